Context: an optimization exercise on an open-source flow, tuned for small area. The choices shown serve that exercise and are no tape-out recipe.
The RTL was checked by simulation tests, not by an equivalence proof against the original design.
Runs are listed by start time; runs that overlapped did not see each other's results, and the first one shown may already differ from the original design.
The series may have gaps, and a smaller design here may also do less where the tests do not look.

==> flow/design.v <==
module simp_core (
    input  wire        clk,
    input  wire        rst,
    output wire [11:0] imem_addr,
    input  wire [47:0] imem_rdata,
    output wire [11:0] dmem_addr,
    input  wire [31:0] dmem_rdata,
    output reg         dmem_we,
    output reg  [31:0] dmem_wdata,
    input  wire        irq2,
    output reg         dma_start,
    output wire        dma_write,
    output wire [6:0]  dma_sector,
    output wire [11:0] dma_buffer,
    output reg         fb_we,
    output wire [15:0] fb_addr,
    output wire [7:0]  fb_data,
    output wire [31:0] leds,
    output wire [31:0] display7seg,
    output reg         halted,
    output reg         faulted
);
    localparam OP_ADD  = 8'd0,  OP_SUB  = 8'd1,  OP_MAC  = 8'd2,  OP_AND  = 8'd3;
    localparam OP_OR   = 8'd4,  OP_XOR  = 8'd5,  OP_SLL  = 8'd6,  OP_SRA  = 8'd7;
    localparam OP_SRL  = 8'd8,  OP_BEQ  = 8'd9,  OP_BNE  = 8'd10, OP_BLT  = 8'd11;
    localparam OP_BGT  = 8'd12, OP_BLE  = 8'd13, OP_BGE  = 8'd14, OP_JAL  = 8'd15;
    localparam OP_LW   = 8'd16, OP_SW   = 8'd17, OP_RETI = 8'd18, OP_IN   = 8'd19;
    localparam OP_OUT  = 8'd20, OP_HALT = 8'd21;
    localparam IO_IRQ0EN = 0,  IO_IRQ1EN = 1,  IO_IRQ2EN = 2;
    localparam IO_IRQ0ST = 3,  IO_IRQ1ST = 4,  IO_IRQ2ST = 5;
    localparam IO_HANDLER = 6, IO_RETURN = 7,  IO_CLKS = 8;
    localparam IO_LEDS = 9,    IO_SEG = 10,    IO_TMREN = 11;
    localparam IO_TMRCUR = 12, IO_TMRMAX = 13, IO_DISKCMD = 14;
    localparam IO_DISKSEC = 15, IO_DISKBUF = 16, IO_DISKST = 17;
    localparam IO_MONADDR = 20, IO_MONDATA = 21, IO_MONCMD = 22;
    reg [11:0] pc;
    reg [31:0] regs [0:15];      
    reg [31:0] ior  [0:22];
    reg [10:0] disk_timer;
    reg [31:0] cycle;
    wire [7:0]  op   = imem_rdata[47:40];
    wire [3:0]  rd   = imem_rdata[39:36];
    wire [3:0]  rs   = imem_rdata[35:32];
    wire [3:0]  rt   = imem_rdata[31:28];
    wire [3:0]  rm   = imem_rdata[27:24];
    wire [31:0] imm1 = {{20{imem_rdata[23]}}, imem_rdata[23:12]};
    wire [31:0] imm2 = {{20{imem_rdata[11]}}, imem_rdata[11:0]};
    function [31:0] rdreg(input [3:0] idx);
        begin
            if (idx == 4'd1)      rdreg = imm1;
            else if (idx == 4'd2) rdreg = imm2;
            else                  rdreg = regs[idx];
        end
    endfunction
    wire [31:0] va = rdreg(rs);
    wire [31:0] vb = rdreg(rt);
    wire [31:0] vc = rdreg(rm);
    wire [31:0] vd = rdreg(rd);
    wire [31:0] ea     = va + vb;
    wire        mem_ok = (ea[31:12] == 20'd0);
    wire        io_ok  = (ea < 32'd23);
    wire [4:0]  ioa    = ea[4:0];
    wire [11:0] pc_inc = pc + 12'd1;
    reg [31:0] alu;
    always @(*) begin
        case (op)
            OP_ADD:  alu = va + vb + vc;
            OP_SUB:  alu = va - vb - vc;
            OP_MAC:  alu = va * vb + vc;
            OP_AND:  alu = va & vb & vc;
            OP_OR:   alu = va | vb | vc;
            OP_XOR:  alu = va ^ vb ^ vc;
            OP_SLL:  alu = va << vb[4:0];
            OP_SRA:  alu = $signed(va) >>> vb[4:0];
            OP_SRL:  alu = va >> vb[4:0];
            default: alu = 32'd0;
        endcase
    end
    reg taken;
    always @(*) begin
        case (op)
            OP_BEQ:  taken = (va == vb);
            OP_BNE:  taken = (va != vb);
            OP_BLT:  taken = ($signed(va) <  $signed(vb));
            OP_BGT:  taken = ($signed(va) >  $signed(vb));
            OP_BLE:  taken = ($signed(va) <= $signed(vb));
            OP_BGE:  taken = ($signed(va) >= $signed(vb));
            default: taken = 1'b0;
        endcase
    end
    reg [31:0] io_rdata;
    always @(*) begin
        if (ioa == IO_CLKS)        io_rdata = cycle;
        else if (ioa == IO_IRQ2ST) io_rdata = 32'd0;
        else if (ioa < 5'd23)      io_rdata = ior[ioa];
        else                       io_rdata = 32'd0;
    end
    reg [31:0] ior_n [0:22];
    reg [11:0] pc_n;
    reg        rf_we;
    reg [31:0] rf_wd;
    reg [10:0] disk_timer_n;
    reg        issued;
    reg        halt_now;
    reg        fault_now;
    reg [31:0] tmr;
    reg        c0, c1, c2;
    integer    i;
    assign dmem_addr  = ea[11:0];
    assign dma_write  = (vc == 32'd2);
    assign dma_sector = ior[IO_DISKSEC][6:0];
    assign dma_buffer = ior[IO_DISKBUF][11:0];
    assign fb_addr    = ior[IO_MONADDR][15:0];
    assign fb_data    = ior[IO_MONDATA][7:0];
    assign imem_addr  = pc;
    assign leds        = ior[IO_LEDS];
    assign display7seg = ior[IO_SEG];
    always @(*) begin
        for (i = 0; i < 23; i = i + 1)
            ior_n[i] = ior[i];
        ior_n[IO_CLKS]   = cycle;
        ior_n[IO_IRQ2ST] = 32'd0;
        pc_n         = pc_inc;
        rf_we        = 1'b0;
        rf_wd        = alu;
        dmem_we      = 1'b0;
        dmem_wdata   = vd + vc;
        dma_start    = 1'b0;
        fb_we        = 1'b0;
        disk_timer_n = disk_timer;
        issued       = 1'b0;
        halt_now     = 1'b0;
        fault_now    = 1'b0;
        tmr          = 32'd0;
        c0 = 1'b0; c1 = 1'b0; c2 = 1'b0;
        case (op)
            OP_ADD, OP_SUB, OP_MAC, OP_AND, OP_OR, OP_XOR, OP_SLL, OP_SRA, OP_SRL: begin
                rf_we = 1'b1;
                rf_wd = alu;
            end
            OP_BEQ, OP_BNE, OP_BLT, OP_BGT, OP_BLE, OP_BGE: begin
                if (taken) pc_n = vc[11:0];
            end
            OP_JAL: begin
                rf_we = 1'b1;
                rf_wd = {20'd0, pc_inc};
                pc_n  = (rd == rm) ? pc_inc : vc[11:0];
            end
            OP_LW: begin
                if (!mem_ok) fault_now = 1'b1;
                else begin
                    rf_we = 1'b1;
                    rf_wd = dmem_rdata + vc;
                end
            end
            OP_SW: begin
                if (!mem_ok) fault_now = 1'b1;
                else dmem_we = 1'b1;
            end
            OP_RETI: begin
                if (io_ok) pc_n = ior[IO_RETURN][11:0];
            end
            OP_IN: begin
                if (io_ok) begin
                    rf_we = 1'b1;
                    rf_wd = io_rdata;
                    if (ioa == IO_MONCMD) ior_n[IO_MONCMD] = 32'd0;
                end
            end
            OP_OUT: begin
                if (io_ok) begin
                    for (i = 0; i < 23; i = i + 1)
                        if (ioa == i[4:0]) ior_n[i] = vc;
                    if (ioa == IO_DISKCMD && ior[IO_DISKST] == 32'd0 &&
                        (vc == 32'd1 || vc == 32'd2)) begin
                        if (ior[IO_DISKSEC] > 32'd127 || ior[IO_DISKBUF] > 32'd3968)
                            fault_now = 1'b1;
                        else begin
                            dma_start          = 1'b1;
                            ior_n[IO_DISKST]   = 32'd1;
                            disk_timer_n       = 11'd1024;
                            issued             = 1'b1;
                        end
                    end
                    if (ioa == IO_MONCMD && vc == 32'd1)
                        fb_we = 1'b1;
                end
            end
            OP_HALT: begin
                pc_n = pc;
                if (disk_timer == 11'd0) halt_now = 1'b1;
            end
            default: fault_now = 1'b1;
        endcase
        if (!halt_now && !fault_now) begin
            if (irq2) ior_n[IO_IRQ2ST] = 32'd1;
            if (disk_timer_n != 11'd0 && !issued) begin
                disk_timer_n = disk_timer_n - 11'd1;
                if (disk_timer_n == 11'd0) begin
                    ior_n[IO_DISKST]  = 32'd0;
                    ior_n[IO_DISKCMD] = 32'd0;
                    ior_n[IO_IRQ1ST]  = 32'd1;
                end
            end
            if (ior_n[IO_TMREN] == 32'd1) begin
                tmr = ior_n[IO_TMRCUR] + 32'd1;
                if (tmr == ior_n[IO_TMRMAX]) begin
                    ior_n[IO_IRQ0ST] = 32'd1;
                    tmr = 32'd0;
                end
                ior_n[IO_TMRCUR] = tmr;
            end
            c0 = (ior_n[IO_IRQ0EN] & ior_n[IO_IRQ0ST]) != 32'd0;
            c1 = (ior_n[IO_IRQ1EN] & ior_n[IO_IRQ1ST]) != 32'd0;
            c2 = (ior_n[IO_IRQ2EN] & ior_n[IO_IRQ2ST]) != 32'd0;
            if ((c0 || c1 || c2) && pc_n != ior_n[IO_HANDLER][11:0]) begin
                ior_n[IO_RETURN] = {20'd0, pc_n};
                pc_n = ior_n[IO_HANDLER][11:0];
                if (c0) ior_n[IO_IRQ0ST] = 32'd0;
                if (c1) ior_n[IO_IRQ1ST] = 32'd0;
                if (c2) ior_n[IO_IRQ2ST] = 32'd0;
            end
        end
        if (rst || halted || faulted || fault_now) begin
            dmem_we   = 1'b0;
            dma_start = 1'b0;
            fb_we     = 1'b0;
        end
    end
    always @(posedge clk) begin
        if (rst) begin
            pc         <= 12'd0;
            disk_timer <= 11'd0;
            cycle      <= 32'd0;
            halted     <= 1'b0;
            faulted    <= 1'b0;
            for (i = 0; i < 16; i = i + 1) regs[i] <= 32'd0;
            for (i = 0; i < 23; i = i + 1) ior[i]  <= 32'd0;
        end else if (!halted && !faulted) begin
            if (fault_now) begin
                faulted <= 1'b1;
            end else if (halt_now) begin
                halted <= 1'b1;
                cycle  <= cycle + 32'd1;
            end else begin
                pc         <= pc_n;
                disk_timer <= disk_timer_n;
                cycle      <= cycle + 32'd1;
                if (rf_we) regs[rd] <= rf_wd;
                for (i = 0; i < 23; i = i + 1) ior[i] <= ior_n[i];
            end
        end
    end
endmodule
==> flow/run.sh <==
#!/bin/bash
# synth_recipe.tcl (not shown) runs the flow's synth.tcl, then flattens the netlist and writes it again
# the make line also repeats each setting of config.mk as NAME=value (left out here)
make -C /OpenROAD-flow-scripts/flow DESIGN_CONFIG=/design/flow/config.mk WORK_HOME=/design/flow/orfs CLKGATE_MAP_FILE= SYNTH_SCRIPT=/design/flow/synth_recipe.tcl finish
==> flow/config.mk <==
export PLATFORM = sky130hd
export DESIGN_NAME = simp_core
export DESIGN_NICKNAME = simp_core
export VERILOG_FILES = /design/flow/design.v
export SDC_FILE = /design/flow/constraint.sdc
export NUM_CORES = 4
export LEC_CHECK = 0
export CAP_MARGIN = 20
export CORE_MARGIN = 2
export CORE_UTILIZATION = 35
export SLEW_MARGIN = 20
==> flow/constraint.sdc <==
create_clock -name core_clock -period 16.0 [get_ports {clk}]
set_input_delay 3.2000 -clock core_clock [delete_from_list [all_inputs] [get_ports {clk}]]
set_output_delay 3.2000 -clock core_clock [all_outputs]
set_load 0.01 [all_outputs]
==> results of run 1 <==
## routing by layer
| layer | global-route usage | vias up |
|---|---|---|
| met4 | 0.293 | 30 |
| li1 | - | 39700 |
| met3 | 0.123 | 2098 |
| met5 | 0.00312 | - |
| met2 | 0.508 | 8241 |
| met1 | 0.413 | 48000 |
## registers in the layout (all words and copies together) (netlist names)
signal,count
regs,501
faulted,1
halted,1
pc,12
ior,672
cycle,32
disk_timer,11
## stage by stage
| stage | instance area, sq um | utilization | worst slack, ns |
|---|---|---|---|
| 6_report | 114000 | 0.394 | 0.846 |
| 5_1_grt | 114000 | 0.394 | 0.554 |
| 4_1_cts | 113000 | 0.394 | 1.07 |
| 3_5_place_dp | 109000 | 0.378 | 1.08 |
| 3_3_place_gp | 109000 | 0.378 | 1.20 |
| 2_1_floorplan | 101000 | - | 1.36 |
## kinds of logic (layout without fill, tap and decap cells)
| kind of cell | Yosys count | count (layout) | share of synthesized area |
|---|---|---|---|
| simple gates | 3536 | 3536 | 0.151 |
| compound gates | 2664 | 2664 | 0.182 |
| buf+inv | 1682 | 1627 | 0.0652 |
| flops | 1230 | 1230 | 0.293 |
| fa+ha+maj | 823 | 823 | 0.137 |
| mux | 723 | 723 | 0.145 |
| xor+xnor | 321 | 321 | 0.0278 |
| other cells | 0 | 22 | 0 |
## synth_stat cells, types with 214 or more instances
cell type,n,area share
ha_1,350,0.043
edfxtp_1,501,0.15
nor2_1,1745,0.065
a22oi_1,284,0.021
dfxtp_1,729,0.14
a21oi_1,532,0.026
clkbuf_1,721,0.027
nand2_1,918,0.034
fa_1,473,0.093
inv_1,690,0.026
a211oi_1,534,0.040
o21ai_0,362,0.018
mux4_2,591,0.13
xnor2_1,214,0.019
## final timing paths
check	end	cells after the start	slack [ns]
worst min register to register	ior[22][18]	2	0.45
worst min-delay path	ior[22][18]	2	0.45
worst max-delay path	fb_we	25	0.85
worst max register to register	ior[7][10]	32	4.63
## cells in the final DEF, fill, tap and decap left out, types with 43 or more instances in the layout
cell type,instances
nor2_1,1720
nand2_1,906
dfxtp_1,729
inv_1,686
mux4_2,591
a21oi_1,523
a211oi_1,523
edfxtp_1,501
fa_1,473
buf_4,417
ha_1,350
o21ai_0,345
a22oi_1,283
clkdlybuf4s50_1,235
xnor2_1,212
nand3_1,185
nor3_1,161
clkbuf_16,147
o22ai_1,124
xor2_1,106
mux2i_1,101
nand4_1,93
a221oi_1,79
a31oi_1,69
nor4_1,68
a222oi_1,67
a21o_1,59
and3_1,51
a22o_1,46
nand2b_1,43
o211ai_1,43
o221ai_1,43
## tightest hold or removal path: cells and delay by family, from the launching register on
family           cells  cell delay, ns
AO/OA/AOI/OAI        1            0.05
AND/OR/NAND/NOR      1            0.05
flip-flops           1            0.31
## final cells by class
type / instances / share of cell area
Antenna cell: 22 / 0.000485
Clock buffer: 188 / 0.0353
Clock inverter: 55 / 0.00494
Inverter: 706 / 0.0233
Multi-Input combinational cell: 8067 / 0.582
Sequential cell: 1230 / 0.261
Tap cell: 3781 / 0.0417
Timing Repair Buffer: 678 / 0.0513
==> reports/metrics.yaml, run 1 <==
status: "complete, no violations"
fillers: 28600
root_buffer: "clkbuf_16"
tightest_slew_ns: 1.35
timing.hold.ws_ns: 0.453
cts_buffers: 144
cts.clk_slew.worst_paths_ns: 0.06
cap_violations: 0
finalClockSkew_ns: 0.0976
drt-vias-per-instance: 6.66
worst-path-max-fanout: 57
ys_seq_area_frac: 0.293
gp_congestion: 1.12
synth_flop_cell: "dfxtp_1"
num_rows: 197
clk_latency_ns: 0.89
cp_num_buf_inv: 6
core_area_sq_mm: 0.288
die_y_um: 542
hold_path_class: "register to register"
grt_pass1_wl_um: 730000
cts_hold_buf: 0
cpPeakStageDelay_ns: 0.64
ioPinCount: 252
async_reset_ff_frac: 0
routed_wl_um: 529000
synthDistinctLibCells: 117
ctsHtreeMaxLevel: 4
synthCells: 11000
first_pass_iters: 14
synth_seq_cells: 1230
antenna_found_initial: 41
hpwl_um: 379000
worstPathRequired_ns: 12.80
grt_pass1_vias: 91500
wl_met3_um: 73300
routed-wl-met2_um: 220000
critPathArrivalTime_ns: 11.95
cts-resized-gates: 0
drive_above_1_share: 0.144
post_layout_nonfiller_instances: 14700
area_growth_pct: 12.1
critPathLaunch: "imem_rdata[33]"
grt-ovfl-total: 0
critPathCaptureType: "output pin"
drt_iter0_markers: 16800
rsz0062_at_grt: "false"
syn_avg_cell_area_sq_um: 9.23
maxSlewHeadroom: 0.102
cts_setup_buffers: 0
setup_viol: 0
route.detailed.drc: 0
groute.usage.overall: 0.350
routed.top_layer: "met5"
cts.path.max_buffers: 4
drt-met1-wl_um: 179000
finalHoldViolCount: 0
syn_area_sq_mm: 0.101
start_kind: "input pin"
drtAntennaViolNets: 0
critPathKind: "input pin to output pin"
min_period_ns: 15.15
multi_input_area_sq_mm: 0.0661
fin_tns_setup_ns: 0
die_area_sq_mm: 0.294
fin_crit_sh: 0.947
initial_utilization: 0.352
synth_edf_count: 501
cp_slowest_cell: "clkdlybuf4s50_1"
final_net_count: 11700
place_inst: 14500
clock.fmax_mhz: 66.0
port_buffers: 251
slew_viol_final: 0
grt_max_degree: 197
die_x_um: 542
wl_per_cell_um: 35.9
synth_nets: 11900
r2r-start: "regs[0][4]"
vias: 98000
final-seq-area_sq_mm: 0.0296
min_from: "ior[22][18]"
cts_num_sinks: 1230
tritoncts: "done"
yosysWarnings: 3
cp_top_family: "simple AND/OR/NAND/NOR gates"
Power of run 1 is not shown: the default activity estimate is doubtful for this run.
==> run 2: changes to the inputs <==
==> flow/design.v (replaced) <==
module simp_core (
    input  wire        clk,
    input  wire        rst,
    output wire [11:0] imem_addr,
    input  wire [47:0] imem_rdata,
    output wire [11:0] dmem_addr,
    input  wire [31:0] dmem_rdata,
    output wire        dmem_we,
    output wire [31:0] dmem_wdata,
    input  wire        irq2,
    output wire        dma_start,
    output wire        dma_write,
    output wire [6:0]  dma_sector,
    output wire [11:0] dma_buffer,
    output wire        fb_we,
    output wire [15:0] fb_addr,
    output wire [7:0]  fb_data,
    output wire [31:0] leds,
    output wire [31:0] display7seg,
    output reg         halted,
    output reg         faulted
);
    reg [11:0] pc;
    reg [10:0] dtm;              
    reg [31:0] cyc;              
    reg [31:0] ie0, ie1, ie2;    
    reg [31:0] is0, is1;         
    reg [31:0] hnd;              
    reg [31:0] ret;              
    reg [31:0] led;              
    reg [31:0] seg;              
    reg [31:0] ten;              
    reg [31:0] tcur;             
    reg [31:0] tmax;             
    reg [31:0] dcmd;             
    reg [31:0] dsec;             
    reg [31:0] dbuf;             
    reg [31:0] dst;              
    reg [31:0] r18, r19;         
    reg [31:0] maddr;            
    reg [31:0] mdata;            
    reg [31:0] mcmd;             
    wire [7:0]  op = imem_rdata[47:40];
    wire [3:0]  rd = imem_rdata[39:36];
    wire [3:0]  rs = imem_rdata[35:32];
    wire [3:0]  rt = imem_rdata[31:28];
    wire [3:0]  rm = imem_rdata[27:24];
    wire [31:0] imm1 = {{20{imem_rdata[23]}}, imem_rdata[23:12]};
    wire [31:0] imm2 = {{20{imem_rdata[11]}}, imem_rdata[11:0]};
    wire hi0 = (op[7:5] == 3'd0);
    wire [31:0] opd = hi0 ? (32'd1 << op[4:0]) : 32'd0;
    wire o_add = opd[0],  o_sub = opd[1],  o_mac = opd[2];
    wire o_and = opd[3],  o_or  = opd[4],  o_xor = opd[5];
    wire o_sll = opd[6],  o_sra = opd[7],  o_srl = opd[8];
    wire o_beq = opd[9],  o_bne = opd[10], o_blt = opd[11];
    wire o_bgt = opd[12], o_ble = opd[13], o_bge = opd[14];
    wire o_jal = opd[15], o_lw  = opd[16], o_sw  = opd[17];
    wire o_reti = opd[18], o_in = opd[19], o_out = opd[20];
    wire o_halt = opd[21];
    wire o_bad  = ~(|opd[21:0]);
    wire o_br   = |opd[14:9];
    wire o_alu  = |opd[8:0];
    wire [511:0] xv;
    wire [15:0]  rf_wen;
    wire [31:0]  rf_wd;
    genvar gj;
    generate
        for (gj = 0; gj < 16; gj = gj + 1) begin : RF
            if (gj == 1) begin : I1
                assign xv[gj*32 +: 32] = imm1;
            end else if (gj == 2) begin : I2
                assign xv[gj*32 +: 32] = imm2;
            end else begin : X
                reg [31:0] q;
                always @(posedge clk)
                    if (rf_wen[gj]) q <= rf_wd;
                assign xv[gj*32 +: 32] = q;
            end
        end
    endgenerate
    function automatic [31:0] rport(input [3:0] idx, input [511:0] v);
        integer j;
        reg [31:0] o;
        begin
            o = 32'd0;
            for (j = 0; j < 16; j = j + 1)
                o = o | (v[j*32 +: 32] & {32{idx == j[3:0]}});
            rport = o;
        end
    endfunction
    wire [31:0] va = rport(rs, xv);
    wire [31:0] vb = rport(rt, xv);
    wire [31:0] vc = rport(rm, xv);
    wire [31:0] vd = rport(rd, xv);
    wire [31:0] ea;
    simp_add32 u_ea (.A(va), .B(vb ^ {32{o_br}}), .ci(o_br), .S(ea));
    wire [31:6] zt;
    genvar gz;
    generate for (gz = 6; gz < 32; gz = gz + 1) begin : ZT
        assign zt[gz] = ~((va[gz] ^ vb[gz]) ^ (va[gz-1] | vb[gz-1]));
    end endgenerate
    wire mem_ok = ~ea[12] & (&zt[31:13]);
    wire hz5    = ~ea[5] & (&zt[31:6]);
    wire io_ok  = hz5 & ~(ea[4] & (ea[3] | (ea[2] & ea[1] & ea[0])));
    wire [4:0] ioa = ea[4:0];
    wire [31:0] iod = {8'd0, hz5 ? (23'd1 << ea[4:0]) : 23'd0};
    wire b_eq = ~(|ea);
    wire b_lt = (va[31] ^ vb[31]) ? va[31] : ea[31];
    wire taken = (o_beq & b_eq) | (o_bne & ~b_eq) | (o_blt & b_lt) |
                 (o_bgt & ~b_lt & ~b_eq) | (o_ble & (b_lt | b_eq)) | (o_bge & ~b_lt);
    wire o_shr = o_sra | o_srl;
    wire [4:0] sh = vb[4:0];
    wire [31:0] va_rev;
    genvar gi;
    generate for (gi = 0; gi < 32; gi = gi + 1) begin : REV
        assign va_rev[gi] = va[31 - gi];
    end endgenerate
    wire o_lop = o_and | o_or | o_xor;
    wire [31:0] mP = (va & {32{o_add | o_sub | o_mac | o_sll | o_lop}}) |
                     (va_rev & {32{o_shr}}) |
                     (dmem_rdata & {32{o_lw}});
    wire [15:0] shd = (16'd1 << sh[4:1]);
    wire o_shift = o_sll | o_shr;
    wire o_unit  = o_add | o_sub | o_lw | o_lop;
    wire [15:0] bone, btwo, bneg;
    generate for (gi = 0; gi < 16; gi = gi + 1) begin : BENC
        wire qm = (gi == 0) ? 1'b0 : vb[2*gi-1];
        wire q0 = vb[2*gi];
        wire q1 = vb[2*gi+1];
        assign bone[gi] = (o_mac & (q0 ^ qm)) | (o_shift & shd[gi] & ~sh[0]) |
                          ((gi == 0) ? o_unit : 1'b0);
        assign btwo[gi] = (o_mac & ((q1 & ~q0 & ~qm) | (~q1 & q0 & qm))) |
                          (o_shift & shd[gi] & sh[0]);
        assign bneg[gi] = o_mac & q1;
    end endgenerate
    wire [31:0] therm;
    generate for (gi = 0; gi < 32; gi = gi + 1) begin : TH
        assign therm[gi] = (gi < sh);
    end endgenerate
    wire [31:0] mC = (vc & {32{o_add | o_mac | o_lw | o_out | o_lop}}) |
                     (~vc & {32{o_sub}}) |
                     (therm & {32{o_sra & va[31]}});
    wire [31:0] mE = (vb & {32{o_add | o_lop}}) | (~vb & {32{o_sub}});
    wire [31:0] T, LX, LM;
    simp_tree u_tree (.P(mP), .one(bone), .two(btwo), .neg(bneg),
                      .C(mC), .E(mE), .k0(o_out), .k1(o_sub),
                      .X(LX), .M(LM), .T(T));
    wire [31:0] T_rev;
    generate for (gi = 0; gi < 32; gi = gi + 1) begin : TREV
        assign T_rev[gi] = T[31 - gi];
    end endgenerate
    wire runok  = ~rst & ~halted & ~faulted;
    wire c_is1  = (vc == 32'd1);
    wire c_is2  = (vc == 32'd2);
    wire oio    = o_out & io_ok;
    wire dmareq = oio & iod[14] & (dst == 32'd0) & (c_is1 | c_is2);
    wire dmabad = (|dsec[31:7]) | (|dbuf[31:12]) | ((&dbuf[11:7]) & (|dbuf[6:0]));
    wire fault_now = o_bad | ((o_lw | o_sw) & ~mem_ok) | (dmareq & dmabad);
    wire halt_now  = o_halt & (dtm == 11'd0);
    wire go     = runok & ~fault_now & ~halt_now;
    wire gout   = go & oio;
    wire [22:0] ow = iod[22:0] & {23{gout}};
    wire issue  = go & dmareq;
    assign dmem_we    = runok & o_sw & mem_ok;
    assign dmem_addr  = ea[11:0];
    simp_add32 u_sd (.A(vd), .B(vc), .ci(1'b0), .S(dmem_wdata));
    assign dma_start  = runok & dmareq & ~dmabad;
    assign dma_write  = c_is2;
    assign dma_sector = dsec[6:0];
    assign dma_buffer = dbuf[11:0];
    assign fb_we      = runok & o_out & iod[22] & c_is1;
    assign fb_addr    = maddr[15:0];
    assign fb_data    = mdata[7:0];
    assign leds       = led;
    assign display7seg = seg;
    assign imem_addr  = pc;
    function automatic [31:0] inc32(input [31:0] x);
        integer i;
        reg c;
        begin
            c = 1'b1;
            for (i = 0; i < 32; i = i + 1) begin
                inc32[i] = x[i] ^ c;
                c = c & x[i];
            end
        end
    endfunction
    function automatic [31:0] dec32(input [31:0] x);
        integer i;
        reg b;
        begin
            b = 1'b1;
            for (i = 0; i < 32; i = i + 1) begin
                dec32[i] = x[i] ^ b;
                b = b & ~x[i];
            end
        end
    endfunction
    function automatic [10:0] dec11(input [10:0] x);
        integer i;
        reg b;
        begin
            b = 1'b1;
            for (i = 0; i < 11; i = i + 1) begin
                dec11[i] = x[i] ^ b;
                b = b & ~x[i];
            end
        end
    endfunction
    wire done = go & ~issue & (dtm == 11'd1);
    wire [10:0] dtm_n = issue ? 11'd1024 : ((dtm == 11'd0) ? 11'd0 : dec11(dtm));
    wire tmr_on = go & (ow[11] ? c_is1 : (ten == 32'd1));
    wire [31:0] tinc_r  = inc32(tcur);
    wire [31:0] tmax_m1 = dec32(tmax);
    wire twrap = ow[12] ? (vc == tmax_m1) :
                 ow[13] ? (tinc_r == vc) : (tinc_r == tmax);
    wire [31:0] tinc  = ow[12] ? T : tinc_r;
    wire tfire = tmr_on & twrap;
    wire [11:0] pc_inc = inc32({20'd0, pc});
    wire [11:0] pc_n = ((o_br & taken) | (o_jal & (rd != rm))) ? vc[11:0] :
                       (o_reti & io_ok) ? ret[11:0] :
                       o_halt ? pc : pc_inc;
    wire [11:0] hnd_n = ow[6] ? vc[11:0] : hnd[11:0];
    wire e0n0 = ow[0] ? vc[0] : ie0[0];
    wire e1n0 = ow[1] ? vc[0] : ie1[0];
    wire e2n0 = ow[2] ? vc[0] : ie2[0];
    wire ci0 = tfire ? e0n0 :
               ow[3] ? |(ie0 & vc) :
               ow[0] ? |(vc & is0) : |(ie0 & is0);
    wire ci1 = done ? e1n0 :
               ow[4] ? |(ie1 & vc) :
               ow[1] ? |(vc & is1) : |(ie1 & is1);
    wire ci2 = irq2 ? e2n0 :
               ow[5] ? |(ie2 & vc) : 1'b0;
    wire take = go & (ci0 | ci1 | ci2) & (pc_n != hnd_n);
    wire clr0 = take & ci0;
    wire clr1 = take & ci1;
    wire [11:0] pc_fin = take ? hnd_n : pc_n;
    wire [31:0] io_rd = (ie0 & {32{iod[0]}}) | (ie1 & {32{iod[1]}}) | (ie2 & {32{iod[2]}}) |
                        (is0 & {32{iod[3]}}) | (is1 & {32{iod[4]}}) |
                        (hnd & {32{iod[6]}}) | (ret & {32{iod[7]}}) | (cyc & {32{iod[8]}}) |
                        (led & {32{iod[9]}}) | (seg & {32{iod[10]}}) | (ten & {32{iod[11]}}) |
                        (tcur & {32{iod[12]}}) | (tmax & {32{iod[13]}}) | (dcmd & {32{iod[14]}}) |
                        (dsec & {32{iod[15]}}) | (dbuf & {32{iod[16]}}) | (dst & {32{iod[17]}}) |
                        (r18 & {32{iod[18]}}) | (r19 & {32{iod[19]}}) | (maddr & {32{iod[20]}}) |
                        (mdata & {32{iod[21]}}) | (mcmd & {32{iod[22]}});
    wire nr = ~rst;
    wire s_T    = nr & (o_add | o_sub | o_mac | o_sll | o_lw);
    wire s_Tr   = nr & o_shr;
    wire s_and  = nr & o_and;
    wire s_or   = nr & o_or;
    wire s_xor  = nr & o_xor;
    wire s_link = nr & o_jal;
    wire s_in   = nr & o_in;
    assign rf_wd = (T & {32{s_T}}) | (T_rev & {32{s_Tr}}) |
                   (LX & LM & {32{s_and}}) | ((LX | LM) & {32{s_or}}) |
                   (LX & {32{s_xor}}) |
                   ({20'd0, pc_inc} & {32{s_link}}) | (io_rd & {32{s_in}});
    wire rf_go = go & (o_alu | o_jal | o_lw | (o_in & io_ok));
    wire [15:0] rdd = 16'd1 << rd;
    assign rf_wen = {16{rst}} | (rdd & {16{rf_go}});
    wire [31:0] cz = vc & {32{nr}};
    always @(posedge clk) begin
        if (rst | ow[0])  ie0   <= cz;
        if (rst | ow[1])  ie1   <= cz;
        if (rst | ow[2])  ie2   <= cz;
        if (rst | ow[6])  hnd   <= cz;
        if (rst | ow[9])  led   <= cz;
        if (rst | ow[10]) seg   <= cz;
        if (rst | ow[11]) ten   <= cz;
        if (rst | ow[13]) tmax  <= cz;
        if (rst | ow[15]) dsec  <= cz;
        if (rst | ow[16]) dbuf  <= cz;
        if (rst | ow[18]) r18   <= cz;
        if (rst | ow[19]) r19   <= cz;
        if (rst | ow[20]) maddr <= cz;
        if (rst | ow[21]) mdata <= cz;
        if (rst | ow[3] | tfire | clr0)
            is0 <= {cz[31:1] & {31{~tfire & ~clr0}}, (cz[0] | tfire) & ~clr0};
        if (rst | ow[4] | done | clr1)
            is1 <= {cz[31:1] & {31{~done & ~clr1}}, (cz[0] | done) & ~clr1};
        if (rst | ow[7] | take)
            ret <= take ? {20'd0, pc_n} : cz;
        if (rst | ow[12] | tmr_on)
            tcur <= tmr_on ? (tinc & {32{~twrap}}) : cz;
        if (rst | ow[14] | done)
            dcmd <= cz & {32{~done}};
        if (rst | ow[17] | issue | done)
            dst <= {cz[31:1] & {31{~issue & ~done}}, (cz[0] | issue) & ~done};
        if (rst | ow[22] | (go & o_in & io_ok & iod[22]))
            mcmd <= cz & {32{~(o_in)}};
    end
    always @(posedge clk) begin
        if (rst) begin
            pc      <= 12'd0;
            dtm     <= 11'd0;
            cyc     <= 32'd0;
            halted  <= 1'b0;
            faulted <= 1'b0;
        end else if (runok) begin
            if (fault_now) faulted <= 1'b1;
            if (halt_now)  halted  <= 1'b1;
            if (~fault_now) cyc <= inc32(cyc);
            if (go) begin
                pc  <= pc_fin;
                dtm <= dtm_n;
            end
        end
    end
endmodule
module simp_tree (
    input  wire [31:0] P,
    input  wire [15:0] one,
    input  wire [15:0] two,
    input  wire [15:0] neg,
    input  wire [31:0] C,
    input  wire [31:0] E,
    input  wire        k0,
    input  wire        k1,
    output wire [31:0] X,
    output wire [31:0] M,
    output wire [31:0] T
);
    wire pp0_0 = (one[0] & P[0]) ^ neg[0];
    wire pp0_1 = ((one[0] & P[1]) | (two[0] & P[0])) ^ neg[0];
    wire pp0_2 = ((one[0] & P[2]) | (two[0] & P[1])) ^ neg[0];
    wire pp0_3 = ((one[0] & P[3]) | (two[0] & P[2])) ^ neg[0];
    wire pp0_4 = ((one[0] & P[4]) | (two[0] & P[3])) ^ neg[0];
    wire pp0_5 = ((one[0] & P[5]) | (two[0] & P[4])) ^ neg[0];
    wire pp0_6 = ((one[0] & P[6]) | (two[0] & P[5])) ^ neg[0];
    wire pp0_7 = ((one[0] & P[7]) | (two[0] & P[6])) ^ neg[0];
    wire pp0_8 = ((one[0] & P[8]) | (two[0] & P[7])) ^ neg[0];
    wire pp0_9 = ((one[0] & P[9]) | (two[0] & P[8])) ^ neg[0];
    wire pp0_10 = ((one[0] & P[10]) | (two[0] & P[9])) ^ neg[0];
    wire pp0_11 = ((one[0] & P[11]) | (two[0] & P[10])) ^ neg[0];
    wire pp0_12 = ((one[0] & P[12]) | (two[0] & P[11])) ^ neg[0];
    wire pp0_13 = ((one[0] & P[13]) | (two[0] & P[12])) ^ neg[0];
    wire pp0_14 = ((one[0] & P[14]) | (two[0] & P[13])) ^ neg[0];
    wire pp0_15 = ((one[0] & P[15]) | (two[0] & P[14])) ^ neg[0];
    wire pp0_16 = ((one[0] & P[16]) | (two[0] & P[15])) ^ neg[0];
    wire pp0_17 = ((one[0] & P[17]) | (two[0] & P[16])) ^ neg[0];
    wire pp0_18 = ((one[0] & P[18]) | (two[0] & P[17])) ^ neg[0];
    wire pp0_19 = ((one[0] & P[19]) | (two[0] & P[18])) ^ neg[0];
    wire pp0_20 = ((one[0] & P[20]) | (two[0] & P[19])) ^ neg[0];
    wire pp0_21 = ((one[0] & P[21]) | (two[0] & P[20])) ^ neg[0];
    wire pp0_22 = ((one[0] & P[22]) | (two[0] & P[21])) ^ neg[0];
    wire pp0_23 = ((one[0] & P[23]) | (two[0] & P[22])) ^ neg[0];
    wire pp0_24 = ((one[0] & P[24]) | (two[0] & P[23])) ^ neg[0];
    wire pp0_25 = ((one[0] & P[25]) | (two[0] & P[24])) ^ neg[0];
    wire pp0_26 = ((one[0] & P[26]) | (two[0] & P[25])) ^ neg[0];
    wire pp0_27 = ((one[0] & P[27]) | (two[0] & P[26])) ^ neg[0];
    wire pp0_28 = ((one[0] & P[28]) | (two[0] & P[27])) ^ neg[0];
    wire pp0_29 = ((one[0] & P[29]) | (two[0] & P[28])) ^ neg[0];
    wire pp0_30 = ((one[0] & P[30]) | (two[0] & P[29])) ^ neg[0];
    wire pp0_31 = ((one[0] & P[31]) | (two[0] & P[30])) ^ neg[0];
    wire pp1_0 = (one[1] & P[0]) ^ neg[1];
    wire pp1_1 = ((one[1] & P[1]) | (two[1] & P[0])) ^ neg[1];
    wire pp1_2 = ((one[1] & P[2]) | (two[1] & P[1])) ^ neg[1];
    wire pp1_3 = ((one[1] & P[3]) | (two[1] & P[2])) ^ neg[1];
    wire pp1_4 = ((one[1] & P[4]) | (two[1] & P[3])) ^ neg[1];
    wire pp1_5 = ((one[1] & P[5]) | (two[1] & P[4])) ^ neg[1];
    wire pp1_6 = ((one[1] & P[6]) | (two[1] & P[5])) ^ neg[1];
    wire pp1_7 = ((one[1] & P[7]) | (two[1] & P[6])) ^ neg[1];
    wire pp1_8 = ((one[1] & P[8]) | (two[1] & P[7])) ^ neg[1];
    wire pp1_9 = ((one[1] & P[9]) | (two[1] & P[8])) ^ neg[1];
    wire pp1_10 = ((one[1] & P[10]) | (two[1] & P[9])) ^ neg[1];
    wire pp1_11 = ((one[1] & P[11]) | (two[1] & P[10])) ^ neg[1];
    wire pp1_12 = ((one[1] & P[12]) | (two[1] & P[11])) ^ neg[1];
    wire pp1_13 = ((one[1] & P[13]) | (two[1] & P[12])) ^ neg[1];
    wire pp1_14 = ((one[1] & P[14]) | (two[1] & P[13])) ^ neg[1];
    wire pp1_15 = ((one[1] & P[15]) | (two[1] & P[14])) ^ neg[1];
    wire pp1_16 = ((one[1] & P[16]) | (two[1] & P[15])) ^ neg[1];
    wire pp1_17 = ((one[1] & P[17]) | (two[1] & P[16])) ^ neg[1];
    wire pp1_18 = ((one[1] & P[18]) | (two[1] & P[17])) ^ neg[1];
    wire pp1_19 = ((one[1] & P[19]) | (two[1] & P[18])) ^ neg[1];
    wire pp1_20 = ((one[1] & P[20]) | (two[1] & P[19])) ^ neg[1];
    wire pp1_21 = ((one[1] & P[21]) | (two[1] & P[20])) ^ neg[1];
    wire pp1_22 = ((one[1] & P[22]) | (two[1] & P[21])) ^ neg[1];
    wire pp1_23 = ((one[1] & P[23]) | (two[1] & P[22])) ^ neg[1];
    wire pp1_24 = ((one[1] & P[24]) | (two[1] & P[23])) ^ neg[1];
    wire pp1_25 = ((one[1] & P[25]) | (two[1] & P[24])) ^ neg[1];
    wire pp1_26 = ((one[1] & P[26]) | (two[1] & P[25])) ^ neg[1];
    wire pp1_27 = ((one[1] & P[27]) | (two[1] & P[26])) ^ neg[1];
    wire pp1_28 = ((one[1] & P[28]) | (two[1] & P[27])) ^ neg[1];
    wire pp1_29 = ((one[1] & P[29]) | (two[1] & P[28])) ^ neg[1];
    wire pp2_0 = (one[2] & P[0]) ^ neg[2];
    wire pp2_1 = ((one[2] & P[1]) | (two[2] & P[0])) ^ neg[2];
    wire pp2_2 = ((one[2] & P[2]) | (two[2] & P[1])) ^ neg[2];
    wire pp2_3 = ((one[2] & P[3]) | (two[2] & P[2])) ^ neg[2];
    wire pp2_4 = ((one[2] & P[4]) | (two[2] & P[3])) ^ neg[2];
    wire pp2_5 = ((one[2] & P[5]) | (two[2] & P[4])) ^ neg[2];
    wire pp2_6 = ((one[2] & P[6]) | (two[2] & P[5])) ^ neg[2];
    wire pp2_7 = ((one[2] & P[7]) | (two[2] & P[6])) ^ neg[2];
    wire pp2_8 = ((one[2] & P[8]) | (two[2] & P[7])) ^ neg[2];
    wire pp2_9 = ((one[2] & P[9]) | (two[2] & P[8])) ^ neg[2];
    wire pp2_10 = ((one[2] & P[10]) | (two[2] & P[9])) ^ neg[2];
    wire pp2_11 = ((one[2] & P[11]) | (two[2] & P[10])) ^ neg[2];
    wire pp2_12 = ((one[2] & P[12]) | (two[2] & P[11])) ^ neg[2];
    wire pp2_13 = ((one[2] & P[13]) | (two[2] & P[12])) ^ neg[2];
    wire pp2_14 = ((one[2] & P[14]) | (two[2] & P[13])) ^ neg[2];
    wire pp2_15 = ((one[2] & P[15]) | (two[2] & P[14])) ^ neg[2];
    wire pp2_16 = ((one[2] & P[16]) | (two[2] & P[15])) ^ neg[2];
    wire pp2_17 = ((one[2] & P[17]) | (two[2] & P[16])) ^ neg[2];
    wire pp2_18 = ((one[2] & P[18]) | (two[2] & P[17])) ^ neg[2];
    wire pp2_19 = ((one[2] & P[19]) | (two[2] & P[18])) ^ neg[2];
    wire pp2_20 = ((one[2] & P[20]) | (two[2] & P[19])) ^ neg[2];
    wire pp2_21 = ((one[2] & P[21]) | (two[2] & P[20])) ^ neg[2];
    wire pp2_22 = ((one[2] & P[22]) | (two[2] & P[21])) ^ neg[2];
    wire pp2_23 = ((one[2] & P[23]) | (two[2] & P[22])) ^ neg[2];
    wire pp2_24 = ((one[2] & P[24]) | (two[2] & P[23])) ^ neg[2];
    wire pp2_25 = ((one[2] & P[25]) | (two[2] & P[24])) ^ neg[2];
    wire pp2_26 = ((one[2] & P[26]) | (two[2] & P[25])) ^ neg[2];
    wire pp2_27 = ((one[2] & P[27]) | (two[2] & P[26])) ^ neg[2];
    wire pp3_0 = (one[3] & P[0]) ^ neg[3];
    wire pp3_1 = ((one[3] & P[1]) | (two[3] & P[0])) ^ neg[3];
    wire pp3_2 = ((one[3] & P[2]) | (two[3] & P[1])) ^ neg[3];
    wire pp3_3 = ((one[3] & P[3]) | (two[3] & P[2])) ^ neg[3];
    wire pp3_4 = ((one[3] & P[4]) | (two[3] & P[3])) ^ neg[3];
    wire pp3_5 = ((one[3] & P[5]) | (two[3] & P[4])) ^ neg[3];
    wire pp3_6 = ((one[3] & P[6]) | (two[3] & P[5])) ^ neg[3];
    wire pp3_7 = ((one[3] & P[7]) | (two[3] & P[6])) ^ neg[3];
    wire pp3_8 = ((one[3] & P[8]) | (two[3] & P[7])) ^ neg[3];
    wire pp3_9 = ((one[3] & P[9]) | (two[3] & P[8])) ^ neg[3];
    wire pp3_10 = ((one[3] & P[10]) | (two[3] & P[9])) ^ neg[3];
    wire pp3_11 = ((one[3] & P[11]) | (two[3] & P[10])) ^ neg[3];
    wire pp3_12 = ((one[3] & P[12]) | (two[3] & P[11])) ^ neg[3];
    wire pp3_13 = ((one[3] & P[13]) | (two[3] & P[12])) ^ neg[3];
    wire pp3_14 = ((one[3] & P[14]) | (two[3] & P[13])) ^ neg[3];
    wire pp3_15 = ((one[3] & P[15]) | (two[3] & P[14])) ^ neg[3];
    wire pp3_16 = ((one[3] & P[16]) | (two[3] & P[15])) ^ neg[3];
    wire pp3_17 = ((one[3] & P[17]) | (two[3] & P[16])) ^ neg[3];
    wire pp3_18 = ((one[3] & P[18]) | (two[3] & P[17])) ^ neg[3];
    wire pp3_19 = ((one[3] & P[19]) | (two[3] & P[18])) ^ neg[3];
    wire pp3_20 = ((one[3] & P[20]) | (two[3] & P[19])) ^ neg[3];
    wire pp3_21 = ((one[3] & P[21]) | (two[3] & P[20])) ^ neg[3];
    wire pp3_22 = ((one[3] & P[22]) | (two[3] & P[21])) ^ neg[3];
    wire pp3_23 = ((one[3] & P[23]) | (two[3] & P[22])) ^ neg[3];
    wire pp3_24 = ((one[3] & P[24]) | (two[3] & P[23])) ^ neg[3];
    wire pp3_25 = ((one[3] & P[25]) | (two[3] & P[24])) ^ neg[3];
    wire pp4_0 = (one[4] & P[0]) ^ neg[4];
    wire pp4_1 = ((one[4] & P[1]) | (two[4] & P[0])) ^ neg[4];
    wire pp4_2 = ((one[4] & P[2]) | (two[4] & P[1])) ^ neg[4];
    wire pp4_3 = ((one[4] & P[3]) | (two[4] & P[2])) ^ neg[4];
    wire pp4_4 = ((one[4] & P[4]) | (two[4] & P[3])) ^ neg[4];
    wire pp4_5 = ((one[4] & P[5]) | (two[4] & P[4])) ^ neg[4];
    wire pp4_6 = ((one[4] & P[6]) | (two[4] & P[5])) ^ neg[4];
    wire pp4_7 = ((one[4] & P[7]) | (two[4] & P[6])) ^ neg[4];
    wire pp4_8 = ((one[4] & P[8]) | (two[4] & P[7])) ^ neg[4];
    wire pp4_9 = ((one[4] & P[9]) | (two[4] & P[8])) ^ neg[4];
    wire pp4_10 = ((one[4] & P[10]) | (two[4] & P[9])) ^ neg[4];
    wire pp4_11 = ((one[4] & P[11]) | (two[4] & P[10])) ^ neg[4];
    wire pp4_12 = ((one[4] & P[12]) | (two[4] & P[11])) ^ neg[4];
    wire pp4_13 = ((one[4] & P[13]) | (two[4] & P[12])) ^ neg[4];
    wire pp4_14 = ((one[4] & P[14]) | (two[4] & P[13])) ^ neg[4];
    wire pp4_15 = ((one[4] & P[15]) | (two[4] & P[14])) ^ neg[4];
    wire pp4_16 = ((one[4] & P[16]) | (two[4] & P[15])) ^ neg[4];
    wire pp4_17 = ((one[4] & P[17]) | (two[4] & P[16])) ^ neg[4];
    wire pp4_18 = ((one[4] & P[18]) | (two[4] & P[17])) ^ neg[4];
    wire pp4_19 = ((one[4] & P[19]) | (two[4] & P[18])) ^ neg[4];
    wire pp4_20 = ((one[4] & P[20]) | (two[4] & P[19])) ^ neg[4];
    wire pp4_21 = ((one[4] & P[21]) | (two[4] & P[20])) ^ neg[4];
    wire pp4_22 = ((one[4] & P[22]) | (two[4] & P[21])) ^ neg[4];
    wire pp4_23 = ((one[4] & P[23]) | (two[4] & P[22])) ^ neg[4];
    wire pp5_0 = (one[5] & P[0]) ^ neg[5];
    wire pp5_1 = ((one[5] & P[1]) | (two[5] & P[0])) ^ neg[5];
    wire pp5_2 = ((one[5] & P[2]) | (two[5] & P[1])) ^ neg[5];
    wire pp5_3 = ((one[5] & P[3]) | (two[5] & P[2])) ^ neg[5];
    wire pp5_4 = ((one[5] & P[4]) | (two[5] & P[3])) ^ neg[5];
    wire pp5_5 = ((one[5] & P[5]) | (two[5] & P[4])) ^ neg[5];
    wire pp5_6 = ((one[5] & P[6]) | (two[5] & P[5])) ^ neg[5];
    wire pp5_7 = ((one[5] & P[7]) | (two[5] & P[6])) ^ neg[5];
    wire pp5_8 = ((one[5] & P[8]) | (two[5] & P[7])) ^ neg[5];
    wire pp5_9 = ((one[5] & P[9]) | (two[5] & P[8])) ^ neg[5];
    wire pp5_10 = ((one[5] & P[10]) | (two[5] & P[9])) ^ neg[5];
    wire pp5_11 = ((one[5] & P[11]) | (two[5] & P[10])) ^ neg[5];
    wire pp5_12 = ((one[5] & P[12]) | (two[5] & P[11])) ^ neg[5];
    wire pp5_13 = ((one[5] & P[13]) | (two[5] & P[12])) ^ neg[5];
    wire pp5_14 = ((one[5] & P[14]) | (two[5] & P[13])) ^ neg[5];
    wire pp5_15 = ((one[5] & P[15]) | (two[5] & P[14])) ^ neg[5];
    wire pp5_16 = ((one[5] & P[16]) | (two[5] & P[15])) ^ neg[5];
    wire pp5_17 = ((one[5] & P[17]) | (two[5] & P[16])) ^ neg[5];
    wire pp5_18 = ((one[5] & P[18]) | (two[5] & P[17])) ^ neg[5];
    wire pp5_19 = ((one[5] & P[19]) | (two[5] & P[18])) ^ neg[5];
    wire pp5_20 = ((one[5] & P[20]) | (two[5] & P[19])) ^ neg[5];
    wire pp5_21 = ((one[5] & P[21]) | (two[5] & P[20])) ^ neg[5];
    wire pp6_0 = (one[6] & P[0]) ^ neg[6];
    wire pp6_1 = ((one[6] & P[1]) | (two[6] & P[0])) ^ neg[6];
    wire pp6_2 = ((one[6] & P[2]) | (two[6] & P[1])) ^ neg[6];
    wire pp6_3 = ((one[6] & P[3]) | (two[6] & P[2])) ^ neg[6];
    wire pp6_4 = ((one[6] & P[4]) | (two[6] & P[3])) ^ neg[6];
    wire pp6_5 = ((one[6] & P[5]) | (two[6] & P[4])) ^ neg[6];
    wire pp6_6 = ((one[6] & P[6]) | (two[6] & P[5])) ^ neg[6];
    wire pp6_7 = ((one[6] & P[7]) | (two[6] & P[6])) ^ neg[6];
    wire pp6_8 = ((one[6] & P[8]) | (two[6] & P[7])) ^ neg[6];
    wire pp6_9 = ((one[6] & P[9]) | (two[6] & P[8])) ^ neg[6];
    wire pp6_10 = ((one[6] & P[10]) | (two[6] & P[9])) ^ neg[6];
    wire pp6_11 = ((one[6] & P[11]) | (two[6] & P[10])) ^ neg[6];
    wire pp6_12 = ((one[6] & P[12]) | (two[6] & P[11])) ^ neg[6];
    wire pp6_13 = ((one[6] & P[13]) | (two[6] & P[12])) ^ neg[6];
    wire pp6_14 = ((one[6] & P[14]) | (two[6] & P[13])) ^ neg[6];
    wire pp6_15 = ((one[6] & P[15]) | (two[6] & P[14])) ^ neg[6];
    wire pp6_16 = ((one[6] & P[16]) | (two[6] & P[15])) ^ neg[6];
    wire pp6_17 = ((one[6] & P[17]) | (two[6] & P[16])) ^ neg[6];
    wire pp6_18 = ((one[6] & P[18]) | (two[6] & P[17])) ^ neg[6];
    wire pp6_19 = ((one[6] & P[19]) | (two[6] & P[18])) ^ neg[6];
    wire pp7_0 = (one[7] & P[0]) ^ neg[7];
    wire pp7_1 = ((one[7] & P[1]) | (two[7] & P[0])) ^ neg[7];
    wire pp7_2 = ((one[7] & P[2]) | (two[7] & P[1])) ^ neg[7];
    wire pp7_3 = ((one[7] & P[3]) | (two[7] & P[2])) ^ neg[7];
    wire pp7_4 = ((one[7] & P[4]) | (two[7] & P[3])) ^ neg[7];
    wire pp7_5 = ((one[7] & P[5]) | (two[7] & P[4])) ^ neg[7];
    wire pp7_6 = ((one[7] & P[6]) | (two[7] & P[5])) ^ neg[7];
    wire pp7_7 = ((one[7] & P[7]) | (two[7] & P[6])) ^ neg[7];
    wire pp7_8 = ((one[7] & P[8]) | (two[7] & P[7])) ^ neg[7];
    wire pp7_9 = ((one[7] & P[9]) | (two[7] & P[8])) ^ neg[7];
    wire pp7_10 = ((one[7] & P[10]) | (two[7] & P[9])) ^ neg[7];
    wire pp7_11 = ((one[7] & P[11]) | (two[7] & P[10])) ^ neg[7];
    wire pp7_12 = ((one[7] & P[12]) | (two[7] & P[11])) ^ neg[7];
    wire pp7_13 = ((one[7] & P[13]) | (two[7] & P[12])) ^ neg[7];
    wire pp7_14 = ((one[7] & P[14]) | (two[7] & P[13])) ^ neg[7];
    wire pp7_15 = ((one[7] & P[15]) | (two[7] & P[14])) ^ neg[7];
    wire pp7_16 = ((one[7] & P[16]) | (two[7] & P[15])) ^ neg[7];
    wire pp7_17 = ((one[7] & P[17]) | (two[7] & P[16])) ^ neg[7];
    wire pp8_0 = (one[8] & P[0]) ^ neg[8];
    wire pp8_1 = ((one[8] & P[1]) | (two[8] & P[0])) ^ neg[8];
    wire pp8_2 = ((one[8] & P[2]) | (two[8] & P[1])) ^ neg[8];
    wire pp8_3 = ((one[8] & P[3]) | (two[8] & P[2])) ^ neg[8];
    wire pp8_4 = ((one[8] & P[4]) | (two[8] & P[3])) ^ neg[8];
    wire pp8_5 = ((one[8] & P[5]) | (two[8] & P[4])) ^ neg[8];
    wire pp8_6 = ((one[8] & P[6]) | (two[8] & P[5])) ^ neg[8];
    wire pp8_7 = ((one[8] & P[7]) | (two[8] & P[6])) ^ neg[8];
    wire pp8_8 = ((one[8] & P[8]) | (two[8] & P[7])) ^ neg[8];
    wire pp8_9 = ((one[8] & P[9]) | (two[8] & P[8])) ^ neg[8];
    wire pp8_10 = ((one[8] & P[10]) | (two[8] & P[9])) ^ neg[8];
    wire pp8_11 = ((one[8] & P[11]) | (two[8] & P[10])) ^ neg[8];
    wire pp8_12 = ((one[8] & P[12]) | (two[8] & P[11])) ^ neg[8];
    wire pp8_13 = ((one[8] & P[13]) | (two[8] & P[12])) ^ neg[8];
    wire pp8_14 = ((one[8] & P[14]) | (two[8] & P[13])) ^ neg[8];
    wire pp8_15 = ((one[8] & P[15]) | (two[8] & P[14])) ^ neg[8];
    wire pp9_0 = (one[9] & P[0]) ^ neg[9];
    wire pp9_1 = ((one[9] & P[1]) | (two[9] & P[0])) ^ neg[9];
    wire pp9_2 = ((one[9] & P[2]) | (two[9] & P[1])) ^ neg[9];
    wire pp9_3 = ((one[9] & P[3]) | (two[9] & P[2])) ^ neg[9];
    wire pp9_4 = ((one[9] & P[4]) | (two[9] & P[3])) ^ neg[9];
    wire pp9_5 = ((one[9] & P[5]) | (two[9] & P[4])) ^ neg[9];
    wire pp9_6 = ((one[9] & P[6]) | (two[9] & P[5])) ^ neg[9];
    wire pp9_7 = ((one[9] & P[7]) | (two[9] & P[6])) ^ neg[9];
    wire pp9_8 = ((one[9] & P[8]) | (two[9] & P[7])) ^ neg[9];
    wire pp9_9 = ((one[9] & P[9]) | (two[9] & P[8])) ^ neg[9];
    wire pp9_10 = ((one[9] & P[10]) | (two[9] & P[9])) ^ neg[9];
    wire pp9_11 = ((one[9] & P[11]) | (two[9] & P[10])) ^ neg[9];
    wire pp9_12 = ((one[9] & P[12]) | (two[9] & P[11])) ^ neg[9];
    wire pp9_13 = ((one[9] & P[13]) | (two[9] & P[12])) ^ neg[9];
    wire pp10_0 = (one[10] & P[0]) ^ neg[10];
    wire pp10_1 = ((one[10] & P[1]) | (two[10] & P[0])) ^ neg[10];
    wire pp10_2 = ((one[10] & P[2]) | (two[10] & P[1])) ^ neg[10];
    wire pp10_3 = ((one[10] & P[3]) | (two[10] & P[2])) ^ neg[10];
    wire pp10_4 = ((one[10] & P[4]) | (two[10] & P[3])) ^ neg[10];
    wire pp10_5 = ((one[10] & P[5]) | (two[10] & P[4])) ^ neg[10];
    wire pp10_6 = ((one[10] & P[6]) | (two[10] & P[5])) ^ neg[10];
    wire pp10_7 = ((one[10] & P[7]) | (two[10] & P[6])) ^ neg[10];
    wire pp10_8 = ((one[10] & P[8]) | (two[10] & P[7])) ^ neg[10];
    wire pp10_9 = ((one[10] & P[9]) | (two[10] & P[8])) ^ neg[10];
    wire pp10_10 = ((one[10] & P[10]) | (two[10] & P[9])) ^ neg[10];
    wire pp10_11 = ((one[10] & P[11]) | (two[10] & P[10])) ^ neg[10];
    wire pp11_0 = (one[11] & P[0]) ^ neg[11];
    wire pp11_1 = ((one[11] & P[1]) | (two[11] & P[0])) ^ neg[11];
    wire pp11_2 = ((one[11] & P[2]) | (two[11] & P[1])) ^ neg[11];
    wire pp11_3 = ((one[11] & P[3]) | (two[11] & P[2])) ^ neg[11];
    wire pp11_4 = ((one[11] & P[4]) | (two[11] & P[3])) ^ neg[11];
    wire pp11_5 = ((one[11] & P[5]) | (two[11] & P[4])) ^ neg[11];
    wire pp11_6 = ((one[11] & P[6]) | (two[11] & P[5])) ^ neg[11];
    wire pp11_7 = ((one[11] & P[7]) | (two[11] & P[6])) ^ neg[11];
    wire pp11_8 = ((one[11] & P[8]) | (two[11] & P[7])) ^ neg[11];
    wire pp11_9 = ((one[11] & P[9]) | (two[11] & P[8])) ^ neg[11];
    wire pp12_0 = (one[12] & P[0]) ^ neg[12];
    wire pp12_1 = ((one[12] & P[1]) | (two[12] & P[0])) ^ neg[12];
    wire pp12_2 = ((one[12] & P[2]) | (two[12] & P[1])) ^ neg[12];
    wire pp12_3 = ((one[12] & P[3]) | (two[12] & P[2])) ^ neg[12];
    wire pp12_4 = ((one[12] & P[4]) | (two[12] & P[3])) ^ neg[12];
    wire pp12_5 = ((one[12] & P[5]) | (two[12] & P[4])) ^ neg[12];
    wire pp12_6 = ((one[12] & P[6]) | (two[12] & P[5])) ^ neg[12];
    wire pp12_7 = ((one[12] & P[7]) | (two[12] & P[6])) ^ neg[12];
    wire pp13_0 = (one[13] & P[0]) ^ neg[13];
    wire pp13_1 = ((one[13] & P[1]) | (two[13] & P[0])) ^ neg[13];
    wire pp13_2 = ((one[13] & P[2]) | (two[13] & P[1])) ^ neg[13];
    wire pp13_3 = ((one[13] & P[3]) | (two[13] & P[2])) ^ neg[13];
    wire pp13_4 = ((one[13] & P[4]) | (two[13] & P[3])) ^ neg[13];
    wire pp13_5 = ((one[13] & P[5]) | (two[13] & P[4])) ^ neg[13];
    wire pp14_0 = (one[14] & P[0]) ^ neg[14];
    wire pp14_1 = ((one[14] & P[1]) | (two[14] & P[0])) ^ neg[14];
    wire pp14_2 = ((one[14] & P[2]) | (two[14] & P[1])) ^ neg[14];
    wire pp14_3 = ((one[14] & P[3]) | (two[14] & P[2])) ^ neg[14];
    wire pp15_0 = (one[15] & P[0]) ^ neg[15];
    wire pp15_1 = ((one[15] & P[1]) | (two[15] & P[0])) ^ neg[15];
    wire xs0 = pp0_0 ^ C[0] ^ E[0];
    wire xm0 = (pp0_0 & C[0]) | (pp0_0 & E[0]) | (C[0] & E[0]);
    assign X[0] = xs0;
    assign M[0] = xm0;
    wire xs1 = pp0_1 ^ C[1] ^ E[1];
    wire xm1 = (pp0_1 & C[1]) | (pp0_1 & E[1]) | (C[1] & E[1]);
    assign X[1] = xs1;
    assign M[1] = xm1;
    wire xs2 = pp0_2 ^ C[2] ^ E[2];
    wire xm2 = (pp0_2 & C[2]) | (pp0_2 & E[2]) | (C[2] & E[2]);
    assign X[2] = xs2;
    assign M[2] = xm2;
    wire xs3 = pp0_3 ^ C[3] ^ E[3];
    wire xm3 = (pp0_3 & C[3]) | (pp0_3 & E[3]) | (C[3] & E[3]);
    assign X[3] = xs3;
    assign M[3] = xm3;
    wire xs4 = pp0_4 ^ C[4] ^ E[4];
    wire xm4 = (pp0_4 & C[4]) | (pp0_4 & E[4]) | (C[4] & E[4]);
    assign X[4] = xs4;
    assign M[4] = xm4;
    wire xs5 = pp0_5 ^ C[5] ^ E[5];
    wire xm5 = (pp0_5 & C[5]) | (pp0_5 & E[5]) | (C[5] & E[5]);
    assign X[5] = xs5;
    assign M[5] = xm5;
    wire xs6 = pp0_6 ^ C[6] ^ E[6];
    wire xm6 = (pp0_6 & C[6]) | (pp0_6 & E[6]) | (C[6] & E[6]);
    assign X[6] = xs6;
    assign M[6] = xm6;
    wire xs7 = pp0_7 ^ C[7] ^ E[7];
    wire xm7 = (pp0_7 & C[7]) | (pp0_7 & E[7]) | (C[7] & E[7]);
    assign X[7] = xs7;
    assign M[7] = xm7;
    wire xs8 = pp0_8 ^ C[8] ^ E[8];
    wire xm8 = (pp0_8 & C[8]) | (pp0_8 & E[8]) | (C[8] & E[8]);
    assign X[8] = xs8;
    assign M[8] = xm8;
    wire xs9 = pp0_9 ^ C[9] ^ E[9];
    wire xm9 = (pp0_9 & C[9]) | (pp0_9 & E[9]) | (C[9] & E[9]);
    assign X[9] = xs9;
    assign M[9] = xm9;
    wire xs10 = pp0_10 ^ C[10] ^ E[10];
    wire xm10 = (pp0_10 & C[10]) | (pp0_10 & E[10]) | (C[10] & E[10]);
    assign X[10] = xs10;
    assign M[10] = xm10;
    wire xs11 = pp0_11 ^ C[11] ^ E[11];
    wire xm11 = (pp0_11 & C[11]) | (pp0_11 & E[11]) | (C[11] & E[11]);
    assign X[11] = xs11;
    assign M[11] = xm11;
    wire xs12 = pp0_12 ^ C[12] ^ E[12];
    wire xm12 = (pp0_12 & C[12]) | (pp0_12 & E[12]) | (C[12] & E[12]);
    assign X[12] = xs12;
    assign M[12] = xm12;
    wire xs13 = pp0_13 ^ C[13] ^ E[13];
    wire xm13 = (pp0_13 & C[13]) | (pp0_13 & E[13]) | (C[13] & E[13]);
    assign X[13] = xs13;
    assign M[13] = xm13;
    wire xs14 = pp0_14 ^ C[14] ^ E[14];
    wire xm14 = (pp0_14 & C[14]) | (pp0_14 & E[14]) | (C[14] & E[14]);
    assign X[14] = xs14;
    assign M[14] = xm14;
    wire xs15 = pp0_15 ^ C[15] ^ E[15];
    wire xm15 = (pp0_15 & C[15]) | (pp0_15 & E[15]) | (C[15] & E[15]);
    assign X[15] = xs15;
    assign M[15] = xm15;
    wire xs16 = pp0_16 ^ C[16] ^ E[16];
    wire xm16 = (pp0_16 & C[16]) | (pp0_16 & E[16]) | (C[16] & E[16]);
    assign X[16] = xs16;
    assign M[16] = xm16;
    wire xs17 = pp0_17 ^ C[17] ^ E[17];
    wire xm17 = (pp0_17 & C[17]) | (pp0_17 & E[17]) | (C[17] & E[17]);
    assign X[17] = xs17;
    assign M[17] = xm17;
    wire xs18 = pp0_18 ^ C[18] ^ E[18];
    wire xm18 = (pp0_18 & C[18]) | (pp0_18 & E[18]) | (C[18] & E[18]);
    assign X[18] = xs18;
    assign M[18] = xm18;
    wire xs19 = pp0_19 ^ C[19] ^ E[19];
    wire xm19 = (pp0_19 & C[19]) | (pp0_19 & E[19]) | (C[19] & E[19]);
    assign X[19] = xs19;
    assign M[19] = xm19;
    wire xs20 = pp0_20 ^ C[20] ^ E[20];
    wire xm20 = (pp0_20 & C[20]) | (pp0_20 & E[20]) | (C[20] & E[20]);
    assign X[20] = xs20;
    assign M[20] = xm20;
    wire xs21 = pp0_21 ^ C[21] ^ E[21];
    wire xm21 = (pp0_21 & C[21]) | (pp0_21 & E[21]) | (C[21] & E[21]);
    assign X[21] = xs21;
    assign M[21] = xm21;
    wire xs22 = pp0_22 ^ C[22] ^ E[22];
    wire xm22 = (pp0_22 & C[22]) | (pp0_22 & E[22]) | (C[22] & E[22]);
    assign X[22] = xs22;
    assign M[22] = xm22;
    wire xs23 = pp0_23 ^ C[23] ^ E[23];
    wire xm23 = (pp0_23 & C[23]) | (pp0_23 & E[23]) | (C[23] & E[23]);
    assign X[23] = xs23;
    assign M[23] = xm23;
    wire xs24 = pp0_24 ^ C[24] ^ E[24];
    wire xm24 = (pp0_24 & C[24]) | (pp0_24 & E[24]) | (C[24] & E[24]);
    assign X[24] = xs24;
    assign M[24] = xm24;
    wire xs25 = pp0_25 ^ C[25] ^ E[25];
    wire xm25 = (pp0_25 & C[25]) | (pp0_25 & E[25]) | (C[25] & E[25]);
    assign X[25] = xs25;
    assign M[25] = xm25;
    wire xs26 = pp0_26 ^ C[26] ^ E[26];
    wire xm26 = (pp0_26 & C[26]) | (pp0_26 & E[26]) | (C[26] & E[26]);
    assign X[26] = xs26;
    assign M[26] = xm26;
    wire xs27 = pp0_27 ^ C[27] ^ E[27];
    wire xm27 = (pp0_27 & C[27]) | (pp0_27 & E[27]) | (C[27] & E[27]);
    assign X[27] = xs27;
    assign M[27] = xm27;
    wire xs28 = pp0_28 ^ C[28] ^ E[28];
    wire xm28 = (pp0_28 & C[28]) | (pp0_28 & E[28]) | (C[28] & E[28]);
    assign X[28] = xs28;
    assign M[28] = xm28;
    wire xs29 = pp0_29 ^ C[29] ^ E[29];
    wire xm29 = (pp0_29 & C[29]) | (pp0_29 & E[29]) | (C[29] & E[29]);
    assign X[29] = xs29;
    assign M[29] = xm29;
    wire xs30 = pp0_30 ^ C[30] ^ E[30];
    wire xm30 = (pp0_30 & C[30]) | (pp0_30 & E[30]) | (C[30] & E[30]);
    assign X[30] = xs30;
    assign M[30] = xm30;
    wire xs31 = pp0_31 ^ C[31] ^ E[31];
    wire xm31 = (pp0_31 & C[31]) | (pp0_31 & E[31]) | (C[31] & E[31]);
    assign X[31] = xs31;
    assign M[31] = xm31;
    wire hs0 = neg[11] ^ pp10_2;
    wire hc0 = neg[11] & pp10_2;
    wire hs1 = pp10_3 ^ pp11_1;
    wire hc1 = pp10_3 & pp11_1;
    wire fs2 = neg[12] ^ pp10_4 ^ pp11_2;
    wire fc2 = (neg[12] & pp10_4) | (neg[12] & pp11_2) | (pp10_4 & pp11_2);
    wire hs3 = pp12_0 ^ pp1_22;
    wire hc3 = pp12_0 & pp1_22;
    wire fs4 = pp10_5 ^ pp11_3 ^ pp12_1;
    wire fc4 = (pp10_5 & pp11_3) | (pp10_5 & pp12_1) | (pp11_3 & pp12_1);
    wire hs5 = pp1_23 ^ pp2_21;
    wire hc5 = pp1_23 & pp2_21;
    wire fs6 = neg[13] ^ pp10_6 ^ pp11_4;
    wire fc6 = (neg[13] & pp10_6) | (neg[13] & pp11_4) | (pp10_6 & pp11_4);
    wire fs7 = pp12_2 ^ pp13_0 ^ pp1_24;
    wire fc7 = (pp12_2 & pp13_0) | (pp12_2 & pp1_24) | (pp13_0 & pp1_24);
    wire hs8 = pp2_22 ^ pp3_20;
    wire hc8 = pp2_22 & pp3_20;
    wire fs9 = pp10_7 ^ pp11_5 ^ pp12_3;
    wire fc9 = (pp10_7 & pp11_5) | (pp10_7 & pp12_3) | (pp11_5 & pp12_3);
    wire fs10 = pp13_1 ^ pp1_25 ^ pp2_23;
    wire fc10 = (pp13_1 & pp1_25) | (pp13_1 & pp2_23) | (pp1_25 & pp2_23);
    wire hs11 = pp3_21 ^ pp4_19;
    wire hc11 = pp3_21 & pp4_19;
    wire fs12 = neg[14] ^ pp10_8 ^ pp11_6;
    wire fc12 = (neg[14] & pp10_8) | (neg[14] & pp11_6) | (pp10_8 & pp11_6);
    wire fs13 = pp12_4 ^ pp13_2 ^ pp14_0;
    wire fc13 = (pp12_4 & pp13_2) | (pp12_4 & pp14_0) | (pp13_2 & pp14_0);
    wire fs14 = pp1_26 ^ pp2_24 ^ pp3_22;
    wire fc14 = (pp1_26 & pp2_24) | (pp1_26 & pp3_22) | (pp2_24 & pp3_22);
    wire hs15 = pp4_20 ^ pp5_18;
    wire hc15 = pp4_20 & pp5_18;
    wire fs16 = pp10_9 ^ pp11_7 ^ pp12_5;
    wire fc16 = (pp10_9 & pp11_7) | (pp10_9 & pp12_5) | (pp11_7 & pp12_5);
    wire fs17 = pp13_3 ^ pp14_1 ^ pp1_27;
    wire fc17 = (pp13_3 & pp14_1) | (pp13_3 & pp1_27) | (pp14_1 & pp1_27);
    wire fs18 = pp2_25 ^ pp3_23 ^ pp4_21;
    wire fc18 = (pp2_25 & pp3_23) | (pp2_25 & pp4_21) | (pp3_23 & pp4_21);
    wire hs19 = pp5_19 ^ pp6_17;
    wire hc19 = pp5_19 & pp6_17;
    wire fs20 = neg[15] ^ pp10_10 ^ pp11_8;
    wire fc20 = (neg[15] & pp10_10) | (neg[15] & pp11_8) | (pp10_10 & pp11_8);
    wire fs21 = pp12_6 ^ pp13_4 ^ pp14_2;
    wire fc21 = (pp12_6 & pp13_4) | (pp12_6 & pp14_2) | (pp13_4 & pp14_2);
    wire fs22 = pp15_0 ^ pp1_28 ^ pp2_26;
    wire fc22 = (pp15_0 & pp1_28) | (pp15_0 & pp2_26) | (pp1_28 & pp2_26);
    wire fs23 = pp3_24 ^ pp4_22 ^ pp5_20;
    wire fc23 = (pp3_24 & pp4_22) | (pp3_24 & pp5_20) | (pp4_22 & pp5_20);
    wire hs24 = pp6_18 ^ pp7_16;
    wire hc24 = pp6_18 & pp7_16;
    wire fs25 = pp10_11 ^ pp11_9 ^ pp12_7;
    wire fc25 = (pp10_11 & pp11_9) | (pp10_11 & pp12_7) | (pp11_9 & pp12_7);
    wire fs26 = pp13_5 ^ pp14_3 ^ pp15_1;
    wire fc26 = (pp13_5 & pp14_3) | (pp13_5 & pp15_1) | (pp14_3 & pp15_1);
    wire fs27 = pp1_29 ^ pp2_27 ^ pp3_25;
    wire fc27 = (pp1_29 & pp2_27) | (pp1_29 & pp3_25) | (pp2_27 & pp3_25);
    wire fs28 = pp4_23 ^ pp5_21 ^ pp6_19;
    wire fc28 = (pp4_23 & pp5_21) | (pp4_23 & pp6_19) | (pp5_21 & pp6_19);
    wire hs29 = pp7_17 ^ pp8_15;
    wire hc29 = pp7_17 & pp8_15;
    wire hs30 = neg[7] ^ pp1_12;
    wire hc30 = neg[7] & pp1_12;
    wire hs31 = pp1_13 ^ pp2_11;
    wire hc31 = pp1_13 & pp2_11;
    wire fs32 = neg[8] ^ pp1_14 ^ pp2_12;
    wire fc32 = (neg[8] & pp1_14) | (neg[8] & pp2_12) | (pp1_14 & pp2_12);
    wire hs33 = pp3_10 ^ pp4_8;
    wire hc33 = pp3_10 & pp4_8;
    wire fs34 = pp1_15 ^ pp2_13 ^ pp3_11;
    wire fc34 = (pp1_15 & pp2_13) | (pp1_15 & pp3_11) | (pp2_13 & pp3_11);
    wire hs35 = pp4_9 ^ pp5_7;
    wire hc35 = pp4_9 & pp5_7;
    wire fs36 = neg[9] ^ pp1_16 ^ pp2_14;
    wire fc36 = (neg[9] & pp1_16) | (neg[9] & pp2_14) | (pp1_16 & pp2_14);
    wire fs37 = pp3_12 ^ pp4_10 ^ pp5_8;
    wire fc37 = (pp3_12 & pp4_10) | (pp3_12 & pp5_8) | (pp4_10 & pp5_8);
    wire hs38 = pp6_6 ^ pp7_4;
    wire hc38 = pp6_6 & pp7_4;
    wire fs39 = pp1_17 ^ pp2_15 ^ pp3_13;
    wire fc39 = (pp1_17 & pp2_15) | (pp1_17 & pp3_13) | (pp2_15 & pp3_13);
    wire fs40 = pp4_11 ^ pp5_9 ^ pp6_7;
    wire fc40 = (pp4_11 & pp5_9) | (pp4_11 & pp6_7) | (pp5_9 & pp6_7);
    wire hs41 = pp7_5 ^ pp8_3;
    wire hc41 = pp7_5 & pp8_3;
    wire fs42 = neg[10] ^ pp10_0 ^ pp1_18;
    wire fc42 = (neg[10] & pp10_0) | (neg[10] & pp1_18) | (pp10_0 & pp1_18);
    wire fs43 = pp2_16 ^ pp3_14 ^ pp4_12;
    wire fc43 = (pp2_16 & pp3_14) | (pp2_16 & pp4_12) | (pp3_14 & pp4_12);
    wire fs44 = pp5_10 ^ pp6_8 ^ pp7_6;
    wire fc44 = (pp5_10 & pp6_8) | (pp5_10 & pp7_6) | (pp6_8 & pp7_6);
    wire hs45 = pp8_4 ^ pp9_2;
    wire hc45 = pp8_4 & pp9_2;
    wire fs46 = pp10_1 ^ pp1_19 ^ pp2_17;
    wire fc46 = (pp10_1 & pp1_19) | (pp10_1 & pp2_17) | (pp1_19 & pp2_17);
    wire fs47 = pp3_15 ^ pp4_13 ^ pp5_11;
    wire fc47 = (pp3_15 & pp4_13) | (pp3_15 & pp5_11) | (pp4_13 & pp5_11);
    wire fs48 = pp6_9 ^ pp7_7 ^ pp8_5;
    wire fc48 = (pp6_9 & pp7_7) | (pp6_9 & pp8_5) | (pp7_7 & pp8_5);
    wire hs49 = pp9_3 ^ xm20;
    wire hc49 = pp9_3 & xm20;
    wire fs50 = pp11_0 ^ pp1_20 ^ pp2_18;
    wire fc50 = (pp11_0 & pp1_20) | (pp11_0 & pp2_18) | (pp1_20 & pp2_18);
    wire fs51 = pp3_16 ^ pp4_14 ^ pp5_12;
    wire fc51 = (pp3_16 & pp4_14) | (pp3_16 & pp5_12) | (pp4_14 & pp5_12);
    wire fs52 = pp6_10 ^ pp7_8 ^ pp8_6;
    wire fc52 = (pp6_10 & pp7_8) | (pp6_10 & pp8_6) | (pp7_8 & pp8_6);
    wire fs53 = pp9_4 ^ hs0 ^ xm21;
    wire fc53 = (pp9_4 & hs0) | (pp9_4 & xm21) | (hs0 & xm21);
    wire fs54 = pp1_21 ^ pp2_19 ^ pp3_17;
    wire fc54 = (pp1_21 & pp2_19) | (pp1_21 & pp3_17) | (pp2_19 & pp3_17);
    wire fs55 = pp4_15 ^ pp5_13 ^ pp6_11;
    wire fc55 = (pp4_15 & pp5_13) | (pp4_15 & pp6_11) | (pp5_13 & pp6_11);
    wire fs56 = pp7_9 ^ pp8_7 ^ pp9_5;
    wire fc56 = (pp7_9 & pp8_7) | (pp7_9 & pp9_5) | (pp8_7 & pp9_5);
    wire fs57 = hc0 ^ hs1 ^ xm22;
    wire fc57 = (hc0 & hs1) | (hc0 & xm22) | (hs1 & xm22);
    wire fs58 = pp2_20 ^ pp3_18 ^ pp4_16;
    wire fc58 = (pp2_20 & pp3_18) | (pp2_20 & pp4_16) | (pp3_18 & pp4_16);
    wire fs59 = pp5_14 ^ pp6_12 ^ pp7_10;
    wire fc59 = (pp5_14 & pp6_12) | (pp5_14 & pp7_10) | (pp6_12 & pp7_10);
    wire fs60 = pp8_8 ^ pp9_6 ^ hc1;
    wire fc60 = (pp8_8 & pp9_6) | (pp8_8 & hc1) | (pp9_6 & hc1);
    wire fs61 = hs3 ^ fs2 ^ xm23;
    wire fc61 = (hs3 & fs2) | (hs3 & xm23) | (fs2 & xm23);
    wire fs62 = pp3_19 ^ pp4_17 ^ pp5_15;
    wire fc62 = (pp3_19 & pp4_17) | (pp3_19 & pp5_15) | (pp4_17 & pp5_15);
    wire fs63 = pp6_13 ^ pp7_11 ^ pp8_9;
    wire fc63 = (pp6_13 & pp7_11) | (pp6_13 & pp8_9) | (pp7_11 & pp8_9);
    wire fs64 = pp9_7 ^ hc3 ^ hs5;
    wire fc64 = (pp9_7 & hc3) | (pp9_7 & hs5) | (hc3 & hs5);
    wire fs65 = fc2 ^ fs4 ^ xm24;
    wire fc65 = (fc2 & fs4) | (fc2 & xm24) | (fs4 & xm24);
    wire fs66 = pp4_18 ^ pp5_16 ^ pp6_14;
    wire fc66 = (pp4_18 & pp5_16) | (pp4_18 & pp6_14) | (pp5_16 & pp6_14);
    wire fs67 = pp7_12 ^ pp8_10 ^ pp9_8;
    wire fc67 = (pp7_12 & pp8_10) | (pp7_12 & pp9_8) | (pp8_10 & pp9_8);
    wire fs68 = hc5 ^ hs8 ^ fc4;
    wire fc68 = (hc5 & hs8) | (hc5 & fc4) | (hs8 & fc4);
    wire fs69 = fs6 ^ fs7 ^ xm25;
    wire fc69 = (fs6 & fs7) | (fs6 & xm25) | (fs7 & xm25);
    wire fs70 = pp5_17 ^ pp6_15 ^ pp7_13;
    wire fc70 = (pp5_17 & pp6_15) | (pp5_17 & pp7_13) | (pp6_15 & pp7_13);
    wire fs71 = pp8_11 ^ pp9_9 ^ hc8;
    wire fc71 = (pp8_11 & pp9_9) | (pp8_11 & hc8) | (pp9_9 & hc8);
    wire fs72 = hs11 ^ fc6 ^ fc7;
    wire fc72 = (hs11 & fc6) | (hs11 & fc7) | (fc6 & fc7);
    wire fs73 = fs10 ^ fs9 ^ xm26;
    wire fc73 = (fs10 & fs9) | (fs10 & xm26) | (fs9 & xm26);
    wire fs74 = pp6_16 ^ pp7_14 ^ pp8_12;
    wire fc74 = (pp6_16 & pp7_14) | (pp6_16 & pp8_12) | (pp7_14 & pp8_12);
    wire fs75 = pp9_10 ^ hc11 ^ hs15;
    wire fc75 = (pp9_10 & hc11) | (pp9_10 & hs15) | (hc11 & hs15);
    wire fs76 = fc10 ^ fc9 ^ fs12;
    wire fc76 = (fc10 & fc9) | (fc10 & fs12) | (fc9 & fs12);
    wire fs77 = fs13 ^ fs14 ^ xm27;
    wire fc77 = (fs13 & fs14) | (fs13 & xm27) | (fs14 & xm27);
    wire fs78 = pp7_15 ^ pp8_13 ^ pp9_11;
    wire fc78 = (pp7_15 & pp8_13) | (pp7_15 & pp9_11) | (pp8_13 & pp9_11);
    wire fs79 = hc15 ^ hs19 ^ fc12;
    wire fc79 = (hc15 & hs19) | (hc15 & fc12) | (hs19 & fc12);
    wire fs80 = fc13 ^ fc14 ^ fs16;
    wire fc80 = (fc13 & fc14) | (fc13 & fs16) | (fc14 & fs16);
    wire fs81 = fs17 ^ fs18 ^ xm28;
    wire fc81 = (fs17 & fs18) | (fs17 & xm28) | (fs18 & xm28);
    wire fs82 = pp8_14 ^ pp9_12 ^ hc19;
    wire fc82 = (pp8_14 & pp9_12) | (pp8_14 & hc19) | (pp9_12 & hc19);
    wire fs83 = hs24 ^ fc16 ^ fc17;
    wire fc83 = (hs24 & fc16) | (hs24 & fc17) | (fc16 & fc17);
    wire fs84 = fc18 ^ fs20 ^ fs21;
    wire fc84 = (fc18 & fs20) | (fc18 & fs21) | (fs20 & fs21);
    wire fs85 = fs22 ^ fs23 ^ xm29;
    wire fc85 = (fs22 & fs23) | (fs22 & xm29) | (fs23 & xm29);
    wire fs86 = pp9_13 ^ hc24 ^ hs29;
    wire fc86 = (pp9_13 & hc24) | (pp9_13 & hs29) | (hc24 & hs29);
    wire fs87 = fc20 ^ fc21 ^ fc22;
    wire fc87 = (fc20 & fc21) | (fc20 & fc22) | (fc21 & fc22);
    wire fs88 = fc23 ^ fs25 ^ fs26;
    wire fc88 = (fc23 & fs25) | (fc23 & fs26) | (fs25 & fs26);
    wire fs89 = fs27 ^ fs28 ^ xm30;
    wire fc89 = (fs27 & fs28) | (fs27 & xm30) | (fs28 & xm30);
    wire hs90 = neg[4] ^ pp1_6;
    wire hc90 = neg[4] & pp1_6;
    wire hs91 = pp1_7 ^ pp2_5;
    wire hc91 = pp1_7 & pp2_5;
    wire fs92 = neg[5] ^ pp1_8 ^ pp2_6;
    wire fc92 = (neg[5] & pp1_8) | (neg[5] & pp2_6) | (pp1_8 & pp2_6);
    wire hs93 = pp3_4 ^ pp4_2;
    wire hc93 = pp3_4 & pp4_2;
    wire fs94 = pp1_9 ^ pp2_7 ^ pp3_5;
    wire fc94 = (pp1_9 & pp2_7) | (pp1_9 & pp3_5) | (pp2_7 & pp3_5);
    wire hs95 = pp4_3 ^ pp5_1;
    wire hc95 = pp4_3 & pp5_1;
    wire fs96 = neg[6] ^ pp1_10 ^ pp2_8;
    wire fc96 = (neg[6] & pp1_10) | (neg[6] & pp2_8) | (pp1_10 & pp2_8);
    wire fs97 = pp3_6 ^ pp4_4 ^ pp5_2;
    wire fc97 = (pp3_6 & pp4_4) | (pp3_6 & pp5_2) | (pp4_4 & pp5_2);
    wire hs98 = pp6_0 ^ xm11;
    wire hc98 = pp6_0 & xm11;
    wire fs99 = pp1_11 ^ pp2_9 ^ pp3_7;
    wire fc99 = (pp1_11 & pp2_9) | (pp1_11 & pp3_7) | (pp2_9 & pp3_7);
    wire fs100 = pp4_5 ^ pp5_3 ^ pp6_1;
    wire fc100 = (pp4_5 & pp5_3) | (pp4_5 & pp6_1) | (pp5_3 & pp6_1);
    wire hs101 = xm12 ^ xs13;
    wire hc101 = xm12 & xs13;
    wire fs102 = pp2_10 ^ pp3_8 ^ pp4_6;
    wire fc102 = (pp2_10 & pp3_8) | (pp2_10 & pp4_6) | (pp3_8 & pp4_6);
    wire fs103 = pp5_4 ^ pp6_2 ^ pp7_0;
    wire fc103 = (pp5_4 & pp6_2) | (pp5_4 & pp7_0) | (pp6_2 & pp7_0);
    wire fs104 = hs30 ^ xm13 ^ xs14;
    wire fc104 = (hs30 & xm13) | (hs30 & xs14) | (xm13 & xs14);
    wire fs105 = pp3_9 ^ pp4_7 ^ pp5_5;
    wire fc105 = (pp3_9 & pp4_7) | (pp3_9 & pp5_5) | (pp4_7 & pp5_5);
    wire fs106 = pp6_3 ^ pp7_1 ^ hc30;
    wire fc106 = (pp6_3 & pp7_1) | (pp6_3 & hc30) | (pp7_1 & hc30);
    wire fs107 = hs31 ^ xm14 ^ xs15;
    wire fc107 = (hs31 & xm14) | (hs31 & xs15) | (xm14 & xs15);
    wire fs108 = pp5_6 ^ pp6_4 ^ pp7_2;
    wire fc108 = (pp5_6 & pp6_4) | (pp5_6 & pp7_2) | (pp6_4 & pp7_2);
    wire fs109 = pp8_0 ^ hc31 ^ hs33;
    wire fc109 = (pp8_0 & hc31) | (pp8_0 & hs33) | (hc31 & hs33);
    wire fs110 = fs32 ^ xm15 ^ xs16;
    wire fc110 = (fs32 & xm15) | (fs32 & xs16) | (xm15 & xs16);
    wire fs111 = pp6_5 ^ pp7_3 ^ pp8_1;
    wire fc111 = (pp6_5 & pp7_3) | (pp6_5 & pp8_1) | (pp7_3 & pp8_1);
    wire fs112 = hc33 ^ hs35 ^ fc32;
    wire fc112 = (hc33 & hs35) | (hc33 & fc32) | (hs35 & fc32);
    wire fs113 = fs34 ^ xm16 ^ xs17;
    wire fc113 = (fs34 & xm16) | (fs34 & xs17) | (xm16 & xs17);
    wire fs114 = pp8_2 ^ pp9_0 ^ hc35;
    wire fc114 = (pp8_2 & pp9_0) | (pp8_2 & hc35) | (pp9_0 & hc35);
    wire fs115 = hs38 ^ fc34 ^ fs36;
    wire fc115 = (hs38 & fc34) | (hs38 & fs36) | (fc34 & fs36);
    wire fs116 = fs37 ^ xm17 ^ xs18;
    wire fc116 = (fs37 & xm17) | (fs37 & xs18) | (xm17 & xs18);
    wire fs117 = pp9_1 ^ hc38 ^ hs41;
    wire fc117 = (pp9_1 & hc38) | (pp9_1 & hs41) | (hc38 & hs41);
    wire fs118 = fc36 ^ fc37 ^ fs39;
    wire fc118 = (fc36 & fc37) | (fc36 & fs39) | (fc37 & fs39);
    wire fs119 = fs40 ^ xm18 ^ xs19;
    wire fc119 = (fs40 & xm18) | (fs40 & xs19) | (xm18 & xs19);
    wire fs120 = hc41 ^ hs45 ^ fc39;
    wire fc120 = (hc41 & hs45) | (hc41 & fc39) | (hs45 & fc39);
    wire fs121 = fc40 ^ fs42 ^ fs43;
    wire fc121 = (fc40 & fs42) | (fc40 & fs43) | (fs42 & fs43);
    wire fs122 = fs44 ^ xm19 ^ xs20;
    wire fc122 = (fs44 & xm19) | (fs44 & xs20) | (xm19 & xs20);
    wire fs123 = hc45 ^ fc42 ^ fc43;
    wire fc123 = (hc45 & fc42) | (hc45 & fc43) | (fc42 & fc43);
    wire fs124 = fc44 ^ fs46 ^ fs47;
    wire fc124 = (fc44 & fs46) | (fc44 & fs47) | (fs46 & fs47);
    wire fs125 = fs48 ^ xs21 ^ hs49;
    wire fc125 = (fs48 & xs21) | (fs48 & hs49) | (xs21 & hs49);
    wire fs126 = fc46 ^ fc47 ^ fc48;
    wire fc126 = (fc46 & fc47) | (fc46 & fc48) | (fc47 & fc48);
    wire fs127 = fs50 ^ fs51 ^ fs52;
    wire fc127 = (fs50 & fs51) | (fs50 & fs52) | (fs51 & fs52);
    wire fs128 = xs22 ^ hc49 ^ fs53;
    wire fc128 = (xs22 & hc49) | (xs22 & fs53) | (hc49 & fs53);
    wire fs129 = fc50 ^ fc51 ^ fc52;
    wire fc129 = (fc50 & fc51) | (fc50 & fc52) | (fc51 & fc52);
    wire fs130 = fs54 ^ fs55 ^ fs56;
    wire fc130 = (fs54 & fs55) | (fs54 & fs56) | (fs55 & fs56);
    wire fs131 = xs23 ^ fc53 ^ fs57;
    wire fc131 = (xs23 & fc53) | (xs23 & fs57) | (fc53 & fs57);
    wire fs132 = fc54 ^ fc55 ^ fc56;
    wire fc132 = (fc54 & fc55) | (fc54 & fc56) | (fc55 & fc56);
    wire fs133 = fs58 ^ fs59 ^ xs24;
    wire fc133 = (fs58 & fs59) | (fs58 & xs24) | (fs59 & xs24);
    wire fs134 = fs60 ^ fc57 ^ fs61;
    wire fc134 = (fs60 & fc57) | (fs60 & fs61) | (fc57 & fs61);
    wire fs135 = fc58 ^ fc59 ^ fs62;
    wire fc135 = (fc58 & fc59) | (fc58 & fs62) | (fc59 & fs62);
    wire fs136 = fs63 ^ xs25 ^ fc60;
    wire fc136 = (fs63 & xs25) | (fs63 & fc60) | (xs25 & fc60);
    wire fs137 = fs64 ^ fc61 ^ fs65;
    wire fc137 = (fs64 & fc61) | (fs64 & fs65) | (fc61 & fs65);
    wire fs138 = fc62 ^ fc63 ^ fs66;
    wire fc138 = (fc62 & fc63) | (fc62 & fs66) | (fc63 & fs66);
    wire fs139 = fs67 ^ xs26 ^ fc64;
    wire fc139 = (fs67 & xs26) | (fs67 & fc64) | (xs26 & fc64);
    wire fs140 = fc65 ^ fs68 ^ fs69;
    wire fc140 = (fc65 & fs68) | (fc65 & fs69) | (fs68 & fs69);
    wire fs141 = fc66 ^ fc67 ^ fs70;
    wire fc141 = (fc66 & fc67) | (fc66 & fs70) | (fc67 & fs70);
    wire fs142 = xs27 ^ fs71 ^ fc68;
    wire fc142 = (xs27 & fs71) | (xs27 & fc68) | (fs71 & fc68);
    wire fs143 = fc69 ^ fs72 ^ fs73;
    wire fc143 = (fc69 & fs72) | (fc69 & fs73) | (fs72 & fs73);
    wire fs144 = fc70 ^ fs74 ^ xs28;
    wire fc144 = (fc70 & fs74) | (fc70 & xs28) | (fs74 & xs28);
    wire fs145 = fc71 ^ fs75 ^ fc72;
    wire fc145 = (fc71 & fs75) | (fc71 & fc72) | (fs75 & fc72);
    wire fs146 = fc73 ^ fs76 ^ fs77;
    wire fc146 = (fc73 & fs76) | (fc73 & fs77) | (fs76 & fs77);
    wire fs147 = fc74 ^ fs78 ^ xs29;
    wire fc147 = (fc74 & fs78) | (fc74 & xs29) | (fs78 & xs29);
    wire fs148 = fc75 ^ fc76 ^ fc77;
    wire fc148 = (fc75 & fc76) | (fc75 & fc77) | (fc76 & fc77);
    wire fs149 = fs79 ^ fs80 ^ fs81;
    wire fc149 = (fs79 & fs80) | (fs79 & fs81) | (fs80 & fs81);
    wire fs150 = fc78 ^ xs30 ^ fs82;
    wire fc150 = (fc78 & xs30) | (fc78 & fs82) | (xs30 & fs82);
    wire fs151 = fc79 ^ fc80 ^ fc81;
    wire fc151 = (fc79 & fc80) | (fc79 & fc81) | (fc80 & fc81);
    wire fs152 = fs83 ^ fs84 ^ fs85;
    wire fc152 = (fs83 & fs84) | (fs83 & fs85) | (fs84 & fs85);
    wire fs153 = xs31 ^ fc82 ^ fs86;
    wire fc153 = (xs31 & fc82) | (xs31 & fs86) | (fc82 & fs86);
    wire fs154 = fc83 ^ fc84 ^ fc85;
    wire fc154 = (fc83 & fc84) | (fc83 & fc85) | (fc84 & fc85);
    wire fs155 = fs87 ^ fs88 ^ fs89;
    wire fc155 = (fs87 & fs88) | (fs87 & fs89) | (fs88 & fs89);
    wire hs156 = neg[2] ^ pp1_2;
    wire hc156 = neg[2] & pp1_2;
    wire hs157 = pp1_3 ^ pp2_1;
    wire hc157 = pp1_3 & pp2_1;
    wire fs158 = neg[3] ^ pp1_4 ^ pp2_2;
    wire fc158 = (neg[3] & pp1_4) | (neg[3] & pp2_2) | (pp1_4 & pp2_2);
    wire hs159 = pp3_0 ^ xm5;
    wire hc159 = pp3_0 & xm5;
    wire fs160 = pp1_5 ^ pp2_3 ^ pp3_1;
    wire fc160 = (pp1_5 & pp2_3) | (pp1_5 & pp3_1) | (pp2_3 & pp3_1);
    wire hs161 = xm6 ^ xs7;
    wire hc161 = xm6 & xs7;
    wire fs162 = pp2_4 ^ pp3_2 ^ pp4_0;
    wire fc162 = (pp2_4 & pp3_2) | (pp2_4 & pp4_0) | (pp3_2 & pp4_0);
    wire fs163 = hs90 ^ xm7 ^ xs8;
    wire fc163 = (hs90 & xm7) | (hs90 & xs8) | (xm7 & xs8);
    wire fs164 = pp3_3 ^ pp4_1 ^ hc90;
    wire fc164 = (pp3_3 & pp4_1) | (pp3_3 & hc90) | (pp4_1 & hc90);
    wire fs165 = hs91 ^ xm8 ^ xs9;
    wire fc165 = (hs91 & xm8) | (hs91 & xs9) | (xm8 & xs9);
    wire fs166 = pp5_0 ^ hc91 ^ hs93;
    wire fc166 = (pp5_0 & hc91) | (pp5_0 & hs93) | (hc91 & hs93);
    wire fs167 = fs92 ^ xm9 ^ xs10;
    wire fc167 = (fs92 & xm9) | (fs92 & xs10) | (xm9 & xs10);
    wire fs168 = hc93 ^ hs95 ^ fc92;
    wire fc168 = (hc93 & hs95) | (hc93 & fc92) | (hs95 & fc92);
    wire fs169 = fs94 ^ xm10 ^ xs11;
    wire fc169 = (fs94 & xm10) | (fs94 & xs11) | (xm10 & xs11);
    wire fs170 = hc95 ^ fc94 ^ fs96;
    wire fc170 = (hc95 & fc94) | (hc95 & fs96) | (fc94 & fs96);
    wire fs171 = fs97 ^ xs12 ^ hs98;
    wire fc171 = (fs97 & xs12) | (fs97 & hs98) | (xs12 & hs98);
    wire fs172 = fc96 ^ fc97 ^ fs100;
    wire fc172 = (fc96 & fc97) | (fc96 & fs100) | (fc97 & fs100);
    wire fs173 = fs99 ^ hc98 ^ hs101;
    wire fc173 = (fs99 & hc98) | (fs99 & hs101) | (hc98 & hs101);
    wire fs174 = fc100 ^ fc99 ^ fs102;
    wire fc174 = (fc100 & fc99) | (fc100 & fs102) | (fc99 & fs102);
    wire fs175 = fs103 ^ hc101 ^ fs104;
    wire fc175 = (fs103 & hc101) | (fs103 & fs104) | (hc101 & fs104);
    wire fs176 = fc102 ^ fc103 ^ fs105;
    wire fc176 = (fc102 & fc103) | (fc102 & fs105) | (fc103 & fs105);
    wire fs177 = fs106 ^ fc104 ^ fs107;
    wire fc177 = (fs106 & fc104) | (fs106 & fs107) | (fc104 & fs107);
    wire fs178 = fc105 ^ fs108 ^ fc106;
    wire fc178 = (fc105 & fs108) | (fc105 & fc106) | (fs108 & fc106);
    wire fs179 = fs109 ^ fc107 ^ fs110;
    wire fc179 = (fs109 & fc107) | (fs109 & fs110) | (fc107 & fs110);
    wire fs180 = fc108 ^ fs111 ^ fc109;
    wire fc180 = (fc108 & fs111) | (fc108 & fc109) | (fs111 & fc109);
    wire fs181 = fc110 ^ fs112 ^ fs113;
    wire fc181 = (fc110 & fs112) | (fc110 & fs113) | (fs112 & fs113);
    wire fs182 = fc111 ^ fs114 ^ fc112;
    wire fc182 = (fc111 & fs114) | (fc111 & fc112) | (fs114 & fc112);
    wire fs183 = fc113 ^ fs115 ^ fs116;
    wire fc183 = (fc113 & fs115) | (fc113 & fs116) | (fs115 & fs116);
    wire fs184 = fc114 ^ fs117 ^ fc115;
    wire fc184 = (fc114 & fs117) | (fc114 & fc115) | (fs117 & fc115);
    wire fs185 = fc116 ^ fs118 ^ fs119;
    wire fc185 = (fc116 & fs118) | (fc116 & fs119) | (fs118 & fs119);
    wire fs186 = fc117 ^ fc118 ^ fc119;
    wire fc186 = (fc117 & fc118) | (fc117 & fc119) | (fc118 & fc119);
    wire fs187 = fs120 ^ fs121 ^ fs122;
    wire fc187 = (fs120 & fs121) | (fs120 & fs122) | (fs121 & fs122);
    wire fs188 = fc120 ^ fc121 ^ fc122;
    wire fc188 = (fc120 & fc121) | (fc120 & fc122) | (fc121 & fc122);
    wire fs189 = fs123 ^ fs124 ^ fs125;
    wire fc189 = (fs123 & fs124) | (fs123 & fs125) | (fs124 & fs125);
    wire fs190 = fc123 ^ fc124 ^ fs126;
    wire fc190 = (fc123 & fc124) | (fc123 & fs126) | (fc124 & fs126);
    wire fs191 = fs127 ^ fc125 ^ fs128;
    wire fc191 = (fs127 & fc125) | (fs127 & fs128) | (fc125 & fs128);
    wire fs192 = fc126 ^ fc127 ^ fs129;
    wire fc192 = (fc126 & fc127) | (fc126 & fs129) | (fc127 & fs129);
    wire fs193 = fs130 ^ fc128 ^ fs131;
    wire fc193 = (fs130 & fc128) | (fs130 & fs131) | (fc128 & fs131);
    wire fs194 = fc129 ^ fc130 ^ fs132;
    wire fc194 = (fc129 & fc130) | (fc129 & fs132) | (fc130 & fs132);
    wire fs195 = fs133 ^ fc131 ^ fs134;
    wire fc195 = (fs133 & fc131) | (fs133 & fs134) | (fc131 & fs134);
    wire fs196 = fc132 ^ fc133 ^ fs135;
    wire fc196 = (fc132 & fc133) | (fc132 & fs135) | (fc133 & fs135);
    wire fs197 = fs136 ^ fc134 ^ fs137;
    wire fc197 = (fs136 & fc134) | (fs136 & fs137) | (fc134 & fs137);
    wire fs198 = fc135 ^ fs138 ^ fc136;
    wire fc198 = (fc135 & fs138) | (fc135 & fc136) | (fs138 & fc136);
    wire fs199 = fs139 ^ fc137 ^ fs140;
    wire fc199 = (fs139 & fc137) | (fs139 & fs140) | (fc137 & fs140);
    wire fs200 = fc138 ^ fs141 ^ fc139;
    wire fc200 = (fc138 & fs141) | (fc138 & fc139) | (fs141 & fc139);
    wire fs201 = fc140 ^ fs142 ^ fs143;
    wire fc201 = (fc140 & fs142) | (fc140 & fs143) | (fs142 & fs143);
    wire fs202 = fc141 ^ fs144 ^ fc142;
    wire fc202 = (fc141 & fs144) | (fc141 & fc142) | (fs144 & fc142);
    wire fs203 = fc143 ^ fs145 ^ fs146;
    wire fc203 = (fc143 & fs145) | (fc143 & fs146) | (fs145 & fs146);
    wire fs204 = fc144 ^ fs147 ^ fc145;
    wire fc204 = (fc144 & fs147) | (fc144 & fc145) | (fs147 & fc145);
    wire fs205 = fc146 ^ fs148 ^ fs149;
    wire fc205 = (fc146 & fs148) | (fc146 & fs149) | (fs148 & fs149);
    wire fs206 = fc147 ^ fs150 ^ fc148;
    wire fc206 = (fc147 & fs150) | (fc147 & fc148) | (fs150 & fc148);
    wire fs207 = fc149 ^ fs151 ^ fs152;
    wire fc207 = (fc149 & fs151) | (fc149 & fs152) | (fs151 & fs152);
    wire fs208 = fc150 ^ fs153 ^ fc151;
    wire fc208 = (fc150 & fs153) | (fc150 & fc151) | (fs153 & fc151);
    wire fs209 = fc152 ^ fs154 ^ fs155;
    wire fc209 = (fc152 & fs154) | (fc152 & fs155) | (fs154 & fs155);
    wire hs210 = neg[1] ^ pp1_0;
    wire hc210 = neg[1] & pp1_0;
    wire hs211 = pp1_1 ^ xm2;
    wire hc211 = pp1_1 & xm2;
    wire fs212 = pp2_0 ^ hs156 ^ xm3;
    wire fc212 = (pp2_0 & hs156) | (pp2_0 & xm3) | (hs156 & xm3);
    wire fs213 = hc156 ^ hs157 ^ xm4;
    wire fc213 = (hc156 & hs157) | (hc156 & xm4) | (hs157 & xm4);
    wire fs214 = hc157 ^ fs158 ^ xs6;
    wire fc214 = (hc157 & fs158) | (hc157 & xs6) | (fs158 & xs6);
    wire fs215 = fc158 ^ fs160 ^ hc159;
    wire fc215 = (fc158 & fs160) | (fc158 & hc159) | (fs160 & hc159);
    wire fs216 = fc160 ^ fs162 ^ hc161;
    wire fc216 = (fc160 & fs162) | (fc160 & hc161) | (fs162 & hc161);
    wire fs217 = fc162 ^ fs164 ^ fc163;
    wire fc217 = (fc162 & fs164) | (fc162 & fc163) | (fs164 & fc163);
    wire fs218 = fc164 ^ fs166 ^ fc165;
    wire fc218 = (fc164 & fs166) | (fc164 & fc165) | (fs166 & fc165);
    wire fs219 = fc166 ^ fc167 ^ fs168;
    wire fc219 = (fc166 & fc167) | (fc166 & fs168) | (fc167 & fs168);
    wire fs220 = fc168 ^ fc169 ^ fs170;
    wire fc220 = (fc168 & fc169) | (fc168 & fs170) | (fc169 & fs170);
    wire fs221 = fc170 ^ fs172 ^ fc171;
    wire fc221 = (fc170 & fs172) | (fc170 & fc171) | (fs172 & fc171);
    wire fs222 = fc172 ^ fs174 ^ fc173;
    wire fc222 = (fc172 & fs174) | (fc172 & fc173) | (fs174 & fc173);
    wire fs223 = fc174 ^ fs176 ^ fc175;
    wire fc223 = (fc174 & fs176) | (fc174 & fc175) | (fs176 & fc175);
    wire fs224 = fc176 ^ fs178 ^ fc177;
    wire fc224 = (fc176 & fs178) | (fc176 & fc177) | (fs178 & fc177);
    wire fs225 = fc178 ^ fs180 ^ fc179;
    wire fc225 = (fc178 & fs180) | (fc178 & fc179) | (fs180 & fc179);
    wire fs226 = fc180 ^ fc181 ^ fs182;
    wire fc226 = (fc180 & fc181) | (fc180 & fs182) | (fc181 & fs182);
    wire fs227 = fc182 ^ fc183 ^ fs184;
    wire fc227 = (fc182 & fc183) | (fc182 & fs184) | (fc183 & fs184);
    wire fs228 = fc184 ^ fc185 ^ fs186;
    wire fc228 = (fc184 & fc185) | (fc184 & fs186) | (fc185 & fs186);
    wire fs229 = fc186 ^ fc187 ^ fs188;
    wire fc229 = (fc186 & fc187) | (fc186 & fs188) | (fc187 & fs188);
    wire fs230 = fc188 ^ fs190 ^ fc189;
    wire fc230 = (fc188 & fs190) | (fc188 & fc189) | (fs190 & fc189);
    wire fs231 = fc190 ^ fs192 ^ fc191;
    wire fc231 = (fc190 & fs192) | (fc190 & fc191) | (fs192 & fc191);
    wire fs232 = fc192 ^ fs194 ^ fc193;
    wire fc232 = (fc192 & fs194) | (fc192 & fc193) | (fs194 & fc193);
    wire fs233 = fc194 ^ fs196 ^ fc195;
    wire fc233 = (fc194 & fs196) | (fc194 & fc195) | (fs196 & fc195);
    wire fs234 = fc196 ^ fs198 ^ fc197;
    wire fc234 = (fc196 & fs198) | (fc196 & fc197) | (fs198 & fc197);
    wire fs235 = fc198 ^ fs200 ^ fc199;
    wire fc235 = (fc198 & fs200) | (fc198 & fc199) | (fs200 & fc199);
    wire fs236 = fc200 ^ fc201 ^ fs202;
    wire fc236 = (fc200 & fc201) | (fc200 & fs202) | (fc201 & fs202);
    wire fs237 = fc202 ^ fc203 ^ fs204;
    wire fc237 = (fc202 & fc203) | (fc202 & fs204) | (fc203 & fs204);
    wire fs238 = fc204 ^ fc205 ^ fs206;
    wire fc238 = (fc204 & fc205) | (fc204 & fs206) | (fc205 & fs206);
    wire fs239 = fc206 ^ fc207 ^ fs208;
    wire fc239 = (fc206 & fc207) | (fc206 & fs208) | (fc207 & fs208);
    wire hs240 = k0 ^ neg[0];
    wire hc240 = k0 & neg[0];
    wire fs241 = k1 ^ xm0 ^ xs1;
    wire fc241 = (k1 & xm0) | (k1 & xs1) | (xm0 & xs1);
    wire fs242 = hs210 ^ xm1 ^ xs2;
    wire fc242 = (hs210 & xm1) | (hs210 & xs2) | (xm1 & xs2);
    wire fs243 = hc210 ^ xs3 ^ hs211;
    wire fc243 = (hc210 & xs3) | (hc210 & hs211) | (xs3 & hs211);
    wire fs244 = xs4 ^ hc211 ^ fs212;
    wire fc244 = (xs4 & hc211) | (xs4 & fs212) | (hc211 & fs212);
    wire fs245 = xs5 ^ fc212 ^ fs213;
    wire fc245 = (xs5 & fc212) | (xs5 & fs213) | (fc212 & fs213);
    wire fs246 = hs159 ^ fc213 ^ fs214;
    wire fc246 = (hs159 & fc213) | (hs159 & fs214) | (fc213 & fs214);
    wire fs247 = hs161 ^ fc214 ^ fs215;
    wire fc247 = (hs161 & fc214) | (hs161 & fs215) | (fc214 & fs215);
    wire fs248 = fs163 ^ fc215 ^ fs216;
    wire fc248 = (fs163 & fc215) | (fs163 & fs216) | (fc215 & fs216);
    wire fs249 = fs165 ^ fc216 ^ fs217;
    wire fc249 = (fs165 & fc216) | (fs165 & fs217) | (fc216 & fs217);
    wire fs250 = fs167 ^ fc217 ^ fs218;
    wire fc250 = (fs167 & fc217) | (fs167 & fs218) | (fc217 & fs218);
    wire fs251 = fs169 ^ fc218 ^ fs219;
    wire fc251 = (fs169 & fc218) | (fs169 & fs219) | (fc218 & fs219);
    wire fs252 = fs171 ^ fc219 ^ fs220;
    wire fc252 = (fs171 & fc219) | (fs171 & fs220) | (fc219 & fs220);
    wire fs253 = fs173 ^ fc220 ^ fs221;
    wire fc253 = (fs173 & fc220) | (fs173 & fs221) | (fc220 & fs221);
    wire fs254 = fs175 ^ fc221 ^ fs222;
    wire fc254 = (fs175 & fc221) | (fs175 & fs222) | (fc221 & fs222);
    wire fs255 = fs177 ^ fc222 ^ fs223;
    wire fc255 = (fs177 & fc222) | (fs177 & fs223) | (fc222 & fs223);
    wire fs256 = fs179 ^ fc223 ^ fs224;
    wire fc256 = (fs179 & fc223) | (fs179 & fs224) | (fc223 & fs224);
    wire fs257 = fs181 ^ fc224 ^ fs225;
    wire fc257 = (fs181 & fc224) | (fs181 & fs225) | (fc224 & fs225);
    wire fs258 = fs183 ^ fc225 ^ fs226;
    wire fc258 = (fs183 & fc225) | (fs183 & fs226) | (fc225 & fs226);
    wire fs259 = fs185 ^ fc226 ^ fs227;
    wire fc259 = (fs185 & fc226) | (fs185 & fs227) | (fc226 & fs227);
    wire fs260 = fs187 ^ fc227 ^ fs228;
    wire fc260 = (fs187 & fc227) | (fs187 & fs228) | (fc227 & fs228);
    wire fs261 = fs189 ^ fc228 ^ fs229;
    wire fc261 = (fs189 & fc228) | (fs189 & fs229) | (fc228 & fs229);
    wire fs262 = fc229 ^ fs191 ^ fs230;
    wire fc262 = (fc229 & fs191) | (fc229 & fs230) | (fs191 & fs230);
    wire fs263 = fs193 ^ fc230 ^ fs231;
    wire fc263 = (fs193 & fc230) | (fs193 & fs231) | (fc230 & fs231);
    wire fs264 = fs195 ^ fc231 ^ fs232;
    wire fc264 = (fs195 & fc231) | (fs195 & fs232) | (fc231 & fs232);
    wire fs265 = fs197 ^ fc232 ^ fs233;
    wire fc265 = (fs197 & fc232) | (fs197 & fs233) | (fc232 & fs233);
    wire fs266 = fs199 ^ fc233 ^ fs234;
    wire fc266 = (fs199 & fc233) | (fs199 & fs234) | (fc233 & fs234);
    wire fs267 = fs201 ^ fc234 ^ fs235;
    wire fc267 = (fs201 & fc234) | (fs201 & fs235) | (fc234 & fs235);
    wire fs268 = fs203 ^ fc235 ^ fs236;
    wire fc268 = (fs203 & fc235) | (fs203 & fs236) | (fc235 & fs236);
    wire fs269 = fs205 ^ fc236 ^ fs237;
    wire fc269 = (fs205 & fc236) | (fs205 & fs237) | (fc236 & fs237);
    wire fs270 = fs207 ^ fc237 ^ fs238;
    wire fc270 = (fs207 & fc237) | (fs207 & fs238) | (fc237 & fs238);
    wire fs271 = fs209 ^ fc238 ^ fs239;
    wire fc271 = (fs209 & fc238) | (fs209 & fs239) | (fc238 & fs239);
    wire [31:0] ra = {fc270, fc269, fc268, fc267, fc266, fc265, fc264, fc263, fc262, fc261, fc260, fc259, fc258, fc257, fc256, fc255, fc254, fc253, fc252, fc251, fc250, fc249, fc248, fc247, fc246, fc245, fc244, fc243, fc242, fc241, hc240, hs240};
    wire [31:0] rb = {fs271, fs270, fs269, fs268, fs267, fs266, fs265, fs264, fs263, fs262, fs261, fs260, fs259, fs258, fs257, fs256, fs255, fs254, fs253, fs252, fs251, fs250, fs249, fs248, fs247, fs246, fs245, fs244, fs243, fs242, fs241, xs0};
    simp_add32 u_cpa (.A(ra), .B(rb), .ci(1'b0), .S(T));
endmodule
module simp_add32 (
    input  wire [31:0] A,
    input  wire [31:0] B,
    input  wire        ci,
    output wire [31:0] S
);
    wire [31:0] p = A ^ B;
    wire [31:0] g = A & B;
    wire g0c = g[0] | (p[0] & ci);
    wire G0 = g[1] | (p[1] & g0c);
    wire G1 = g[3] | (p[3] & g[2]);
    wire P1 = p[3] & p[2];
    wire G2 = g[5] | (p[5] & g[4]);
    wire P2 = p[5] & p[4];
    wire G3 = g[7] | (p[7] & g[6]);
    wire P3 = p[7] & p[6];
    wire G4 = g[9] | (p[9] & g[8]);
    wire P4 = p[9] & p[8];
    wire G5 = g[11] | (p[11] & g[10]);
    wire P5 = p[11] & p[10];
    wire G6 = g[13] | (p[13] & g[12]);
    wire P6 = p[13] & p[12];
    wire G7 = g[15] | (p[15] & g[14]);
    wire P7 = p[15] & p[14];
    wire G8 = g[17] | (p[17] & g[16]);
    wire P8 = p[17] & p[16];
    wire G9 = g[19] | (p[19] & g[18]);
    wire P9 = p[19] & p[18];
    wire G10 = g[21] | (p[21] & g[20]);
    wire P10 = p[21] & p[20];
    wire G11 = g[23] | (p[23] & g[22]);
    wire P11 = p[23] & p[22];
    wire G12 = g[25] | (p[25] & g[24]);
    wire P12 = p[25] & p[24];
    wire G13 = g[27] | (p[27] & g[26]);
    wire P13 = p[27] & p[26];
    wire G14 = g[29] | (p[29] & g[28]);
    wire P14 = p[29] & p[28];
    wire G15 = g[31] | (p[31] & g[30]);
    wire P15 = p[31] & p[30];
    wire G16 = G1 | (P1 & G0);
    wire G17 = G3 | (P3 & G2);
    wire P17 = P3 & P2;
    wire G18 = G5 | (P5 & G4);
    wire P18 = P5 & P4;
    wire G19 = G7 | (P7 & G6);
    wire P19 = P7 & P6;
    wire G20 = G9 | (P9 & G8);
    wire P20 = P9 & P8;
    wire G21 = G11 | (P11 & G10);
    wire P21 = P11 & P10;
    wire G22 = G13 | (P13 & G12);
    wire P22 = P13 & P12;
    wire G23 = G15 | (P15 & G14);
    wire P23 = P15 & P14;
    wire G24 = G17 | (P17 & G16);
    wire G25 = G19 | (P19 & G18);
    wire P25 = P19 & P18;
    wire G26 = G21 | (P21 & G20);
    wire P26 = P21 & P20;
    wire G27 = G23 | (P23 & G22);
    wire P27 = P23 & P22;
    wire G28 = G25 | (P25 & G24);
    wire G29 = G27 | (P27 & G26);
    wire P29 = P27 & P26;
    wire G30 = G29 | (P29 & G28);
    wire G31 = G26 | (P26 & G28);
    wire G32 = G18 | (P18 & G24);
    wire G33 = G20 | (P20 & G28);
    wire G34 = G22 | (P22 & G31);
    wire G35 = G2 | (P2 & G16);
    wire G36 = G4 | (P4 & G24);
    wire G37 = G6 | (P6 & G32);
    wire G38 = G8 | (P8 & G28);
    wire G39 = G10 | (P10 & G33);
    wire G40 = G12 | (P12 & G31);
    wire G41 = G14 | (P14 & G34);
    wire G42 = g[2] | (p[2] & G0);
    wire G43 = g[4] | (p[4] & G16);
    wire G44 = g[6] | (p[6] & G35);
    wire G45 = g[8] | (p[8] & G24);
    wire G46 = g[10] | (p[10] & G36);
    wire G47 = g[12] | (p[12] & G32);
    wire G48 = g[14] | (p[14] & G37);
    wire G49 = g[16] | (p[16] & G28);
    wire G50 = g[18] | (p[18] & G38);
    wire G51 = g[20] | (p[20] & G33);
    wire G52 = g[22] | (p[22] & G39);
    wire G53 = g[24] | (p[24] & G31);
    wire G54 = g[26] | (p[26] & G40);
    wire G55 = g[28] | (p[28] & G34);
    wire G56 = g[30] | (p[30] & G41);
    assign S[0] = p[0] ^ ci;
    assign S[1] = p[1] ^ g0c;
    assign S[2] = p[2] ^ G0;
    assign S[3] = p[3] ^ G42;
    assign S[4] = p[4] ^ G16;
    assign S[5] = p[5] ^ G43;
    assign S[6] = p[6] ^ G35;
    assign S[7] = p[7] ^ G44;
    assign S[8] = p[8] ^ G24;
    assign S[9] = p[9] ^ G45;
    assign S[10] = p[10] ^ G36;
    assign S[11] = p[11] ^ G46;
    assign S[12] = p[12] ^ G32;
    assign S[13] = p[13] ^ G47;
    assign S[14] = p[14] ^ G37;
    assign S[15] = p[15] ^ G48;
    assign S[16] = p[16] ^ G28;
    assign S[17] = p[17] ^ G49;
    assign S[18] = p[18] ^ G38;
    assign S[19] = p[19] ^ G50;
    assign S[20] = p[20] ^ G33;
    assign S[21] = p[21] ^ G51;
    assign S[22] = p[22] ^ G39;
    assign S[23] = p[23] ^ G52;
    assign S[24] = p[24] ^ G31;
    assign S[25] = p[25] ^ G53;
    assign S[26] = p[26] ^ G40;
    assign S[27] = p[27] ^ G54;
    assign S[28] = p[28] ^ G34;
    assign S[29] = p[29] ^ G55;
    assign S[30] = p[30] ^ G41;
    assign S[31] = p[31] ^ G56;
endmodule
==> flow/flow/run.sh (new file) <==
#!/bin/bash
# Own layout flow: the standard flow (standard.sh), with
#  1. synthesis through flow/synth.tcl (standard synthesis, area-oriented ABC
#     mapping of the combinational logic; registers unchanged),
#  2. port buffers of the smallest buffer cell, and
#  3. clock tree synthesis without dummy loads, with clkbuf_4/clkbuf_8.
# Each step's full output goes to a log file in the work folder.
set -euo pipefail
W=$(pwd)
bash standard.sh "SYNTH_SCRIPT=$W/flow/synth.tcl" synth > "$W/flow_synth.log" 2>&1
bash standard.sh \
  "BUFFER_PORTS_ARGS=-buffer_cell sky130_fd_sc_hd__buf_1" \
  "CTS_ARGS=-sink_clustering_enable -repair_clock_nets -dont_use_dummy_load -sink_clustering_size 14 -sink_clustering_max_diameter 40 -buf_list {sky130_fd_sc_hd__clkbuf_4 sky130_fd_sc_hd__clkbuf_8}" \
  finish > "$W/flow_layout.log" 2>&1
test -f "$W/out/final.def"
==> flow/flow/abc_area_nf.script (new file) <==
&get -n
&st
&dch -p -f
&nf -p -R 20
&put
==> flow/flow/synth.tcl (new file) <==
# The standard synthesis script (synth_recipe.tcl), with one change: the
# combinational logic is mapped by ABC with an area-oriented script
# (abc_area_nf.script beside this file) instead of ORFS's delay script.
# Registers are mapped exactly as in the standard synthesis (dfflibmap runs
# before abc), so the layout keeps the standard synthesis's registers.
set my_abc_script [file join [file dirname [file normalize [info script]]] abc_area_nf.script]
proc synth {args} { yosys synth -nofsm -noshare {*}$args }
proc abc {args} {
  global my_abc_script
  set i [lsearch -exact $args -script]
  if {$i >= 0} {
    set args [lreplace $args [expr {$i + 1}] [expr {$i + 1}] $my_abc_script]
  }
  puts "synth.tcl: abc $args"
  yosys abc {*}$args
}
source $::env(SCRIPTS_DIR)/synth.tcl
# left out here: clear keep_hierarchy, flatten, clean up, hide names made inside functions, write 1_2_yosys.v
==> flow/standard.sh (new file) <==
#!/bin/bash
# synth_recipe.tcl (not shown) runs the flow's synth.tcl, then flattens the netlist and writes it again
# the make line also repeats each setting of config.mk as NAME=value (left out here)
make -C /OpenROAD-flow-scripts/flow DESIGN_CONFIG=/design/flow/config.mk WORK_HOME=/design/flow/orfs CLKGATE_MAP_FILE= SYNTH_SCRIPT=/design/flow/synth_recipe.tcl "${@:-finish}"
--- a/flow/config.mk
+++ b/flow/config.mk
@@ -7,5 +7,6 @@
 export LEC_CHECK = 0
-export CAP_MARGIN = 20
+export CAP_MARGIN = 30
 export CORE_MARGIN = 2
-export CORE_UTILIZATION = 35
-export SLEW_MARGIN = 20
+export CORE_UTILIZATION = 50
+export CTS_BUF_LIST = sky130_fd_sc_hd__clkbuf_4 sky130_fd_sc_hd__clkbuf_8
+export SLEW_MARGIN = 30
removed: flow/run.sh
==> run 2 against run 1 <==
Still clean. Clock skew increased by 0.083 ns. Worst hold slack improved by 0.019 ns. Sequential cell count down 53. Non-clock buffer count shrank 10. Via count is 29% lower. Critical endpoint is now RF[13].genblk1.X.q[1]. Highest routed layer unchanged.
==> reports/metrics.yaml, run 2 <==
cts.path.max_buffers: 3
slew_viol_final: 0
synth.top_cell.area_share: 0.445
synth_comb_area_leader: "compound AO/OA/AOI/OAI gates"
start_kind: "input pin"
first_pass_iters: 10
r2r-end: "RF[13].genblk1.X.q[1]"
routed_wl_um: 372000
grt-ovfl-total: 0
synth_top_cell_by_area: "edfxtp_1"
synth_fa_ha_area_frac: 0.124
min_to: "dtm[1]"
cts_hold_buf: 0
ctsHtreeMaxLevel: 4
ioPinCount: 252
vias: 69800
synth_seq_cells: 1177
grt_max_degree: 114
top_register: "RF.genblk1.X.q"
min_from: "dtm[1]"
synth_edf_count: 1120
clock.fmax_mhz: 68.8
cp_slowest_cell: "o31ai_1"
syn_avg_cell_area_sq_um: 11.6
drt_iter0_markers: 13000
setup_ws_ns: 1.47
largest_register_ffs: 448
drt-vias-per-instance: 7.48
grt_pass1_vias: 65000
cts.clk_slew.worst_paths_ns: 0.06
final_net_count: 7952
cap_violations: 0
port_buffers: 251
rsz0062_at_grt: "false"
critPathCaptureType: "register"
wl_per_cell_um: 39.8
fin_tns_setup_ns: 0
antenna_found_initial: 38
worst-path-max-fanout: 22
min_path_cells: 2
route.detailed.drc: 0
worstPathRequired_ns: 16.57
tightest_slew_ns: 1.15
hold_path_class: "register to register"
syn_area_sq_mm: 0.0755
cts_num_sinks: 1177
synthDistinctLibCells: 57
cpPeakStageDelay_ns: 0.70
synth.mux.area_fraction: 0.0157
critPathLaunch: "imem_rdata[28]"
ys_seq_area_frac: 0.461
mostFrequentLayoutCells: "1,120 x edfxtp_1, 475 x a22oi_1, 438 x clkinv_1"
synth_nets: 7146
maxSlewHeadroom: 0.222
synth_compound_area_frac: 0.223
reg2reg_depth: 38
final_common_cell: "edfxtp_1"
synthCells: 6499
yosys-top-cells-count: "1,120 x edfxtp_1, 480 x a22oi_1, 465 x nor2_1, 438 x clkinv_1, 358 x nand2_1"
finalHoldViolCount: 0
fin_crit_sh: 0.908
final-seq-area_sq_mm: 0.0348
cts_setup_buffers: 0
synthXorXnorAreaFrac: 0.0578
yosysWarnings: 1
root_buffer: "clkbuf_8"
fillers: 13000
synth_flop_cell: "edfxtp_1"
gp_congestion: 1.05
num_rows: 142
cts-resized-gates: 0
tritoncts: "done"
min_period_ns: 14.53
critPathKind: "input pin to register"
groute.usage.overall: 0.473
r2r_slack_ns: 4.61
grt_pass1_wl_um: 510000
die_y_um: 393
synth_area_leaders: "edfxtp_1 45%, fa_1 8.1%, a22oi_1 4.8%"
hpwl_um: 272000
r2r-start: "RF[5].genblk1.X.q[1]"
async_reset_ff_frac: 0
status: "complete, no violations"
drive_above_1_share: 0.105
initial_utilization: 0.504
finalClockSkew_ns: 0.181
clk_latency_ns: 1.02
area_growth_pct: 13.0
critPathArrivalTime_ns: 15.10
die_area_sq_mm: 0.154
core_area_sq_mm: 0.150
setup_viol: 0
synthMostInstantiatedCell: "edfxtp_1"
yosys.area_share.simple: 0.0929
post-place-ws_ns: 0.983
multi_input_area_sq_mm: 0.0398
die_x_um: 393
drtAntennaViolNets: 0
cts_buffers: 179
==> run 2: cell types whose count changed after synthesis, moves of 196 or more <==
cell / change
nor2_1: -1280
clkbuf_1: -721
inv_1: -690
dfxtp_1: -672
edfxtp_1: +619
mux4_2: -591
nand2_1: -560
a211oi_1: -509
clkinv_1: +425
a21oi_1: -339
a221o_1: +228
a221oi_1: +209
a22o_1: +202
a22oi_1: +196
==> run 2: worst max path at each step <==
stage,endpoint,slack (ns)
after floorplan,is1[0],-2.46
after global placement,RF[3].genblk1.X.q[1],1.04
after detailed placement,RF[3].genblk1.X.q[1],0.98
after CTS,RF[13].genblk1.X.q[1],1.86
after global routing,RF[13].genblk1.X.q[1],1.07
final,RF[13].genblk1.X.q[1],1.47
==> run 2: cell type report <==
cell class	count	area share
sequential	1177	0.407
tap	2016	0.0296
multi-input combinational	4841	0.466
timing repair buffer	668	0.0481
inverter	438	0.0193
clock buffer	179	0.0289
antenna	15	0.000440
==> run 2: cell families (layout without fill, tap and decap cells) <==
kind of cell / count (synthesis) / after routing
buffers and inverters: 481 / 1285
other: 0 / 15
adders and majority gates: 564 / 564
and+or+nand+nor: 1475 / 1475
AOI/OAI and AO/OA: 2189 / 2189
muxes: 118 / 118
xor gates and xnor gates: 495 / 495
DFF: 1177 / 1177
==> run 2: routing by layer <==
layer | track usage | up-vias | share of wire | wire length [um]
met2 | 0.660 | 6151 | 0.40 | 150000
met3 | 0.182 | 1245 | 0.16 | 58800
met5 | 0.00223 | - | 0.00097 | 359
li1 | - | 27900 | - | -
met4 | 0.251 | 36 | 0.069 | 25500
met1 | 0.632 | 34500 | 0.37 | 137000
==> run 2: through the flow <==
stage,cell area [sq um],hold slack (ns),util,cells
after floorplan,75800,0.438,-,6499
after global placement,82700,0.457,0.551,9132
after detailed placement,82800,0.465,0.552,9138
after CTS,85300,0.477,0.569,9317
after global routing,85300,0.488,0.569,9328
final,85400,0.473,0.569,9334
==> run 2: worst max-delay path: cells and delay by family <==
family | cells | cell delay [ns]
compound gates | 20 | 5.78
fa+ha+maj | 5 | 2.43
simple gates | 9 | 1.76
buf+inv | 6 | 1.70
xor+xnor | 1 | 0.21
Power of run 2 is not shown: the default activity estimate is doubtful for this run.
==> run 3: changes to the inputs <==
--- a/flow/config.mk
+++ b/flow/config.mk
@@ -7,6 +7,6 @@
 export LEC_CHECK = 0
-export CAP_MARGIN = 30
+export CAP_MARGIN = 50
 export CORE_MARGIN = 2
-export CORE_UTILIZATION = 50
+export CORE_UTILIZATION = 45
 export CTS_BUF_LIST = sky130_fd_sc_hd__clkbuf_4 sky130_fd_sc_hd__clkbuf_8
-export SLEW_MARGIN = 30
+export SLEW_MARGIN = 50
==> run 3 against run 2 <==
Sequential cell count stayed put. Maximum frequency up 1.3%. Die area grew 11%. Worst hold slack hardly changed. Highest routed layer unchanged. Sequential share of layout area shrank 0.33 points. Via count increased by 0.83%.
==> reports/metrics.yaml, run 3 <==
finalClockSkew_ns: 0.151
place_inst: 9320
synth.top_cell.area_share: 0.445
r2r-end: "is1[1]"
final_common_cell: "edfxtp_1"
vias: 70400
critPathKind: "input pin to output pin"
r2r-start: "RF[0].genblk1.X.q[3]"
rsz0062_at_grt: "false"
die_y_um: 414
critPathArrivalTime_ns: 11.15
cts.path.max_buffers: 3
finalHoldViolCount: 0
mostFrequentLayoutCells: "1,120 x edfxtp_1, 474 x a22oi_1, 437 x clkinv_1"
drt-vias-per-instance: 7.39
cts-resized-gates: 0
tightest_slew_ns: 0.840
stdcell_area_sq_mm: 0.0861
yosysWarnings: 1
min_from: "dtm[5]"
hpwl_um: 278000
r2r_slack_ns: 4.80
routed_wl_um: 384000
fin_crit_sh: 0.897
antenna_found_initial: 25
worst-path-max-fanout: 31
synthCells: 6499
synth_flop_cell: "edfxtp_1"
largest_register_ffs: 448
top_register: "RF.genblk1.X.q"
ctsHtreeMaxLevel: 4
cts_buffers: 181
first_pass_iters: 13
synth_area_leaders: "edfxtp_1 45%, fa_1 8.1%, a22oi_1 4.8%"
worstPathRequired_ns: 12.80
groute.usage.overall: 0.439
wl_per_cell_um: 40.4
area_growth_pct: 14.0
grt_max_degree: 71
synth_edf_count: 1120
grt-ovfl-total: 0
grt_pass1_wl_um: 526000
clock.fmax_mhz: 69.7
port_buffers: 251
core_area_sq_mm: 0.167
ioPinCount: 252
critPathCapture: "dmem_wdata[31]"
synth_top_cell_by_area: "edfxtp_1"
final_net_count: 7954
yosys-top-cells-count: "1,120 x edfxtp_1, 480 x a22oi_1, 465 x nor2_1, 438 x clkinv_1, 358 x nand2_1"
async_reset_ff_frac: 0
reg2reg_depth: 37
syn_avg_cell_area_sq_um: 11.6
grt_pass1_vias: 66200
cap_violations: 0
syn_area_sq_mm: 0.0755
initial_utilization: 0.453
ys_seq_area_frac: 0.461
synthMostInstantiatedCell: "edfxtp_1"
drt_iter0_markers: 13400
cts.clk_slew.worst_paths_ns: 0.05
synth_nets: 7146
synth_seq_cells: 1177
route.detailed.drc: 0
cts_hold_buf: 0
drtAntennaViolNets: 0
clk_latency_ns: 1.02
cts_setup_buffers: 0
synthDistinctLibCells: 57
slew_viol_final: 0
drive_above_1_share: 0.116
start_kind: "input pin"
critPathCaptureType: "output pin"
die_area_sq_mm: 0.171
gp_congestion: 1.04
num_rows: 150
cts_num_sinks: 1177
status: "complete, no violations"
tritoncts: "done"
critPathLaunch: "imem_rdata[26]"
root_buffer: "clkbuf_8"
hold_path_class: "register to register"
setup_viol: 0
die_x_um: 414
maxSlewHeadroom: 0.434
cpPeakStageDelay_ns: 0.70
min_period_ns: 14.35
post_layout_nonfiller_instances: 9524
dpl_cell_area_sq_mm: 0.0834
cp_slowest_cell: "and2_1"
==> run 3: cell counts after synthesis <==
No cell type changed its count.
==> run 3: how the worst min path moves through the flow <==
stage	to	slack, ns	cells after the start
2_1_floorplan	dtm[5]	0.44	2
3_3_place_gp	dtm[5]	0.45	2
3_5_place_dp	dtm[5]	0.46	2
4_1_cts	dtm[5]	0.47	2
5_1_grt	dtm[4]	0.49	2
6_report	dtm[5]	0.47	2
==> run 3: layout make-up <==
type	count	area [sq um]
Antenna cell	15	37.5
Multi-Input combinational cell	4841	40100
Clock buffer	181	2490
Tap cell	2204	2760
Fill cell	14900	80800
Timing Repair Buffer	668	4220
Sequential cell	1177	34800
Inverter	438	1650
==> run 3: metrics by stage <==
stage	worst slack, ns	util	setup TNS (ns)	hold WS (ns)
CTS	2.01	0.515	0	0.472
finish	1.65	0.516	0	0.473
global route	1.50	0.516	0	0.491
detailed placement	1.52	0.500	0	0.461
global placement	1.02	0.496	0	0.454
floorplan	-2.46	-	-419.65	0.438
==> run 3: logic make-up after synthesis <==
logic type / Yosys count / share of synthesized area
AO/OA/AOI/OAI: 2189 / 0.223
adder cells (fa/ha/maj): 564 / 0.124
flip-flops: 1177 / 0.461
multiplexers: 118 / 0.0157
XOR/XNOR: 495 / 0.0578
buffers and inverters: 481 / 0.0260
AND/OR/NAND/NOR: 1475 / 0.0929
==> run 3: worst max-delay path: cells and delay by family <==
kind / cells / cell delay (ns)
simple gates: 9 / 1.77
buf+inv: 6 / 1.37
compound gates: 10 / 3.48
xor+xnor: 1 / 0.45
fa+ha+maj: 3 / 0.87
==> run 3: routing by layer <==
layer	part of all wire	track usage	vias up
met3	0.15	0.174	1492
met1	0.36	0.566	34700
met2	0.41	0.616	6319
li1	-	-	27900
met5	0.00063	0.000848	-
met4	0.078	0.268	30
Power of run 3 is not shown: the default activity estimate is doubtful for this run.
==> run 4: changes to the inputs <==
==> flow/flow/abc_area_nf.script (replaced) <==
&get -n
&st
&dch -p -f
&nf -p -R 50
&put
--- a/flow/config.mk
+++ b/flow/config.mk
@@ -7,6 +7,6 @@
 export LEC_CHECK = 0
-export CAP_MARGIN = 50
+export CAP_MARGIN = 30
 export CORE_MARGIN = 2
-export CORE_UTILIZATION = 45
+export CORE_UTILIZATION = 50
 export CTS_BUF_LIST = sky130_fd_sc_hd__clkbuf_4 sky130_fd_sc_hd__clkbuf_8
-export SLEW_MARGIN = 50
+export SLEW_MARGIN = 30
==> run 4 against run 3 <==
Global-route usage is 1.8 points higher. Sequential cell count stayed put. Synthesized cell count is 0.83% lower. First-iteration DRC count is 7.6% lower. Largest cell class unchanged. Cell count is 3.0% lower. Maximum frequency is 3.2% lower. Non-clock buffer count is 35 lower. Critical path depth is 11 higher. Highest routed layer unchanged.
==> reports/metrics.yaml, run 4 <==
grt-ovfl-total: 0
maxSlewHeadroom: 0.199
drtAntennaViolNets: 0
hold_path_class: "register to register"
start_kind: "input pin"
ctsHtreeMaxLevel: 4
tritoncts: "done"
vias: 68600
cts_hold_buf: 0
synth_edf_count: 1120
root_buffer: "clkbuf_8"
synth_nets: 7092
cts_setup_buffers: 0
synth.top_cell.area_share: 0.447
finalHoldViolCount: 0
tightest_slew_ns: 1.20
synth_seq_cells: 1177
setup_viol: 0
critPathCaptureType: "register"
drive_above_1_share: 0.0984
cap_violations: 0
mostFrequentLayoutCells: "1,120 x edfxtp_1, 440 x clkinv_1, 401 x a22oi_1"
cp_slowest_cell: "xor2_2"
cts_buffers: 171
die_area_sq_mm: 0.154
fillers: 12900
critPathArrivalTime_ns: 15.15
synth_flop_cell: "edfxtp_1"
initial_utilization: 0.503
top_register: "RF.genblk1.X.q"
rsz0062_at_grt: "false"
worstPathRequired_ns: 16.34
yosys-top-cells-count: "1,120 x edfxtp_1, 449 x nor2_1, 440 x clkinv_1, 406 x a22oi_1, 397 x a221o_1"
synth_top_cell_by_area: "edfxtp_1"
ioPinCount: 252
gp_congestion: 1.07
async_reset_ff_frac: 0
cts.clk_slew.worst_paths_ns: 0.05
status: "complete, no violations"
slew_viol_final: 0
final_net_count: 7855
hpwl_um: 259000
drt_iter0_markers: 12400
die_x_um: 392
largest_register_ffs: 448
cpPeakStageDelay_ns: 0.75
cts-resized-gates: 0
grt_pass1_wl_um: 496000
clk_latency_ns: 0.99
ys_seq_area_frac: 0.462
worst-path-max-fanout: 14
port_buffers: 251
syn_area_sq_mm: 0.0753
synth_area_leaders: "edfxtp_1 45%, fa_1 8.1%, a221o_1 5.3%"
route.detailed.drc: 0
groute.usage.overall: 0.457
yosysWarnings: 1
grt_pass1_vias: 64400
clock.fmax_mhz: 67.5
core_area_sq_mm: 0.150
die_y_um: 392
cts_num_sinks: 1177
synthDistinctLibCells: 56
num_rows: 142
min_period_ns: 14.82
critPathKind: "input pin to register"
wl_per_cell_um: 38.7
routed_wl_um: 358000
fin_crit_sh: 0.926
first_pass_iters: 14
drt-vias-per-instance: 7.43
cpMostUsedCell: "fa_1"
grt_max_degree: 55
syn_avg_cell_area_sq_um: 11.7
fin_tns_setup_ns: 0
final_common_cell: "edfxtp_1"
synthMostInstantiatedCell: "edfxtp_1"
antenna_found_initial: 32
synthCells: 6445
finalClockSkew_ns: 0.176
area_growth_pct: 12.2
cts.path.max_buffers: 3
[run 4: final cells by class]
cell class                      instances  area (sq um)  share of cell area
Multi-Input combinational cell       4785         39300               0.465
Clock buffer                          171          2350              0.0279
Timing Repair Buffer                  633          3850              0.0456
Sequential cell                      1177         34800               0.412
Antenna cell                           16          40.0            0.000474
Tap cell                             2016          2520              0.0299
Inverter                              440          1650              0.0195
[run 4: path summary, 6_finish.rpt]
check,depth (start not counted),slack (ns),to,startpoint
setup / recovery,40,1.18,RF[15].genblk1.X.q[8],imem_rdata[29]
hold / removal,2,0.48,dtm[4],dtm[4]
setup reg to reg,37,4.10,RF[15].genblk1.X.q[8],RF[0].genblk1.X.q[2]
hold reg to reg,2,0.48,dtm[4],dtm[4]
[run 4: cell families after synthesis]
kind of cell	share of synthesized area
compound gates	0.225
mux	0.0152
xor+xnor	0.0577
buf+inv	0.0262
fa+ha+maj	0.124
simple gates	0.0892
flops	0.462
[run 4: critical path, delay by kind of cell]
family / cells / cell delay, ns
AOI/OAI and AO/OA: 12 / 3.22
xor gates and xnor gates: 2 / 0.92
adders and majority gates: 8 / 3.79
buffers and inverters: 7 / 1.47
and+or+nand+nor: 11 / 2.48
[run 4: per-stage QoR]
stage	hold WS [ns]	instance area, sq um	util	instances	setup WS, ns
detailed placement	0.473	82000	0.548	9048	0.737
finish	0.482	84500	0.565	9238	1.18
global placement	0.461	81900	0.548	9042	0.407
floorplan	0.438	75400	-	6445	0.229
global route	0.508	84500	0.565	9232	1.09
CTS	0.486	84400	0.564	9219	1.59
[run 4: per-layer routing]
layer	GRT usage	wire length, um	vias up
met5	0.000957	168	-
met4	0.218	20800	28
met3	0.178	57200	940
li1	-	-	27600
met1	0.628	136000	34200
met2	0.629	144000	5893
Power of run 4 is not shown: the default activity estimate is doubtful for this run.
==> run 5: changes to the inputs <==
--- a/flow/flow/run.sh
+++ b/flow/flow/run.sh
@@ -12,3 +12,3 @@
   "BUFFER_PORTS_ARGS=-buffer_cell sky130_fd_sc_hd__buf_1" \
-  "CTS_ARGS=-sink_clustering_enable -repair_clock_nets -dont_use_dummy_load -sink_clustering_size 14 -sink_clustering_max_diameter 40 -buf_list {sky130_fd_sc_hd__clkbuf_4 sky130_fd_sc_hd__clkbuf_8}" \
+  "CTS_ARGS=-sink_clustering_enable -repair_clock_nets -dont_use_dummy_load -sink_clustering_size 18 -sink_clustering_max_diameter 45 -buf_list {sky130_fd_sc_hd__clkbuf_4 sky130_fd_sc_hd__clkbuf_8}" \
   finish > "$W/flow_layout.log" 2>&1
==> run 5 against run 4 <==
Still clean. Critical path depth is the same. Routed wire length is essentially flat. Setup slack gained 0.076 ns. Synthesized cell count is the same. Sequential share of layout area grew 0.21 points. Maximum frequency grew 0.51%.
==> reports/metrics.yaml, run 5 <==
status: "complete, no violations"
final_common_cell: "edfxtp_1"
yosys.area_share.simple: 0.0892
setup_viol: 0
area_growth_pct: 11.7
wl_per_cell_um: 38.8
num_rows: 142
finalClockSkew_ns: 0.191
cts_hold_buf: 0
routed_wl_um: 358000
slew_viol_final: 0
synth_edf_count: 1120
first_pass_iters: 21
grt_use_met3: 0.174
drt_iter0_markers: 12800
top_usage_layer: "met2"
synth_top_cell_by_area: "edfxtp_1"
hpwl_um: 259000
yosysWarnings: 1
yosys-top-cells-count: "1,120 x edfxtp_1, 449 x nor2_1, 440 x clkinv_1, 406 x a22oi_1, 397 x a221o_1"
grt-ovfl-total: 0
synth_comb_area_leader: "compound AO/OA/AOI/OAI gates"
syn_avg_cell_area_sq_um: 11.7
drt-vias-per-instance: 7.43
worstPathRequired_ns: 16.33
hold_path_class: "register to register"
die_y_um: 392
cts_setup_buffers: 0
synthMostInstantiatedCell: "edfxtp_1"
clock.fmax_mhz: 67.8
tightest_slew_ns: 1.22
start_kind: "input pin"
largest_register_ffs: 448
critPathArrivalTime_ns: 15.07
die_area_sq_mm: 0.154
synthXorXnorAreaFrac: 0.0577
ctsHtreeMaxLevel: 4
cpPeakStageDelay_ns: 0.77
grt_max_degree: 55
synth_fa_ha_area_frac: 0.124
top_register: "RF.genblk1.X.q"
synth_area_leaders: "edfxtp_1 45%, fa_1 8.1%, a221o_1 5.3%"
synth_seq_cells: 1177
stdcell_area_sq_mm: 0.0841
syn_area_sq_mm: 0.0753
drive_above_1_share: 0.0944
cts-resized-gates: 0
cts_num_sinks: 1177
cts.clk_slew.worst_paths_ns: 0.06
final_net_count: 7823
clk_latency_ns: 1.00
cts.path.max_buffers: 3
dpl_cell_area_sq_mm: 0.0820
die_x_um: 392
ys_seq_area_frac: 0.462
grt_pass1_vias: 64200
cap_violations: 0
async_reset_ff_frac: 0
gr-usage-met2: 0.630
maxSlewHeadroom: 0.180
tritoncts: "done"
finalHoldViolCount: 0
worst-path-max-fanout: 14
grt_pass1_wl_um: 495000
cpMostUsedCell: "fa_1"
groute.usage.overall: 0.457
synth.mux.area_fraction: 0.0152
root_buffer: "clkbuf_8"
min_period_ns: 14.74
port_buffers: 251
initial_utilization: 0.503
synth_compound_area_frac: 0.225
fillers: 12900
vias: 68500
critPathKind: "input pin to register"
synthCells: 6445
drtAntennaViolNets: 0
synthDistinctLibCells: 56
ioPinCount: 252
mostFrequentLayoutCells: "1,120 x edfxtp_1, 440 x clkinv_1, 401 x a22oi_1"
cts_buffers: 139
synth_flop_cell: "edfxtp_1"
antenna_found_initial: 30
route.detailed.drc: 0
core_area_sq_mm: 0.150
rsz0062_at_grt: "false"
critPathCaptureType: "register"
cp_top_family: "adder cells"
cp_num_buf_inv: 7
use_met1: 0.629
cp_slowest_cell: "xor2_2"
fin_tns_setup_ns: 0
gp_congestion: 1.07
synth_nets: 7092
synth.top_cell.area_share: 0.447
fin_crit_sh: 0.921
## run 5: cell counts after synthesis
Identical to the previous run, type by type.
## run 5: metal layers
metal,vias to the layer above,routed length [um],share of wire
met5,-,219,0.00061
met4,24,20800,0.058
met3,972,56700,0.16
met2,5849,143000,0.40
met1,34100,136000,0.38
li1,27600,-,-
## run 5: through the flow
stage,instances,util,setup WS (ns),hold slack [ns]
after floorplan,6445,-,0.229,0.438
after global placement,9042,0.548,0.407,0.461
after detailed placement,9048,0.548,0.737,0.473
after CTS,9187,0.561,1.58,0.487
after global routing,9198,0.562,1.08,0.509
final,9216,0.562,1.26,0.483
## run 5: kinds of logic (layout without fill, tap and decap cells)
family | Yosys count | in the layout
adders and majority gates | 564 | 564
muxes | 114 | 114
AOI/OAI and AO/OA | 2172 | 2172
DFF | 1177 | 1177
other | 0 | 26
xor gates and xnor gates | 496 | 496
and+or+nand+nor | 1439 | 1439
buffers and inverters | 483 | 1212
## run 5: final timing paths
check / startpoint / end / slack (ns) / cells past startpoint
setup / recovery: imem_rdata[29] / RF[14].genblk1.X.q[8] / 1.26 / 40
hold / removal: dtm[4] / dtm[4] / 0.48 / 2
setup reg to reg: RF[0].genblk1.X.q[2] / RF[14].genblk1.X.q[8] / 4.24 / 37
hold reg to reg: dtm[4] / dtm[4] / 0.48 / 2
## run 5: worst register-to-register path, delay by kind of cell (launching register included)
family,cells,cell delay (ns)
compound gates,13,3.38
xor+xnor,2,0.94
fa+ha+maj,8,3.80
buf+inv,6,1.00
flops,1,0.44
simple gates,8,1.65
## run 5: area by class of cell
class                           instances  area [sq um]  share of cell area
Multi-Input combinational cell       4785         39300               0.467
Sequential cell                      1177         34800               0.414
Timing Repair Buffer                  633          3850              0.0458
Tap cell                             2016          2520              0.0300
Clock buffer                          139          1910              0.0228
Inverter                              440          1650              0.0196
Antenna cell                           26          65.1            0.000774
Power of run 5 is not shown: the default activity estimate is doubtful for this run.

[afterwards: timing with drivers on the ports]
In the flow no input, the clock included, has a driving cell. The finished layouts below were timed again as built, in two steps. Step 1 assumes that a clkbuf_16 drives the clock port and a buf_2 every other input. Step 2 times the ports against the registers' clock, not the clock port: input delays grow and output delays shrink by t, the midpoint of the rising clock arrivals with the driver on. Slacks: ideal / step 1 / step 2; pairs: ideal / step 1.
run | shift t [ns] | setup slack, ns | hold WS [ns] | worst setup path at the end | pins driven straight from the clock port
run 1 | 0.946 | 0.846 / 0.807 / 0.807 | 0.453 / 0.453 / 0.453 | input to output | 1
run 2 | 1.012 | 1.468 / 1.509 / 0.497 | 0.473 / 0.473 / 0.473 | input to register | 1
run 3 | 1.042 | 1.651 / 1.629 / 1.399 | 0.473 / 0.473 / 0.473 | input to register | 1
run 4 | 0.988 | 1.182 / 1.124 / 0.136 | 0.482 / 0.482 / 0.482 | input to register | 1
run 5 | 0.994 | 1.258 / 1.180 / 0.186 | 0.483 / 0.483 / 0.483 | input to register | 1
After both steps every run listed still meets setup and hold. For run 5, which loses most, drivers alone change the setup slack by -0.078 ns; drivers and shift together by -1.072 ns.
